Background: an optimization exercise with open tools, aiming at small area. Do not read the settings as production practice. RTL that was checked went through simulation tests only; none was proved equivalent to the original. Runs are listed by start time; runs that overlapped did not see each other's results, and the first one shown may already differ from the original design. Some runs may be left out. An edit can pass the tests and still lose a function that they never use. Only the layout flow was run in runs 6 to 8; the RTL was not checked for function there. The flow treats the clock pin as an ideal source, which a real chip does not have.

$ cat design/flow/design.v
module bp_scanner (
    input  wire        clk,
    input  wire        rst,            
    input  wire        scan_init,      
    input  wire        scan_tick,      
    input  wire [15:0] cols,           
    input  wire        hnd_key_down,   
    input  wire        hnd_key_up,     
    output reg  [3:0]  row_sel,        
    output reg         ev_valid,       
    output reg  [3:0]  ev_row,         
    output reg  [15:0] ev_down,        
    output reg  [15:0] ev_up           
);
    localparam ROWS   = 16;
    localparam COLS   = 16;
    localparam N_DOWN = 4;
    localparam N_UP   = 3;
    localparam [2:0] S_UNKNOWN = 3'd0;
    localparam [2:0] S_AWDOWN  = 3'd1;
    localparam [2:0] S_DOWN    = 3'd2;
    localparam [2:0] S_AWUP    = 3'd3;
    localparam [2:0] S_UP      = 3'd4;
    wire do_init = rst | scan_init;
    wire do_tick = scan_tick & ~do_init;
    wire [ROWS*8*COLS-1:0] key_flat;
    wire [8*COLS-1:0]      row_cur = key_flat[row_sel*8*COLS +: 8*COLS];
    wire [8*COLS-1:0]      row_next;
    wire [COLS-1:0]        dn_vec;
    wire [COLS-1:0]        up_vec;
    genvar g;
    generate
        for (g = 0; g < ROWS; g = g + 1) begin : g_row
            reg [8*COLS-1:0] keys;
            always @(posedge clk) begin
                if (do_init)
                    keys <= {8*COLS{1'b0}};
                else if (do_tick && row_sel == g)
                    keys <= row_next;
            end
            assign key_flat[g*8*COLS +: 8*COLS] = keys;
        end
        for (g = 0; g < COLS; g = g + 1) begin : g_col
            wire [7:0] k   = row_cur[g*8 +: 8];
            wire [2:0] st  = k[7:5];
            wire [4:0] cnt = k[4:0];
            wire [4:0] cnt_inc = cnt + 5'd1;
            wire       s   = cols[g];
            reg  [7:0] nk;
            reg        dn;
            reg        up;
            always @(*) begin
                nk = k;
                dn = 1'b0;
                up = 1'b0;
                case (st)
                    S_UNKNOWN: begin
                        nk = s ? {S_DOWN, 5'd0} : {S_UP, 5'd0};
                    end
                    S_UP: begin
                        if (!s) begin
                            nk = {S_UP, 5'd0};
                        end else if (N_DOWN <= 1) begin
                            nk = {S_DOWN, 5'd0};
                            dn = 1'b1;
                        end else begin
                            nk = {S_AWDOWN, 5'd1};
                        end
                    end
                    S_AWDOWN: begin
                        if (!s) begin
                            nk = {S_UP, 5'd0};
                        end else if (cnt_inc >= N_DOWN) begin
                            nk = {S_DOWN, 5'd0};
                            dn = 1'b1;
                        end else begin
                            nk = {S_AWDOWN, cnt_inc};
                        end
                    end
                    S_DOWN: begin
                        if (s) begin
                            nk = {S_DOWN, 5'd0};
                        end else if (N_UP <= 1) begin
                            nk = {S_UP, 5'd0};
                            up = 1'b1;
                        end else begin
                            nk = {S_AWUP, 5'd1};
                        end
                    end
                    S_AWUP: begin
                        if (s) begin
                            nk = {S_AWUP, 5'd0};
                        end else if (cnt_inc >= N_UP) begin
                            nk = {S_UP, 5'd0};
                            up = 1'b1;
                        end else begin
                            nk = {S_AWUP, cnt_inc};
                        end
                    end
                    default: begin
                        nk = k;   
                    end
                endcase
            end
            assign row_next[g*8 +: 8] = nk;
            assign dn_vec[g] = dn;
            assign up_vec[g] = up;
        end
    endgenerate
    always @(posedge clk) begin
        if (do_init) begin
            row_sel  <= 4'd0;
            ev_valid <= 1'b0;
            ev_row   <= 4'd0;
            ev_down  <= {COLS{1'b0}};
            ev_up    <= {COLS{1'b0}};
        end else if (do_tick) begin
            row_sel  <= (row_sel == ROWS - 1) ? 4'd0 : row_sel + 4'd1;
            ev_valid <= 1'b1;
            ev_row   <= row_sel;
            ev_down  <= dn_vec & {COLS{hnd_key_down}};
            ev_up    <= up_vec & {COLS{hnd_key_up}};
        end else begin
            ev_valid <= 1'b0;
            ev_down  <= {COLS{1'b0}};
            ev_up    <= {COLS{1'b0}};
        end
    end
endmodule
$ cat design/flow/run.sh
#!/bin/bash
# synth_recipe.tcl (not shown) runs the flow's synth.tcl, then flattens the netlist and writes it again
# the make line also repeats each setting of config.mk as NAME=value (left out here)
make -C /OpenROAD-flow-scripts/flow DESIGN_CONFIG=/design/flow/config.mk WORK_HOME=/design/flow/orfs CLKGATE_MAP_FILE= SYNTH_SCRIPT=/design/flow/synth_recipe.tcl finish
$ cat design/flow/constraint.sdc
create_clock -name core_clock -period 8.0 [get_ports {clk}]
set_input_delay 1.6000 -clock core_clock [delete_from_list [all_inputs] [get_ports {clk}]]
set_output_delay 1.6000 -clock core_clock [all_outputs]
set_load 0.01 [all_outputs]
$ cat design/flow/config.mk
export PLATFORM = sky130hd
export DESIGN_NAME = bp_scanner
export DESIGN_NICKNAME = bp_scanner
export VERILOG_FILES = /design/flow/design.v
export SDC_FILE = /design/flow/constraint.sdc
export NUM_CORES = 4
export LEC_CHECK = 0
export CAP_MARGIN = 20
export CORE_MARGIN = 2
export CORE_UTILIZATION = 40
export PLACE_DENSITY = 0.6
export SLEW_MARGIN = 20
==> results of run 1 <==
-- state kept, by name (all words and copies together), names as in the netlist --
| name | count |
|---|---|
| g_row.keys | 2048 |
| ev_down | 16 |
| ev_up | 16 |
| ev_row | 4 |
| row_sel | 4 |
| ev_valid | 1 |
-- critical path, delay by kind of cell (launching register included) --
family / cells / cell delay [ns]
AO/OA/AOI/OAI: 6 / 1.96
buffers and inverters: 2 / 1.24
multiplexers: 1 / 0.81
flip-flops: 1 / 0.80
adder cells (fa/ha/maj): 1 / 0.36
-- cell type report --
| class | instances | area [sq um] |
|---|---|---|
| well taps | 3009 | 3760 |
| multi-input cells | 6808 | 45000 |
| repair buffers | 237 | 2520 |
| fillers | 21338 | 126000 |
| diodes | 5 | 12.5 |
| clock inverters | 87 | 1260 |
| clock buffers | 316 | 6340 |
| inverters | 81 | 304 |
| flip-flops and latches | 2089 | 41800 |
-- stage by stage --
stage	hold slack, ns	std cells	util (%)	setup WS, ns	cell area, sq um
5_1_grt	0.448	12628	44.5	2.36	101000
3_3_place_gp	0.426	12212	41.0	2.45	93200
4_1_cts	0.435	12622	44.4	2.72	101000
2_1_floorplan	0.410	10059	-	3.90	91400
3_5_place_dp	0.425	12219	41.0	2.36	93300
6_report	0.437	12632	44.5	2.67	101000
-- routing by layer --
layer / GRT usage (%) / part of all wire, % / vias to the layer above
met2: 40.0 / 45 / 3523
li1: - / - / 35072
met4: 9.03 / 3.5 / 4
met1: 35.5 / 43 / 37918
met3: 4.16 / 8.7 / 638
met5: 0 / 0.0092 / -
-- cell usage after synthesis, types with 19 or more instances --
| master | n |
|---|---|
| o31ai_1 | 25 |
| buf_1 | 63 |
| and2_1 | 29 |
| o22ai_1 | 148 |
| buf_2 | 116 |
| nand3_1 | 352 |
| and4_1 | 23 |
| buf_6 | 36 |
| mux4_2 | 526 |
| a21oi_2 | 23 |
| nand4_1 | 39 |
| and3_1 | 38 |
| nor2_1 | 320 |
| a211oi_1 | 117 |
| o211ai_1 | 30 |
| nor4_1 | 43 |
| nand2_1 | 1723 |
| clkbuf_1 | 807 |
| o21ai_1 | 49 |
| a22oi_1 | 137 |
| mux2i_1 | 72 |
| inv_1 | 75 |
| dfxtp_1 | 2089 |
| a31oi_1 | 94 |
| o21ai_0 | 1021 |
| a311oi_1 | 34 |
| o311ai_0 | 19 |
| a21oi_1 | 1590 |
| buf_4 | 47 |
| nand2b_1 | 27 |
| ha_1 | 36 |
-- final timing paths --
path	startpoint	to	slack [ns]	depth (start not counted)
min	g_row[15].keys[70]	g_row[15].keys[70]	0.44	2
max reg2reg	row_sel[0]	g_row[15].keys[63]	2.67	10
max	row_sel[0]	g_row[15].keys[63]	2.67	10
min reg2reg	g_row[15].keys[70]	g_row[15].keys[70]	0.44	2
-- cell families (layout without fill, tap and decap cells) --
family,after synthesis,count (layout),share of synthesized area [%]
AOI/OAI and AO/OA,3481,3481,21.6
xor gates and xnor gates,2,2,0.0192
adders and majority gates,36,36,0.493
buffers and inverters,1162,721,5.58
DFF,2089,2089,45.8
muxes,618,618,14.2
other,0,5,0
and+or+nand+nor,2671,2671,12.3
-- cell usage in the layout (no fill, tap or decap), drive strengths merged, types with 26 or more instances in the layout --
cell type and instances:
nor4 46, a311oi 39, clkinv 38, nand2 1725
nand4 39, o31ai 26, a31oi 96, ha 36
dfxtp 2089, o22ai 157, o21ai 1071, mux2i 72
nor2 320, a22oi 139, buf 172, and3 38
a211oi 121, clkdlybuf4s50 62, o211ai 30, a21oi 1613
nand3 352, nand2b 28, and2 29, inv 96
mux4 537, clkbuf 319
==> out/metrics.cfg, run 1 <==
[yosys]
ys_types=97
synthArstFlopShare_pct=0
ys_seq_elements=2089
synthesis.area_per_instance_sq_um=9.09
ys_top_cells_by_area=dfxtp_1 (46%), mux4_2 (13%), a21oi_1 (8.7%)
synthesis.nets=10117
sequential_fraction_of_the_synthesis_area_pct=45.8
synth_area_leader_cell=dfxtp_1
post_synth_inst_count=10059
dominantRegCellSynth=dfxtp_1
synth_warnings=1
netlist.area_leader.share_pct=45.8
syn-cell-area_sq_um=91400
edff_count_synth=0

[floorplanning]
std_cell_rows=175
floorplan.io_pins=63
floorplan.initialDensity_pct=40.2
dieHeight_um=482
fp.dieArea_sq_um=232000
die_width_um=482
design.core.area_sq_um=227000

[route]
drt_via_density=6.11
drt.antenna.violating_nets=0
totalWireLength_um=305000
drt-wirelength-per-cell_um=24.2
drc_violations_left=0
routed-via-count=77155
first_iter_violations=9441
firstDrtPassIters=6

[setup_path]
worst_path_max_stage_delay_ns=0.85
critical_path_class=reg2reg
crit_path_max_fanout=47
crit_path_cell_trace=buf_12 -> clkinv_1 -> mux4_2 -> a21o_1 -> ha_1 -> o2111a_1 -> o21a_1 -> o31ai_4 -> a21oi_2 -> o21ai_0
slowest_stage=clkinv_1
critPathLaunchType=flip-flop
worst_path_arrival_time_ns=6.11
critical_path.endpoint_type=flip-flop
cp.required_ns=8.77

[clocking]
h_tree_level_count=4
clock_tree_from_tritoncts=built
cts_root_buffer=clkbuf_16
clkSinkCount=2089
cts.repair.resized=0
cts_buffers=215
clock_tree.buffer_depth=3
post_cts.repair.setup_buffers=0
clk_pin_slew_worst_paths_ns=0.06
ctsHoldBuffers=0
clk-insertion-delay-late_ns=0.88

[worst_hold_path]
worstHoldPathType=reg2reg

[sta]
report.final.hold_viol_count=0
period_minus_slack_ns=5.33
finalSetupTns_ns=0
rsz0062_at_grt=false
fin_worst_skew_ns=0.0325
layout_worst_path_cycle_share_pct=66.7
achievable-frequency_mhz=188
worst_slew_pin_slew_ns=1.17
report.final.setup_viol=0
final-max-slew-violation-count=0
worst_slew_margin_rel_pct=21.5

[grt]
grt_first_pass_wirelength_um=460000
grt_resource_usage_total_pct=25.5
grt-ovfl-total=0
first_global_vias=73365
initial_antenna_violation_count=7
grt_max_degree=206

[place]
last_weighted_congestion_value_of_the_routability_driven_placer=0.817
dpl.hpwl_um=162000
port-buffer-count=62

[final_layout]
area_growth_syn_to_layout_pct=10.6
drive_above_1_share_pct=12.9
layout.nets=9490

[run]
drv.max_cap_violation_count=0

[outcome]
outcome=complete, no violations

Power of run 1 is not shown: the default activity estimate is doubtful for this run.
==> inputs of run 2 (changes only) <==
==> design/flow/design.v (replaced) <==
module bp_scanner (
    input  wire        clk,
    input  wire        rst,            
    input  wire        scan_init,      
    input  wire        scan_tick,      
    input  wire [15:0] cols,           
    input  wire        hnd_key_down,   
    input  wire        hnd_key_up,     
    output reg  [3:0]  row_sel,        
    output reg         ev_valid,       
    output wire [3:0]  ev_row,         
    output wire [15:0] ev_down,        
    output reg  [15:0] ev_up           
);
    localparam ROWS = 16;
    localparam COLS = 16;
    localparam W    = 3 * COLS;
    wire do_init = rst | scan_init;
    wire do_tick = scan_tick & ~do_init;
    reg  [ROWS*W-1:0] ring;
    wire [W-1:0] row_next;
    wire [COLS-1:0] up_vec;
    reg first_pass;
    always @(posedge clk) begin
        if (scan_tick)
            ring <= {row_next, ring[ROWS*W-1:W]};
    end
    genvar g;
    generate
        for (g = 0; g < COLS; g = g + 1) begin : g_col
            wire [2:0] k = ring[g*3 +: 3];
            wire       L = k[2];
            wire [1:0] c = k[1:0];
            wire       s = cols[g];
            reg  [2:0] nk;
            reg        up;
            always @(*) begin
                up = 1'b0;
                if (first_pass) begin
                    nk = {s, 2'b00};
                end else if (!L) begin
                    if (!s)
                        nk = 3'b000;
                    else if (c == 2'd3)
                        nk = {1'b1, {2{hnd_key_down}}};
                    else
                        nk = {1'b0, c + 2'd1};
                end else begin
                    if (s)
                        nk = 3'b100;
                    else if (c == 2'd2) begin
                        nk = 3'b000;
                        up = 1'b1;
                    end else if (c == 2'd3)
                        nk = 3'b101;
                    else
                        nk = {1'b1, c + 2'd1};
                end
            end
            assign row_next[g*3 +: 3] = nk;
            assign up_vec[g] = up;
            assign ev_down[g] = &ring[(ROWS-1)*W + g*3 +: 3];
        end
    endgenerate
    assign ev_row = row_sel - 4'd1;
    always @(posedge clk) begin
        ev_up <= up_vec & {COLS{hnd_key_up}};
        if (do_init) begin
            row_sel    <= 4'd0;
            ev_valid   <= 1'b0;
            first_pass <= 1'b1;
        end else if (do_tick) begin
            row_sel    <= row_sel + 4'd1;
            ev_valid   <= 1'b1;
            if (row_sel == ROWS - 1)
                first_pass <= 1'b0;
        end else begin
            ev_valid   <= 1'b0;
        end
    end
endmodule
==> out/metrics.cfg, run 2 <==
[outcome]
outcome=complete, no violations

[place]
dpl.hpwl_um=19000  ; -88%
last_weighted_congestion_value_of_the_routability_driven_placer=0.716  ; -12%
port-buffer-count=62  ; unchanged

[route]
drt.antenna.violating_nets=0  ; unchanged
drt_via_density=4.67  ; -24%
drc_violations_left=0  ; unchanged
totalWireLength_um=36700  ; -88%
firstDrtPassIters=5  ; -1
first_iter_violations=988  ; -90%
drt-wirelength-per-cell_um=16.5  ; -32%
routed-via-count=10382  ; -87%

[clocking]
h_tree_level_count=3  ; -1
clk_pin_slew_worst_paths_ns=0.06  ; about the same
cts_buffers=78  ; -64%
clock_tree.buffer_depth=3  ; unchanged
clkSinkCount=790  ; -62%
ctsHoldBuffers=0  ; unchanged
clk-insertion-delay-late_ns=0.60  ; -0.28 ns
cts.repair.resized=0  ; unchanged
clock_tree_from_tritoncts=built
post_cts.repair.setup_buffers=0  ; unchanged
cts_root_buffer=clkbuf_16

[yosys]
syn-cell-area_sq_um=25900  ; -72%
synth_area_leader_cell=edfxtp_1
post_synth_inst_count=1166  ; -88%
edff_count_synth=768  ; +768
synthesis.nets=1238  ; -88%
sequential_fraction_of_the_synthesis_area_pct=90.7  ; +45 points
post-synth-top-count-cell=edfxtp_1
synthArstFlopShare_pct=0  ; unchanged
ys_seq_elements=790  ; -62%
synth_warnings=1  ; unchanged
ys_types=31  ; -68%
synthesis.area_per_instance_sq_um=22.2  ; +140%
synth.top_cells.by_count=edfxtp_1 (768), inv_1 (61), nor2_1 (54), ha_1 (50), o21ai_0 (36)
ys_top_cells_by_area=edfxtp_1 (89%), ha_1 (2.4%), dfxtp_1 (1.7%)
netlist.area_leader.share_pct=89.0  ; +43 points
dominantRegCellSynth=edfxtp_1

[sta]
period_minus_slack_ns=4.01  ; -1.32 ns
achievable-frequency_mhz=249  ; +33%
report.final.hold_viol_count=0  ; unchanged
finalSetupTns_ns=0  ; unchanged
worst_slew_margin_rel_pct=27.3  ; +5.8 points
rsz0062_at_grt=false
layout_worst_path_cycle_share_pct=50.2  ; -16 points
report.final.setup_viol=0  ; unchanged
final-max-slew-violation-count=0  ; unchanged
fin_worst_skew_ns=0.0225  ; -0.0100 ns
worst_slew_pin_slew_ns=1.09  ; -0.0821 ns

[grt]
initial_antenna_violation_count=3  ; -4
grt_max_degree=201  ; -2.4%
first_global_vias=10241  ; -86%
grt_first_pass_wirelength_um=56600  ; -88%
grt-ovfl-total=0  ; unchanged
grt_resource_usage_total_pct=10.9  ; -15 points

[floorplanning]
floorplan.initialDensity_pct=40.3  ; +0.12 points
dieHeight_um=258  ; -46%
std_cell_rows=93  ; -47%
die_width_um=258  ; -46%
design.core.area_sq_um=64200  ; -72%
floorplan.io_pins=63  ; unchanged
fp.dieArea_sq_um=66800  ; -71%

[setup_path]
buffer_and_inverter_count_on_the_worst_path=2  ; unchanged
r2r_worst_path_depth=3  ; -7
path_depth=4  ; -6
cp.required_ns=6.40  ; -2.37 ns
worst_path_arrival_time_ns=2.41  ; -3.70 ns
worst-r2r-setup-slack_ns=6.08  ; +3.41 ns
critical_path_class=reg2out
worst_path_max_stage_delay_ns=0.63  ; -0.22 ns
largest_delay_share_family_worst_path=buffers and inverters
slowest_stage=clkdlybuf4s50_1
reg2reg_to=ring[723]
worst_r2r_startpoint=first_pass
critical_path.endpoint_type=output pin
crit_path_cell_trace=inv_1 -> ha_1 -> xor2_1 -> clkdlybuf4s50_1
crit_path_max_fanout=6  ; -87%
critPathLaunchType=flip-flop

[worst_hold_path]
whs_endpoint=ring[370]
min_delay_path_depth=0  ; -2
worstHoldPathType=reg2reg
hold_path_startpoint=ring[418]

[run]
drv.max_cap_violation_count=0  ; unchanged

[final_layout]
mostFrequentLayoutCells=edfxtp_1 (768), clkbuf_16 (81), inv_1 (61)
layout.nets=1375  ; -86%
layout.cells.most_common=edfxtp_1
largest_registers=ring x768, ev_up x16, row_sel x4
largest_reg_flops=768  ; -63%
drive_above_1_share_pct=9.66  ; -3.3 points
max_flop_register=ring
area_growth_syn_to_layout_pct=17.1

[run 2: per-layer routing]
layer  up-vias  global-route usage, %  part of all wire [%]
met4         4                   4.87                   2.6
met1      5295                   16.6                    50
met2       191                   14.8                    43
li1       4817                      -                     -
met3        75                   2.88                   5.2
met5         -                      0                 0.082
[run 2: worst register-to-register path, stage by stage, from the launching register on]
cell	delay [ns]
dfxtp_2	0.40
buf_4	0.38
or3b_1	0.52
o32ai_1	0.33
[run 2: how the worst max path moves through the flow]
stage | startpoint | to | slack [ns]
2_1_floorplan | row_sel[0] | ev_row[2] | 5.40
3_3_place_gp | scan_tick | row_sel[3] | 4.34
3_5_place_dp | scan_tick | first_pass | 4.29
4_1_cts | row_sel[0] | ev_row[2] | 3.79
5_1_grt | row_sel[0] | ev_row[2] | 3.78
6_report | row_sel[0] | ev_row[2] | 3.99
[run 2: logic make-up (layout without fill, tap and decap cells)]
| logic type | Yosys count | in the layout | synth area share [%] |
|---|---|---|---|
| other | 0 | 1 | 0 |
| buffers and inverters | 73 | 274 | 1.18 |
| XOR/XNOR | 5 | 5 | 0.169 |
| multiplexers | 1 | 1 | 0.0386 |
| adder cells (fa/ha/maj) | 50 | 50 | 2.42 |
| flip-flops | 790 | 790 | 90.7 |
| AND/OR/NAND/NOR | 152 | 152 | 3.23 |
| AO/OA/AOI/OAI | 95 | 95 | 2.24 |
[run 2: through the flow]
stage | cells | area [sq um] | worst slack [ns] | hold WS, ns | util, %
after floorplan | 1166 | 25900 | 5.40 | 0.400 | -
after global placement | 2077 | 27600 | 4.34 | 0.401 | 43.0
after detailed placement | 2077 | 27600 | 4.29 | 0.405 | 43.0
after CTS | 2221 | 30300 | 3.79 | 0.403 | 47.2
after global routing | 2223 | 30300 | 3.78 | 0.409 | 47.2
final | 2223 | 30300 | 3.99 | 0.403 | 47.2
[run 2: final cells by class]
cell class / instances / area, sq um
fillers: 5256 / 33900
clock buffers: 95 / 2120
clock inverters: 49 / 574
inverters: 61 / 229
multi-input cells: 303 / 2090
flip-flops and latches: 790 / 23500
well taps: 855 / 1070
repair buffers: 69 / 731
diodes: 1 / 2.50
Power of run 2 is not shown: the default activity estimate is doubtful for this run.
==> inputs of run 3 (changes only) <==
--- a/design/flow/design.v
+++ b/design/flow/design.v
@@ -17,2 +17,10 @@
     localparam W    = 3 * COLS;
+    localparam [2:0] S_U0 = 3'd0;
+    localparam [2:0] S_U1 = 3'd3;
+    localparam [2:0] S_U2 = 3'd1;
+    localparam [2:0] S_U3 = 3'd7;
+    localparam [2:0] S_D0 = 3'd2;
+    localparam [2:0] S_D1 = 3'd4;
+    localparam [2:0] S_D2 = 3'd5;
+    localparam [2:0] S_DS = 3'd6;
     wire do_init = rst | scan_init;
@@ -31,4 +39,2 @@
             wire [2:0] k = ring[g*3 +: 3];
-            wire       L = k[2];
-            wire [1:0] c = k[1:0];
             wire       s = cols[g];
@@ -39,20 +45,15 @@
                 if (first_pass) begin
-                    nk = {s, 2'b00};
-                end else if (!L) begin
-                    if (!s)
-                        nk = 3'b000;
-                    else if (c == 2'd3)
-                        nk = {1'b1, {2{hnd_key_down}}};
-                    else
-                        nk = {1'b0, c + 2'd1};
+                    nk = s ? S_D0 : S_U0;
                 end else begin
-                    if (s)
-                        nk = 3'b100;
-                    else if (c == 2'd2) begin
-                        nk = 3'b000;
-                        up = 1'b1;
-                    end else if (c == 2'd3)
-                        nk = 3'b101;
-                    else
-                        nk = {1'b1, c + 2'd1};
+                    case (k)
+                        S_U0: begin nk = s ? S_U1 : S_U0; end
+                        S_U1: begin nk = s ? S_U2 : S_U0; end
+                        S_U2: begin nk = s ? S_U3 : S_U0; end
+                        S_U3: begin nk = s ? (hnd_key_down ? S_DS : S_D0) : S_U0; end
+                        S_D0: begin nk = s ? S_D0 : S_D1; end
+                        S_D1: begin nk = s ? S_D0 : S_D2; end
+                        S_D2: begin nk = s ? S_D0 : S_U0; up = ~s; end
+                        S_DS: begin nk = s ? S_D0 : S_D1; end
+                        default: nk = S_U0;
+                    endcase
                 end
@@ -61,3 +62,3 @@
             assign up_vec[g] = up;
-            assign ev_down[g] = &ring[(ROWS-1)*W + g*3 +: 3];
+            assign ev_down[g] = (ring[(ROWS-1)*W + g*3 +: 3] == S_DS);
         end
--- a/design/flow/config.mk
+++ b/design/flow/config.mk
@@ -7,2 +7,3 @@
 export LEC_CHECK = 0
+export ABC_AREA = 1
 export CAP_MARGIN = 20
==> out/metrics.cfg, run 3 <==
[outcome]
outcome=complete, no violations

[grt]
first_global_vias=10420  ; +1.7%
grt-ovfl-total=0  ; unchanged
grt_resource_usage_total_pct=11.2  ; +0.29 points
initial_antenna_violation_count=2  ; -1
grt_first_pass_wirelength_um=57900  ; +2.3%
grt_max_degree=215  ; +7.0%

[final_layout]
multiInputGateArea_sq_um=1700  ; -19%
largest_registers=ring x768, ev_up x16, row_sel x4
antenna_fix_cells=0  ; -1
area_growth_syn_to_layout_pct=16.3
layout.nets=1392  ; +1.2%
max_flop_register=ring
mostFrequentLayoutCells=edfxtp_1 (768), nand2_1 (128), nor2_1 (92)
register_area_sq_um=23500  ; unchanged
drive_above_1_share_pct=9.95  ; +0.29 points
final.fill_count=5231  ; -0.48%
largest_reg_flops=768  ; unchanged
layout.cells.most_common=edfxtp_1
final_area_sq_um=29600  ; -2.2%

[sta]
worst_slew_margin_rel_pct=30.0  ; +2.6 points
report.final.setup_viol=0  ; unchanged
achievable-frequency_mhz=276  ; +11%
worst_slew_pin_slew_ns=1.05  ; -0.0397 ns
final-max-slew-violation-count=0  ; unchanged
period_minus_slack_ns=3.62  ; -0.394 ns
layout_setup_ws_ns=4.38  ; +0.394 ns
layout_worst_path_cycle_share_pct=45.3  ; -4.9 points
rsz0062_at_grt=false
report.final.hold_viol_count=0  ; unchanged
fin_worst_skew_ns=0.0276  ; +0.00508 ns
hold-worst-slack_ns=0.394  ; -0.00900 ns
finalSetupTns_ns=0  ; unchanged

[floorplanning]
dieHeight_um=256  ; -0.77%
floorplan.initialDensity_pct=40.4  ; +0.095 points
std_cell_rows=92  ; -1.1%
floorplan.io_pins=63  ; unchanged
fp.dieArea_sq_um=65800  ; -1.5%
design.core.area_sq_um=63100  ; -1.8%
die_width_um=256  ; -0.77%

[clocking]
post_cts.repair.setup_buffers=0  ; unchanged
clkSinkCount=790  ; unchanged
cts_buffers=78  ; unchanged
h_tree_level_count=3  ; unchanged
clock_tree_from_tritoncts=built
cts.repair.resized=0  ; unchanged
clk-insertion-delay-late_ns=0.60  ; about the same
cts_root_buffer=clkbuf_16
ctsHoldBuffers=0  ; unchanged
clock_tree.buffer_depth=3  ; unchanged
clk_pin_slew_worst_paths_ns=0.06  ; about the same

[route]
first_iter_violations=1039  ; +5.2%
drt_via_density=4.66  ; -0.15%
drt-wirelength-per-cell_um=16.5  ; -0.22%
firstDrtPassIters=6  ; +1
drc_violations_left=0  ; unchanged
drt.antenna.violating_nets=0  ; unchanged
routed-via-count=10600  ; +2.1%
totalWireLength_um=37500  ; +2.0%

[place]
dpl.hpwl_um=19000  ; about the same
last_weighted_congestion_value_of_the_routability_driven_placer=0.739  ; +3.3%
pre_cts_slack_ns=4.22  ; -0.0690 ns
placement_cell_area_sq_um=27200  ; -1.5%
port-buffer-count=62  ; unchanged

[yosys]
post-synth-top-count-cell=edfxtp_1
dominantRegCellSynth=edfxtp_1
synthesis.area_per_instance_sq_um=20.8  ; -6.3%
synthesis.nets=1249  ; +0.89%
synth_area_leader_cell=edfxtp_1
ys_types=23  ; -26%
edff_count_synth=768  ; unchanged
syn-cell-area_sq_um=25500  ; -1.6%
ys_seq_elements=790  ; unchanged
post_synth_inst_count=1225  ; +5.1%
synth_warnings=1  ; unchanged
synthArstFlopShare_pct=0  ; unchanged
netlist.area_leader.share_pct=90.4  ; +1.4 points
synth.top_cells.by_count=edfxtp_1 (768), nand2_1 (128), nor2_1 (92), inv_1 (55), nand3_1 (40)
ys_top_cells_by_area=edfxtp_1 (90%), nand2_1 (1.9%), dfxtp_1 (1.7%)
sequential_fraction_of_the_synthesis_area_pct=92.2  ; +1.4 points

[setup_path]
critical_path_class=reg2out
cp.required_ns=6.40  ; about the same
critPathLaunchType=flip-flop
crit_path_max_fanout=5  ; -1
worst_path_arrival_time_ns=2.02  ; -0.39 ns
critical_path.endpoint_type=output pin

[run]
drv.max_cap_violation_count=0  ; unchanged

[worst_hold_path]
worstHoldPathType=reg2reg

run 3: worst paths after layout:
| kind | startpoint | slack (ns) | to | cells after the start |
|---|---|---|---|---|
| worst min register to register | ring[490] | 0.39 | ring[442] | 0 |
| worst max register to register | first_pass | 6.09 | ring[759] | 4 |
| worst min-delay path | ring[490] | 0.39 | ring[442] | 0 |
| worst max-delay path | row_sel[0] | 4.38 | ev_row[1] | 4 |
run 3: cell families after synthesis:
family,synth area share [%]
buffers and inverters,1.18
AO/OA/AOI/OAI,1.02
XOR/XNOR,0.103
adder cells (fa/ha/maj),0.0981
flip-flops,92.2
AND/OR/NAND/NOR,5.43
run 3: stage by stage:
step | util (%) | std cells
after floorplan | - | 1225
after global placement | 43.1 | 2133
after detailed placement | 43.1 | 2133
after CTS | 47.0 | 2272
after global routing | 47.0 | 2273
final | 47.0 | 2273
run 3: per-layer routing:
| layer | routed length (um) | vias up | global-route usage [%] |
|---|---|---|---|
| li1 | - | 4885 | - |
| met1 | 18700 | 5382 | 17.0 |
| met2 | 15800 | 255 | 15.4 |
| met3 | 1950 | 74 | 2.67 |
| met4 | 951 | 4 | 5.12 |
| met5 | 23 | - | 0 |
run 3: final cells by class:
class | count | share of cell area (%)
sequential | 790 | 79.3
clock buffer | 100 | 7.07
multi-input combinational | 371 | 5.72
tap | 846 | 3.57
timing repair buffer | 71 | 2.53
clock inverter | 39 | 1.13
inverter | 56 | 0.709
run 3: worst max-delay path, stage by stage (launching register included):
cell,delay (ns)
dfxtp_1,0.42
inv_1,0.11
ha_1,0.29
inv_1,0.08
clkdlybuf4s50_1,0.53
Power of run 3 is not shown: the default activity estimate is doubtful for this run.
==> inputs of run 4 (changes only) <==
--- a/design/flow/config.mk
+++ b/design/flow/config.mk
@@ -11,2 +11,4 @@
 export CORE_UTILIZATION = 40
+export CTS_CLUSTER_DIAMETER = 100
+export CTS_CLUSTER_SIZE = 30
 export PLACE_DENSITY = 0.6
==> out/metrics.cfg, run 4 <==
[outcome]
outcome=complete, no violations

[clocking]
clock_tree.buffer_depth=3  ; unchanged
cts.repair.resized=0  ; unchanged
ctsHoldBuffers=0  ; unchanged
clk-insertion-delay-late_ns=0.61  ; about the same
post_cts.repair.setup_buffers=0  ; unchanged
cts_root_buffer=clkbuf_16
clk_pin_slew_worst_paths_ns=0.11  ; +0.05 ns
cts_buffers=30  ; -62%
clock_tree_from_tritoncts=built
h_tree_level_count=1  ; -2
clkSinkCount=790  ; unchanged

[yosys]
synth_area_leader_cell=edfxtp_1
post_synth_inst_count=1225  ; unchanged
synthesis.nets=1249  ; unchanged
synthesis.area_per_instance_sq_um=20.8  ; unchanged
ys_seq_elements=790  ; unchanged
netlist.area_leader.share_pct=90.4  ; unchanged
post-synth-top-count-cell=edfxtp_1
dominantRegCellSynth=edfxtp_1
synth.top_cells.by_count=edfxtp_1 (768), nand2_1 (128), nor2_1 (92), inv_1 (55), nand3_1 (40)
edff_count_synth=768  ; unchanged
sequential_fraction_of_the_synthesis_area_pct=92.2  ; unchanged
ys_top_cells_by_area=edfxtp_1 (90%), nand2_1 (1.9%), dfxtp_1 (1.7%)
ys_types=23  ; unchanged
synth_warnings=1  ; unchanged
syn-cell-area_sq_um=25500  ; unchanged
synthArstFlopShare_pct=0  ; unchanged

[final_layout]
layout.nets=1344  ; -3.4%
largest_registers=ring x768, ev_up x16, row_sel x4
max_flop_register=ring
antenna_fix_cells=0  ; unchanged
largest_reg_flops=768  ; unchanged
layout.cells.most_common=edfxtp_1
drive_above_1_share_pct=5.06  ; -4.9 points
area_growth_syn_to_layout_pct=10.2
mostFrequentLayoutCells=edfxtp_1 (768), nand2_1 (128), nor2_1 (92)

[setup_path]
critical_path_class=reg2out
crit_path_max_fanout=5  ; unchanged
critPathLaunchType=flip-flop
cp.required_ns=6.40  ; about the same
critical_path.endpoint_type=output pin
worst_path_arrival_time_ns=2.05  ; +0.03 ns

[grt]
grt-ovfl-total=0  ; unchanged
grtUsageMet2_pct=15.0  ; -0.43 points
global_route.usage.met3_pct=1.91  ; -0.76 points
initial_antenna_violation_count=2  ; unchanged
grt_first_pass_wirelength_um=55800  ; -3.6%
top_usage_layer=met1
grtUsageMet1_pct=16.9  ; -0.13 points
grt_max_degree=215  ; unchanged
grt_resource_usage_total_pct=10.6  ; -0.60 points
first_global_vias=9876  ; -5.2%

[place]
last_weighted_congestion_value_of_the_routability_driven_placer=0.739  ; unchanged
port-buffer-count=62  ; unchanged
dpl.hpwl_um=19000  ; unchanged

[floorplanning]
dieHeight_um=256  ; unchanged
die_width_um=256  ; unchanged
floorplan.io_pins=63  ; unchanged
design.core.area_sq_um=63100  ; unchanged
fp.dieArea_sq_um=65800  ; unchanged
floorplan.initialDensity_pct=40.4  ; unchanged
std_cell_rows=92  ; unchanged

[sta]
worst_slew_margin_rel_pct=30.9  ; +0.94 points
period_minus_slack_ns=3.65  ; +0.0321 ns
achievable-frequency_mhz=274  ; -0.88%
layout_worst_path_cycle_share_pct=45.7  ; +0.40 points
rsz0062_at_grt=false
report.final.setup_viol=0  ; unchanged
worst_slew_pin_slew_ns=1.04  ; -0.0141 ns
report.final.hold_viol_count=0  ; unchanged
final-max-slew-violation-count=0  ; unchanged
finalSetupTns_ns=0  ; unchanged
fin_worst_skew_ns=0.0174  ; -0.0102 ns

[worst_hold_path]
worstHoldPathType=reg2reg

[route]
drt_via_density=4.67  ; +0.13%
first_iter_violations=1096  ; +5.5%
drt.antenna.violating_nets=0  ; unchanged
routed-via-count=10226  ; -3.5%
totalWireLength_um=36100  ; -3.8%
drc_violations_left=0  ; unchanged
drt-wirelength-per-cell_um=16.5  ; -0.12%
firstDrtPassIters=5  ; -1

[run]
drv.max_cap_violation_count=0  ; unchanged

## run 4: kinds of logic (layout without fill, tap and decap cells)
family,count (synthesis),after routing,synth area share (%)
AND/OR/NAND/NOR,314,314,5.43
buffers and inverters,64,183,1.18
XOR/XNOR,3,3,0.103
flip-flops,790,790,92.2
adder cells (fa/ha/maj),2,2,0.0981
AO/OA/AOI/OAI,52,52,1.02
## run 4: routing by layer
metal / up-vias / routed length, um / part of all wire [%]
met5: - / 23 / 0.064
met4: 4 / 735 / 2.0
met3: 54 / 1490 / 4.1
met2: 171 / 15300 / 42
met1: 5246 / 18500 / 51
li1: 4751 / - / -
## run 4: path summary, 6_finish.rpt
check        slack (ns)       start  cells past startpoint   endpoint
max                4.35  row_sel[0]                      4  ev_row[1]
min                0.41   ring[375]                      0  ring[327]
max reg2reg        6.07  first_pass                      4  ring[729]
min reg2reg        0.41   ring[375]                      0  ring[327]
## run 4: final cells by class
type,count,area (sq um)
timing repair buffer,71,751
multi-input combinational,371,1700
inverter,56,210
clock buffer,54,872
clock inverter,2,20.0
tap,846,1060
sequential,790,23500
fill,5362,35000
## run 4: metrics by stage
| step | setup slack (ns) | utilization, % | instances | cell area (sq um) | hold WS, ns |
|---|---|---|---|---|---|
| CTS | 4.30 | 44.5 | 2189 | 28100 | 0.416 |
| detailed placement | 4.22 | 43.1 | 2133 | 27200 | 0.405 |
| global route | 4.21 | 44.6 | 2190 | 28100 | 0.420 |
| floorplan | 5.41 | - | 1225 | 25500 | 0.400 |
| global placement | 4.30 | 43.1 | 2133 | 27200 | 0.400 |
| finish | 4.35 | 44.6 | 2190 | 28100 | 0.410 |
## run 4: worst max-delay path: stages, from the launching register on
cell and delay, ns:
dfxtp_1 0.44, inv_1 0.10, ha_1 0.29, inv_1 0.08, clkdlybuf4s50_1 0.53
Power of run 4 is not shown: the default activity estimate is doubtful for this run.
==> inputs of run 5 (changes only) <==
==> design/flow/flow/run.sh (new file) <==
#!/bin/bash
# Layout flow: the standard ORFS flow, with two changes passed to ORFS's
# own knobs:
#  - clock tree synthesis without dummy loads (they only balance the tree),
#    with larger sink clusters;
#  - port buffers of the smallest buffer cell.
# Each ORFS step writes its full log under orfs/logs/; the output of the
# whole run goes to flow.log here.
set -euo pipefail
cd "$(dirname "$0")/.."
export CTS_ARGS="-sink_clustering_enable -repair_clock_nets -dont_use_dummy_load -sink_clustering_size 30 -sink_clustering_max_diameter 100"
export BUFFER_PORTS_ARGS="-buffer_cell sky130_fd_sc_hd__buf_1"
bash standard.sh finish > flow.log 2>&1
==> design/flow/standard.sh (new file) <==
#!/bin/bash
# synth_recipe.tcl (not shown) runs the flow's synth.tcl, then flattens the netlist and writes it again
# the make line also repeats each setting of config.mk as NAME=value (left out here)
make -C /OpenROAD-flow-scripts/flow DESIGN_CONFIG=/design/flow/config.mk WORK_HOME=/design/flow/orfs CLKGATE_MAP_FILE= SYNTH_SCRIPT=/design/flow/synth_recipe.tcl "${@:-finish}"
removed: design/flow/run.sh
==> out/metrics.cfg, run 5 <==
[clocking]
clkSinkCount=790  ; unchanged
clock_tree_from_tritoncts=built
cts.repair.resized=0  ; unchanged
clk-insertion-delay-late_ns=0.61  ; about the same
cts_buffers=31  ; +3.3%
clock_tree.buffer_depth=3  ; unchanged
clk_pin_slew_worst_paths_ns=0.10  ; about the same
cts_root_buffer=clkbuf_16
post_cts.repair.setup_buffers=0  ; unchanged
ctsHoldBuffers=0  ; unchanged
h_tree_level_count=1  ; unchanged

[final_layout]
mostFrequentLayoutCells=edfxtp_1 (768), nand2_1 (128), nor2_1 (92)
largest_registers=ring x768, ev_up x16, row_sel x4
post-route-util_pct=43.7  ; -0.84 points
final.fill_count=5345  ; -0.32%
register_area_sq_um=23500  ; unchanged
area_growth_syn_to_layout_pct=8.17
fin_cells=2163  ; -1.2%
multiInputGateArea_sq_um=1700  ; unchanged
max_flop_register=ring
layout.nets=1343  ; -0.074%
largest_reg_flops=768  ; unchanged
layout.cells.most_common=edfxtp_1
antenna_fix_cells=0  ; unchanged
drive_above_1_share_pct=4.78  ; -0.28 points

[yosys]
synth-adder-area-share_pct=0.0981  ; unchanged
synthesis.nets=1249  ; unchanged
post_synth_inst_count=1225  ; unchanged
ys_seq_elements=790  ; unchanged
netlist.area_leader.share_pct=90.4  ; unchanged
ys_top_cells_by_area=edfxtp_1 (90%), nand2_1 (1.9%), dfxtp_1 (1.7%)
synth_comb_area_leader=simple AND/OR/NAND/NOR gates
synthArstFlopShare_pct=0  ; unchanged
synth_area_leader_cell=edfxtp_1
edff_count_synth=768  ; unchanged
sequential_fraction_of_the_synthesis_area_pct=92.2  ; unchanged
synth.top_cells.by_count=edfxtp_1 (768), nand2_1 (128), nor2_1 (92), inv_1 (55), nand3_1 (40)
synth_xor_xnor_area_share_pct=0.103  ; unchanged
yosys.area_share.simple_pct=5.43  ; unchanged
post-synth-top-count-cell=edfxtp_1
synth.area.mux_share_pct=0  ; unchanged
ys_types=23  ; unchanged
syn-cell-area_sq_um=25500  ; unchanged
synth_compound_area_share_pct=1.02  ; unchanged
synth_warnings=1  ; unchanged
synthesis.area_per_instance_sq_um=20.8  ; unchanged
dominantRegCellSynth=edfxtp_1

[setup_path]
worst_r2r_startpoint=first_pass
worst-r2r-setup-slack_ns=5.94  ; -0.13 ns
r2r_worst_path_depth=4  ; unchanged
worst_path_arrival_time_ns=1.63  ; -0.42 ns
critPathCapture=ev_row[1]
reg2reg_to=ring[759]
critical_path.endpoint_type=output pin
crit_path_max_fanout=5  ; unchanged
cp-startpoint=row_sel[0]
critical_path_class=reg2out
cp.required_ns=6.40  ; about the same
critPathLaunchType=flip-flop

[sta]
layout_worst_path_cycle_share_pct=40.4  ; -5.2 points
rsz0062_at_grt=false
report.final.setup_viol=0  ; unchanged
worst_slew_pin_slew_ns=1.15  ; +0.115 ns
final-max-slew-violation-count=0  ; unchanged
fin_worst_skew_ns=0.0560  ; +0.0387 ns
period_minus_slack_ns=3.23  ; -0.419 ns
report.final.hold_viol_count=0  ; unchanged
hold-worst-slack_ns=0.361  ; -0.0490 ns
finalSetupTns_ns=0  ; unchanged
worst_slew_margin_rel_pct=23.2  ; -7.7 points
achievable-frequency_mhz=309  ; +13%

[floorplanning]
die_width_um=256  ; unchanged
fp.dieArea_sq_um=65800  ; unchanged
floorplan.io_pins=63  ; unchanged
design.core.area_sq_um=63100  ; unchanged
dieHeight_um=256  ; unchanged
std_cell_rows=92  ; unchanged
floorplan.initialDensity_pct=40.4  ; unchanged

[grt]
initial_antenna_violation_count=0  ; -2
grt_resource_usage_total_pct=10.7  ; +0.029 points
grt-ovfl-total=0  ; unchanged
grt_max_degree=196  ; -8.8%
grt_first_pass_wirelength_um=55700  ; -0.27%
first_global_vias=9982  ; +1.1%

[place]
dpl.cell_count=2132  ; -0.047%
port-buffer-count=62  ; unchanged
last_weighted_congestion_value_of_the_routability_driven_placer=0.712  ; -3.6%
dpl.hpwl_um=19200  ; +1.2%

[route]
firstDrtPassIters=5  ; unchanged
drt.antenna.violating_nets=0  ; unchanged
routed-via-count=10169  ; -0.56%
drt_via_density=4.70  ; +0.68%
totalWireLength_um=36200  ; +0.29%
drc_violations_left=0  ; unchanged
first_iter_violations=987  ; -9.9%
drt-wirelength-per-cell_um=16.7  ; +1.5%

[outcome]
outcome=complete, no violations

[run]
drv.max_cap_violation_count=0  ; unchanged

[worst_hold_path]
worstHoldPathType=reg2reg

==> run 5: cell count changes in the layout (fill, tap and decap cells not counted), moves of 2 or more <==
cell	before	now
buf_1	0	61
buf_4	5	3
clkdlybuf4s50_1	61	0
clkbuf_1	22	0
==> run 5: how the worst min path moves through the flow <==
stage                     startpoint   endpoint  slack (ns)  cells after the start
final                      ring[120]   ring[72]        0.36                      0
after global routing       ring[120]   ring[72]        0.37                      0
after CTS                  ring[120]   ring[72]        0.36                      0
after detailed placement   ring[176]  ring[128]        0.40                      0
after global placement     ring[470]  ring[422]        0.40                      0
after floorplan             ring[48]    ring[0]        0.40                      0
==> run 5: layout make-up <==
cell class                 instances  area share (%)
inverter                          56           0.762
timing repair buffer              69            1.23
clock buffer                      31            2.81
sequential                       790            85.2
multi-input combinational        371            6.15
tap                              846            3.84
==> run 5: cells by family (layout without fill, tap and decap cells) <==
logic type / Yosys count / after routing
AOI/OAI and AO/OA: 52 / 52
xor gates and xnor gates: 3 / 3
adders and majority gates: 2 / 2
buffers and inverters: 64 / 156
DFF: 790 / 790
and+or+nand+nor: 314 / 314
==> run 5: worst max-delay path: stages (launching register included) <==
cell and delay, ns:
dfxtp_1 0.42, inv_1 0.10, ha_1 0.29, inv_1 0.07, buf_1 0.15
==> run 5: per-stage QoR <==
| step | setup slack (ns) | cell area, sq um |
|---|---|---|
| detailed placement | 4.14 | 26800 |
| global route | 4.56 | 27600 |
| CTS | 4.71 | 27600 |
| floorplan | 5.41 | 25500 |
| global placement | 4.23 | 26800 |
| finish | 4.77 | 27600 |
==> run 5: layer usage <==
metal  share of wire (%)  GRT usage (%)
met2                  43           15.4
met3                 3.7           1.84
met5                   0              0
met1                  51           16.5
met4                 2.4           3.47
Power of run 5 is not shown: the default activity estimate is doubtful for this run.
==> inputs of run 6 (changes only) <==
--- a/design/flow/design.v
+++ b/design/flow/design.v
@@ -40,22 +40,9 @@
             wire       s = cols[g];
-            reg  [2:0] nk;
-            reg        up;
-            always @(*) begin
-                up = 1'b0;
-                if (first_pass) begin
-                    nk = s ? S_D0 : S_U0;
-                end else begin
-                    case (k)
-                        S_U0: begin nk = s ? S_U1 : S_U0; end
-                        S_U1: begin nk = s ? S_U2 : S_U0; end
-                        S_U2: begin nk = s ? S_U3 : S_U0; end
-                        S_U3: begin nk = s ? (hnd_key_down ? S_DS : S_D0) : S_U0; end
-                        S_D0: begin nk = s ? S_D0 : S_D1; end
-                        S_D1: begin nk = s ? S_D0 : S_D2; end
-                        S_D2: begin nk = s ? S_D0 : S_U0; up = ~s; end
-                        S_DS: begin nk = s ? S_D0 : S_D1; end
-                        default: nk = S_U0;
-                    endcase
-                end
-            end
+            wire k0 = k[0], k1 = k[1], k2 = k[2];
+            wire n2 = ~first_pass & (s ? (k0 & ((k1 & k2) ? hnd_key_down : (~k1 & ~k2)))
+                                       : (~k0 & (k1 | k2)));
+            wire n1 = s & (first_pass | k2 | ~k1 | ~k0);
+            wire n0 = ~first_pass & (s ? (~k2 & (~k1 | k0)) : (k2 & ~k1 & ~k0));
+            wire [2:0] nk = {n2, n1, n0};
+            wire up = ~first_pass & ~s & k2 & ~k1 & k0;
             assign row_next[g*3 +: 3] = nk;
--- a/design/flow/flow/run.sh
+++ b/design/flow/flow/run.sh
@@ -10,3 +10,3 @@
 cd "$(dirname "$0")/.."
-export CTS_ARGS="-sink_clustering_enable -repair_clock_nets -dont_use_dummy_load -sink_clustering_size 30 -sink_clustering_max_diameter 100"
+export CTS_ARGS="-sink_clustering_enable -repair_clock_nets -dont_use_dummy_load -sink_clustering_size 35 -sink_clustering_max_diameter 60"
 export BUFFER_PORTS_ARGS="-buffer_cell sky130_fd_sc_hd__buf_1"
==> out/metrics.cfg, run 6 <==
[yosys]
ys_top_cells_by_area=edfxtp_1 (91%), dfxtp_1 (1.7%), nand2_1 (1.2%)
synthArstFlopShare_pct=0  ; unchanged
dominantRegCellSynth=edfxtp_1
syn-cell-area_sq_um=25400  ; -0.32%
yosys.area_share.simple_pct=3.16  ; -2.3 points
synth-adder-area-share_pct=0.0984  ; +0.00031 points
synthesis.area_per_instance_sq_um=21.7  ; +4.4%
ys_types=25  ; +8.7%
synth_xor_xnor_area_share_pct=0.0689  ; -0.034 points
ys_seq_elements=790  ; unchanged
netlist.area_leader.share_pct=90.7  ; +0.29 points
synth.top_cells.by_count=edfxtp_1 (768), nand2_1 (79), inv_1 (72), a21oi_1 (56), nor2_1 (52)
edff_count_synth=768  ; unchanged
post_synth_inst_count=1170  ; -4.5%
synth_area_leader_cell=edfxtp_1
synth_comb_area_leader=simple AND/OR/NAND/NOR gates
synthesis.nets=1194  ; -4.4%
synth.area.mux_share_pct=0  ; unchanged
sequential_fraction_of_the_synthesis_area_pct=92.5  ; +0.29 points
post-synth-top-count-cell=edfxtp_1
synth_compound_area_share_pct=2.76  ; +1.7 points
synth_warnings=1  ; unchanged

[clocking]
clk-insertion-delay-late_ns=0.59  ; -0.02 ns
cts.repair.resized=0  ; unchanged
ctsHoldBuffers=0  ; unchanged
clock_tree.buffer_depth=3  ; unchanged
clk_pin_slew_worst_paths_ns=0.10  ; about the same
cts_root_buffer=clkbuf_16
clock_tree_from_tritoncts=built
h_tree_level_count=2  ; +1
cts_buffers=43  ; +39%
post_cts.repair.setup_buffers=0  ; unchanged
clkSinkCount=790  ; unchanged

[floorplanning]
std_cell_rows=92  ; unchanged
dieHeight_um=256  ; -0.16%
floorplan.io_pins=63  ; unchanged
floorplan.initialDensity_pct=40.4  ; -0.055 points
fp.dieArea_sq_um=65600  ; -0.32%
die_width_um=256  ; -0.16%
design.core.area_sq_um=63000  ; -0.18%

[sta]
rsz0062_at_grt=false
worst_slew_margin_rel_pct=35.4  ; +12 points
period_minus_slack_ns=3.57  ; +0.335 ns
finalSetupTns_ns=0  ; unchanged
fin_worst_skew_ns=0.0570  ; +0.000962 ns
achievable-frequency_mhz=280  ; -9.4%
report.final.setup_viol=0  ; unchanged
report.final.hold_viol_count=0  ; unchanged
layout_worst_path_cycle_share_pct=44.6  ; +4.2 points
final-max-slew-violation-count=0  ; unchanged
worst_slew_pin_slew_ns=0.969  ; -0.183 ns

[outcome]
outcome=complete, no violations

[route]
firstDrtPassIters=5  ; unchanged
drt-wirelength-per-cell_um=17.1  ; +2.2%
drc_violations_left=0  ; unchanged
totalWireLength_um=36300  ; +0.32%
first_iter_violations=1077  ; +9.1%
drt_via_density=4.72  ; +0.49%
routed-via-count=10035  ; -1.3%
drt.antenna.violating_nets=0  ; unchanged

[setup_path]
timing.critical_path.mode_cell=inv_1
worst_path_arrival_time_ns=1.97  ; +0.34 ns
buffer_and_inverter_count_on_the_worst_path=3  ; unchanged
crit_path_max_fanout=5  ; unchanged
crit_path_cell_trace=inv_1 -> ha_1 -> inv_1 -> buf_1
cp.required_ns=6.40  ; about the same
largest_delay_share_family_worst_path=buffers and inverters
slowest_stage=buf_1
critical_path_class=reg2out
critPathLaunchType=flip-flop
worst_path_max_stage_delay_ns=0.53  ; +0.11 ns
critical_path.endpoint_type=output pin

[place]
last_weighted_congestion_value_of_the_routability_driven_placer=0.716  ; +0.55%
dpl.hpwl_um=18600  ; -3.1%
port-buffer-count=62  ; unchanged

[run]
drv.max_cap_violation_count=0  ; unchanged

[final_layout]
largest_registers=ring x768, ev_up x16, row_sel x4
multiInputGateArea_sq_um=1550  ; -8.8%
mostFrequentLayoutCells=edfxtp_1 (768), nand2_1 (79), inv_1 (72)
drive_above_1_share_pct=5.64  ; +0.85 points
largest_reg_flops=768  ; unchanged
max_flop_register=ring
register_area_sq_um=23500  ; unchanged
layout.nets=1303  ; -3.0%
layout.cells.most_common=edfxtp_1
final.fill_count=5308  ; -0.69%
area_growth_syn_to_layout_pct=9.43

[grt]
grt_max_degree=186  ; -5.1%
grt_resource_usage_total_pct=10.8  ; +0.11 points
first_global_vias=9735  ; -2.5%
initial_antenna_violation_count=1  ; +1
grt-ovfl-total=0  ; unchanged
grt_first_pass_wirelength_um=55300  ; -0.60%

[worst_hold_path]
worstHoldPathType=reg2reg

-- run 6: area by class of cell --
cell class / count / share of cell area (%)
Sequential cell: 790 / 84.5
Multi-Input combinational cell: 299 / 5.56
Clock buffer: 43 / 3.87
Tap cell: 846 / 3.81
Timing Repair Buffer: 72 / 1.26
Inverter: 73 / 1.00
Antenna cell: 1 / 0.00900
-- run 6: stage by stage --
step / hold slack, ns / setup slack [ns] / utilization [%] / area, sq um / cells
3_5_place_dp: 0.405 / 4.34 / 42.5 / 26700 / 2080
3_3_place_gp: 0.400 / 4.43 / 42.5 / 26700 / 2080
4_1_cts: 0.367 / 4.48 / 44.2 / 27800 / 2123
2_1_floorplan: 0.400 / 5.43 / - / 25400 / 1170
5_1_grt: 0.369 / 4.34 / 44.2 / 27800 / 2123
6_report: 0.362 / 4.43 / 44.2 / 27800 / 2124
-- run 6: path summary, 6_finish.rpt --
path	slack, ns	start	cells after the start	end
worst min register to register	0.36	ring[104]	0	ring[56]
worst max-delay path	4.43	row_sel[0]	4	ev_row[1]
worst min-delay path	0.36	ring[104]	0	ring[56]
worst max register to register	6.34	first_pass	3	ring[763]
-- run 6: routing by layer --
metal / track usage, % / vias to the layer above / wire length [um]
li1: - / 4649 / -
met2: 14.6 / 175 / 14800
met5: 0 / - / 0
met4: 4.55 / 0 / 1200
met3: 2.87 / 71 / 1790
met1: 16.3 / 5140 / 18500
-- run 6: cell families (layout without fill, tap and decap cells) --
| logic type | Yosys count | in the layout |
|---|---|---|
| compound gates | 114 | 114 |
| xor+xnor | 2 | 2 |
| fa+ha+maj | 2 | 2 |
| buf+inv | 81 | 188 |
| flops | 790 | 790 |
| other cells | 0 | 1 |
| simple gates | 181 | 181 |
Power of run 6 is not shown: the default activity estimate is doubtful for this run.
==> inputs of run 7 (changes only) <==
--- a/design/flow/flow/run.sh
+++ b/design/flow/flow/run.sh
@@ -10,3 +10,3 @@
 cd "$(dirname "$0")/.."
-export CTS_ARGS="-sink_clustering_enable -repair_clock_nets -dont_use_dummy_load -sink_clustering_size 35 -sink_clustering_max_diameter 60"
+export CTS_ARGS="-sink_clustering_enable -repair_clock_nets -dont_use_dummy_load -sink_clustering_size 34 -sink_clustering_max_diameter 150"
 export BUFFER_PORTS_ARGS="-buffer_cell sky130_fd_sc_hd__buf_1"
==> out/metrics.cfg, run 7 <==
[clocking]
clkSinkCount=790  ; unchanged
cts_root_buffer=clkbuf_16
cts.repair.resized=0  ; unchanged
cts_buffers=27  ; -37%
clock_tree_from_tritoncts=built
post_cts.repair.setup_buffers=0  ; unchanged
clk-insertion-delay-late_ns=0.59  ; about the same
clk_pin_slew_worst_paths_ns=0.11  ; about the same
clock_tree.buffer_depth=3  ; unchanged
ctsHoldBuffers=0  ; unchanged
h_tree_level_count=1  ; -1

[sta]
achievable-frequency_mhz=277  ; -1.2%
worst_slew_pin_slew_ns=0.988  ; +0.0191 ns
hold-worst-slack_ns=0.371  ; +0.00903 ns
report.final.hold_viol_count=0  ; unchanged
rsz0062_at_grt=false
final-max-slew-violation-count=0  ; unchanged
report.final.setup_viol=0  ; unchanged
layout_worst_path_cycle_share_pct=45.1  ; +0.54 points
finalSetupTns_ns=0  ; unchanged
fin_worst_skew_ns=0.0429  ; -0.0141 ns
period_minus_slack_ns=3.61  ; +0.0435 ns
worst_slew_margin_rel_pct=34.1  ; -1.3 points

[final_layout]
max_flop_register=ring
mostFrequentLayoutCells=edfxtp_1 (768), nand2_1 (79), inv_1 (72)
largest_reg_flops=768  ; unchanged
layout.cells.most_common=edfxtp_1
largest_registers=ring x768, ev_up x16, row_sel x4
drive_above_1_share_pct=4.44  ; -1.2 points
area_growth_syn_to_layout_pct=7.86
layout.nets=1287  ; -1.2%

[worst_hold_path]
worstHoldPathType=reg2reg

[route]
totalWireLength_um=35800  ; -1.3%
firstDrtPassIters=5  ; unchanged
routed-via-count=9947  ; -0.88%
first_iter_violations=1130  ; +4.9%
drt.antenna.violating_nets=0  ; unchanged
drt_via_density=4.72  ; -0.12%
drc_violations_left=0  ; unchanged
drt-wirelength-per-cell_um=17.0  ; -0.55%

[setup_path]
largest_delay_share_family_worst_path=buffers and inverters
slowest_stage=buf_1
critical_path.endpoint_type=output pin
critPathLaunchType=flip-flop
crit_path_max_fanout=5  ; unchanged
buffer_and_inverter_count_on_the_worst_path=3  ; unchanged
worst_path_arrival_time_ns=2.01  ; +0.04 ns
timing.critical_path.mode_cell=inv_1
critical_path_class=reg2out
cp.required_ns=6.40  ; about the same
crit_path_cell_trace=inv_1 -> ha_1 -> inv_1 -> buf_1
worst_path_max_stage_delay_ns=0.52  ; about the same

[yosys]
ys_top_cells_by_area=edfxtp_1 (91%), dfxtp_1 (1.7%), nand2_1 (1.2%)
syn-cell-area_sq_um=25400  ; unchanged
synth_warnings=1  ; unchanged
dominantRegCellSynth=edfxtp_1
sequential_fraction_of_the_synthesis_area_pct=92.5  ; unchanged
netlist.area_leader.share_pct=90.7  ; unchanged
edff_count_synth=768  ; unchanged
synth.top_cells.by_count=edfxtp_1 (768), nand2_1 (79), inv_1 (72), a21oi_1 (56), nor2_1 (52)
synthesis.area_per_instance_sq_um=21.7  ; unchanged
synthArstFlopShare_pct=0  ; unchanged
ys_seq_elements=790  ; unchanged
synthesis.nets=1194  ; unchanged
ys_types=25  ; unchanged
synth_area_leader_cell=edfxtp_1
post-synth-top-count-cell=edfxtp_1
post_synth_inst_count=1170  ; unchanged

[floorplanning]
std_cell_rows=92  ; unchanged
floorplan.io_pins=63  ; unchanged
fp.dieArea_sq_um=65600  ; unchanged
dieHeight_um=256  ; unchanged
die_width_um=256  ; unchanged
design.core.area_sq_um=63000  ; unchanged
floorplan.initialDensity_pct=40.4  ; unchanged

[grt]
grtUsageMet2_pct=14.5  ; -0.18 points
grt_first_pass_wirelength_um=54600  ; -1.4%
global_route.usage.met3_pct=2.53  ; -0.35 points
grt-ovfl-total=0  ; unchanged
grt_resource_usage_total_pct=10.5  ; -0.31 points
first_global_vias=9598  ; -1.4%
initial_antenna_violation_count=1  ; unchanged
grtUsageMet1_pct=16.4  ; +0.052 points
grt_max_degree=186  ; unchanged
top_usage_layer=met1

[place]
dpl.hpwl_um=18600  ; unchanged
port-buffer-count=62  ; unchanged
last_weighted_congestion_value_of_the_routability_driven_placer=0.716  ; unchanged

[run]
drv.max_cap_violation_count=0  ; unchanged

[outcome]
outcome=complete, no violations

[run 7: cell counts after synthesis]
Identical to the previous run, type by type.
[run 7: cell families (layout without fill, tap and decap cells)]
| family | after synthesis | after routing | share of synthesized area, % |
|---|---|---|---|
| adder cells (fa/ha/maj) | 2 | 2 | 0.0984 |
| AND/OR/NAND/NOR | 181 | 181 | 3.16 |
| buffers and inverters | 81 | 172 | 1.45 |
| XOR/XNOR | 2 | 2 | 0.0689 |
| AO/OA/AOI/OAI | 114 | 114 | 2.76 |
| flip-flops | 790 | 790 | 92.5 |
| other | 0 | 1 | 0 |
[run 7: path summary, 6_finish.rpt]
kind          endpoint  slack, ns       start  cells past startpoint
max          ev_row[1]       4.39  row_sel[0]                      4
max reg2reg  ring[763]       6.36  first_pass                      3
min          ring[662]       0.37   ring[710]                      0
min reg2reg  ring[662]       0.37   ring[710]                      0
[run 7: layer usage]
layer,vias to the layer above,routed length [um]
met5,-,0
met4,0,989
met3,54,1770
met2,186,14800
met1,5097,18200
li1,4610,-
[run 7: area by class of cell]
cell class / count / area [sq um]
well taps: 846 / 1060
multi-input cells: 299 / 1550
inverters: 73 / 279
clock buffers: 27 / 676
fillers: 5343 / 35600
flip-flops and latches: 790 / 23500
diodes: 1 / 2.50
repair buffers: 72 / 349
[run 7: through the flow]
step                      cells  utilization [%]  instance area [sq um]  setup slack [ns]
after floorplan            1170                -                  25400              5.43
after detailed placement   2080             42.5                  26700              4.34
final                      2108             43.5                  27400              4.39
after global placement     2080             42.5                  26700              4.43
after global routing       2107             43.5                  27400              4.29
after CTS                  2107             43.5                  27400              4.43
Power of run 7 is not shown: the default activity estimate is doubtful for this run.
==> inputs of run 8 (changes only) <==
--- a/design/flow/flow/run.sh
+++ b/design/flow/flow/run.sh
@@ -10,3 +10,3 @@
 cd "$(dirname "$0")/.."
-export CTS_ARGS="-sink_clustering_enable -repair_clock_nets -dont_use_dummy_load -sink_clustering_size 34 -sink_clustering_max_diameter 150"
+export CTS_ARGS="-sink_clustering_enable -repair_clock_nets -dont_use_dummy_load -sink_clustering_size 32 -sink_clustering_max_diameter 150"
 export BUFFER_PORTS_ARGS="-buffer_cell sky130_fd_sc_hd__buf_1"
==> out/metrics.cfg, run 8 <==
[setup_path]
critical_path.endpoint_type=output pin
crit_path_max_fanout=5  ; unchanged
critPathLaunchType=flip-flop
cp.required_ns=6.40  ; about the same
critical_path_class=reg2out
worst_path_arrival_time_ns=2.04  ; +0.03 ns

[floorplanning]
std_cell_rows=92  ; unchanged
floorplan.io_pins=63  ; unchanged
dieHeight_um=256  ; unchanged
fp.dieArea_sq_um=65600  ; unchanged
design.core.area_sq_um=63000  ; unchanged
die_width_um=256  ; unchanged
floorplan.initialDensity_pct=40.4  ; unchanged

[final_layout]
max_flop_register=ring
drive_above_1_share_pct=4.52  ; +0.076 points
register_area_sq_um=23500  ; unchanged
layout.nets=1288  ; +0.078%
mostFrequentLayoutCells=edfxtp_1 (768), nand2_1 (79), inv_1 (72)
layout.cells.most_common=edfxtp_1
largest_registers=ring x768, ev_up x16, row_sel x4
final.fill_count=5346  ; +0.056%
area_growth_syn_to_layout_pct=7.95  ; about the same
fin_cells=2109  ; +0.047%
multiInputGateArea_sq_um=1550  ; unchanged
largest_reg_flops=768  ; unchanged

[sta]
worst_slew_pin_slew_ns=0.967  ; -0.0211 ns
final-max-slew-violation-count=0  ; unchanged
report.final.hold_viol_count=0  ; unchanged
finalSetupTns_ns=0  ; unchanged
rsz0062_at_grt=false
achievable-frequency_mhz=275  ; -0.87%
report.final.setup_viol=0  ; unchanged
layout_worst_path_cycle_share_pct=45.5  ; +0.39 points
period_minus_slack_ns=3.64  ; +0.0316 ns
worst_slew_margin_rel_pct=35.6  ; +1.4 points
fin_worst_skew_ns=0.0229  ; -0.0200 ns

[yosys]
ys_types=25  ; unchanged
syn-cell-area_sq_um=25400  ; unchanged
synthesis.area_per_instance_sq_um=21.7  ; unchanged
edff_count_synth=768  ; unchanged
synth.top_cells.by_count=edfxtp_1 (768), nand2_1 (79), inv_1 (72), a21oi_1 (56), nor2_1 (52)
synth_warnings=1  ; unchanged
synthArstFlopShare_pct=0  ; unchanged
sequential_fraction_of_the_synthesis_area_pct=92.5  ; unchanged
netlist.area_leader.share_pct=90.7  ; unchanged
dominantRegCellSynth=edfxtp_1
synth_area_leader_cell=edfxtp_1
post_synth_inst_count=1170  ; unchanged
synthesis.nets=1194  ; unchanged
post-synth-top-count-cell=edfxtp_1
ys_top_cells_by_area=edfxtp_1 (91%), dfxtp_1 (1.7%), nand2_1 (1.2%)
ys_seq_elements=790  ; unchanged

[clocking]
clock_tree_from_tritoncts=built
cts_buffers=28  ; +3.7%
clk_pin_slew_worst_paths_ns=0.12  ; about the same
cts.repair.resized=0  ; unchanged
cts_root_buffer=clkbuf_16
clk-insertion-delay-late_ns=0.61  ; +0.02 ns
ctsHoldBuffers=0  ; unchanged
h_tree_level_count=1  ; unchanged
post_cts.repair.setup_buffers=0  ; unchanged
clock_tree.buffer_depth=3  ; unchanged
clkSinkCount=790  ; unchanged

[grt]
grt_first_pass_wirelength_um=54600  ; about the same
grtUsageMet1_pct=16.3  ; -0.11 points
grt_max_degree=186  ; unchanged
first_global_vias=9603  ; +0.052%
grtUsageMet2_pct=14.3  ; -0.17 points
grt_resource_usage_total_pct=10.5  ; +0.011 points
grt-ovfl-total=0  ; unchanged
initial_antenna_violation_count=2  ; +1
global_route.usage.met3_pct=2.60  ; +0.079 points
top_usage_layer=met1

[worst_hold_path]
worstHoldPathType=reg2reg

[route]
firstDrtPassIters=5  ; unchanged
drt.antenna.violating_nets=0  ; unchanged
drt-wirelength-per-cell_um=16.9  ; -0.30%
drc_violations_left=0  ; unchanged
drt_via_density=4.71  ; -0.28%
totalWireLength_um=35700  ; -0.25%
first_iter_violations=1174  ; +3.9%
routed-via-count=9924  ; -0.23%

[place]
dpl.hpwl_um=18600  ; unchanged
last_weighted_congestion_value_of_the_routability_driven_placer=0.716  ; unchanged
port-buffer-count=62  ; unchanged
dpl.cell_count=2080  ; unchanged

[outcome]
outcome=complete, no violations

[run]
drv.max_cap_violation_count=0  ; unchanged

## run 8: final timing paths
path	startpoint	endpoint	slack (ns)	cells past startpoint
worst max-delay path	row_sel[0]	ev_row[1]	4.36	4
worst min-delay path	ring[257]	ring[209]	0.42	0
worst max register to register	first_pass	ring[742]	6.35	3
worst min register to register	ring[257]	ring[209]	0.42	0
## run 8: metrics by stage
stage | hold slack (ns) | cell area [sq um] | utilization, % | worst slack, ns
after global placement | 0.400 | 26700 | 42.5 | 4.43
after global routing | 0.419 | 27400 | 43.6 | 4.29
after detailed placement | 0.405 | 26700 | 42.5 | 4.34
after floorplan | 0.400 | 25400 | - | 5.43
after CTS | 0.414 | 27400 | 43.6 | 4.42
final | 0.415 | 27400 | 43.6 | 4.36
## run 8: logic make-up (layout without fill, tap and decap cells)
logic type      count (synthesis)  count (layout)  synth area share [%]
other cells                     0               1                     0
compound gates                114             114                  2.76
fa+ha+maj                       2               2                0.0984
xor+xnor                        2               2                0.0689
flops                         790             790                  92.5
simple gates                  181             181                  3.16
buf+inv                        81             173                  1.45
## run 8: metal layers
| layer | part of all wire, % | wire length, um |
|---|---|---|
| met5 | 0 | 0 |
| met1 | 51 | 18100 |
| met4 | 3.5 | 1240 |
| met3 | 4.8 | 1720 |
| met2 | 41 | 14700 |
## run 8: worst max-delay path, stage by stage (launching register included)
cell and delay [ns]:
dfxtp_1 0.42, inv_1 0.13, ha_1 0.31, inv_1 0.07, buf_1 0.53
## run 8: cell type report
cell class / instances / area share (%)
diodes: 1 / 0.00912
clock buffers: 28 / 2.55
inverters: 73 / 1.02
multi-input cells: 299 / 5.64
flip-flops and latches: 790 / 85.7
well taps: 846 / 3.86
repair buffers: 72 / 1.27
Power of run 8 is not shown: the default activity estimate is doubtful for this run.
==> inputs of run 9 (changes only) <==
--- a/design/flow/design.v
+++ b/design/flow/design.v
@@ -18,9 +18,9 @@
     localparam [2:0] S_U0 = 3'd0;
-    localparam [2:0] S_U1 = 3'd3;
-    localparam [2:0] S_U2 = 3'd1;
+    localparam [2:0] S_U1 = 3'd1;
+    localparam [2:0] S_U2 = 3'd3;
     localparam [2:0] S_U3 = 3'd7;
-    localparam [2:0] S_D0 = 3'd2;
-    localparam [2:0] S_D1 = 3'd4;
-    localparam [2:0] S_D2 = 3'd5;
-    localparam [2:0] S_DS = 3'd6;
+    localparam [2:0] S_D0 = 3'd5;
+    localparam [2:0] S_D1 = 3'd6;
+    localparam [2:0] S_D2 = 3'd2;
+    localparam [2:0] S_DS = 3'd4;
     wire do_init = rst | scan_init;
@@ -40,9 +40,22 @@
             wire       s = cols[g];
-            wire k0 = k[0], k1 = k[1], k2 = k[2];
-            wire n2 = ~first_pass & (s ? (k0 & ((k1 & k2) ? hnd_key_down : (~k1 & ~k2)))
-                                       : (~k0 & (k1 | k2)));
-            wire n1 = s & (first_pass | k2 | ~k1 | ~k0);
-            wire n0 = ~first_pass & (s ? (~k2 & (~k1 | k0)) : (k2 & ~k1 & ~k0));
-            wire [2:0] nk = {n2, n1, n0};
-            wire up = ~first_pass & ~s & k2 & ~k1 & k0;
+            reg  [2:0] nk;
+            reg        up;
+            always @(*) begin
+                up = 1'b0;
+                if (first_pass) begin
+                    nk = s ? S_D0 : S_U0;
+                end else begin
+                    case (k)
+                        S_U0: begin nk = s ? S_U1 : S_U0; end
+                        S_U1: begin nk = s ? S_U2 : S_U0; end
+                        S_U2: begin nk = s ? S_U3 : S_U0; end
+                        S_U3: begin nk = s ? (hnd_key_down ? S_DS : S_D0) : S_U0; end
+                        S_D0: begin nk = s ? S_D0 : S_D1; end
+                        S_D1: begin nk = s ? S_D0 : S_D2; end
+                        S_D2: begin nk = s ? S_D0 : S_U0; up = ~s; end
+                        S_DS: begin nk = s ? S_D0 : S_D1; end
+                        default: nk = S_U0;
+                    endcase
+                end
+            end
             assign row_next[g*3 +: 3] = nk;
--- a/design/flow/flow/run.sh
+++ b/design/flow/flow/run.sh
@@ -10,3 +10,3 @@
 cd "$(dirname "$0")/.."
-export CTS_ARGS="-sink_clustering_enable -repair_clock_nets -dont_use_dummy_load -sink_clustering_size 32 -sink_clustering_max_diameter 150"
+export CTS_ARGS="-sink_clustering_enable -repair_clock_nets -dont_use_dummy_load -sink_clustering_size 34 -sink_clustering_max_diameter 150"
 export BUFFER_PORTS_ARGS="-buffer_cell sky130_fd_sc_hd__buf_1"
==> out/metrics.cfg, run 9 <==
[outcome]
outcome=complete, no violations

[setup_path]
crit_path_max_fanout=5  ; unchanged
critical_path_class=reg2out
crit_path_cell_trace=inv_1 -> ha_1 -> xor2_1 -> buf_1
slowest_stage=dfxtp_1
buffer_and_inverter_count_on_the_worst_path=2  ; -1
critPathLaunchType=flip-flop
worst_path_arrival_time_ns=1.71  ; -0.33 ns
worst_path_max_stage_delay_ns=0.41  ; -0.12 ns
largest_delay_share_family_worst_path=flip-flops
critical_path.endpoint_type=output pin
cp.required_ns=6.40  ; about the same

[clocking]
cts.repair.resized=0  ; unchanged
cts_root_buffer=clkbuf_16
post_cts.repair.setup_buffers=0  ; unchanged
ctsHoldBuffers=0  ; unchanged
clk-insertion-delay-late_ns=0.59  ; -0.02 ns
clk_pin_slew_worst_paths_ns=0.12  ; about the same
clkSinkCount=790  ; unchanged
h_tree_level_count=1  ; unchanged
clock_tree_from_tritoncts=built
clock_tree.buffer_depth=3  ; unchanged
cts_buffers=27  ; -3.6%

[floorplanning]
fp.dieArea_sq_um=64500  ; -1.7%
std_cell_rows=91  ; -1.1%
die_width_um=254  ; -0.85%
dieHeight_um=254  ; -0.85%
floorplan.initialDensity_pct=40.5  ; +0.11 points
design.core.area_sq_um=61700  ; -2.0%
floorplan.io_pins=63  ; unchanged

[yosys]
synthesis.area_per_instance_sq_um=23.1  ; +6.4%
sequential_fraction_of_the_synthesis_area_pct=94.1  ; +1.6 points
synth_compound_area_share_pct=1.14  ; -1.6 points
synthesis.nets=1105  ; -7.5%
synth.area.mux_share_pct=0  ; unchanged
synth_comb_area_leader=simple AND/OR/NAND/NOR gates
ys_types=23  ; -8.0%
synth.top_cells.by_count=edfxtp_1 (768), inv_1 (60), nand3_1 (48), nand2_1 (39), a21oi_1 (35)
synth_xor_xnor_area_share_pct=0.0701  ; +0.0012 points
post-synth-top-count-cell=edfxtp_1
edff_count_synth=768  ; unchanged
ys_seq_elements=790  ; unchanged
dominantRegCellSynth=edfxtp_1
synth_area_leader_cell=edfxtp_1
netlist.area_leader.share_pct=92.3  ; +1.6 points
synth-adder-area-share_pct=0.100  ; +0.0017 points
ys_top_cells_by_area=edfxtp_1 (92%), dfxtp_1 (1.8%), nand3_1 (0.96%)
post_synth_inst_count=1081  ; -7.6%
syn-cell-area_sq_um=25000  ; -1.7%
synth_warnings=1  ; unchanged
synthArstFlopShare_pct=0  ; unchanged
yosys.area_share.simple_pct=3.38  ; +0.22 points

[final_layout]
post-route-util_pct=43.8  ; +0.20 points
max_flop_register=ring
drive_above_1_share_pct=5.03  ; +0.52 points
final_area_sq_um=27000  ; -1.5%
antenna_fix_cells=0  ; -1
area_growth_syn_to_layout_pct=8.15
layout.nets=1198  ; -7.0%
largest_reg_flops=768  ; unchanged
final.fill_count=5249  ; -1.8%
largest_registers=ring x768, ev_up x16, row_sel x4
mostFrequentLayoutCells=edfxtp_1 (768), buf_1 (61), inv_1 (60)
layout.cells.most_common=edfxtp_1

[sta]
report.final.hold_viol_count=0  ; unchanged
fin_worst_skew_ns=0.0599  ; +0.0370 ns
worst_slew_pin_slew_ns=1.06  ; +0.0940 ns
rsz0062_at_grt=false
layout_setup_ws_ns=4.69  ; +0.336 ns
final-max-slew-violation-count=0  ; unchanged
layout_worst_path_cycle_share_pct=41.3  ; -4.2 points
finalSetupTns_ns=0  ; unchanged
period_minus_slack_ns=3.31  ; -0.336 ns
worst_slew_margin_rel_pct=29.3  ; -6.3 points
achievable-frequency_mhz=302  ; +10%
report.final.setup_viol=0  ; unchanged

[route]
drc_violations_left=0  ; unchanged
routed-via-count=9386  ; -5.4%
first_iter_violations=1113  ; -5.2%
drt.antenna.violating_nets=0  ; unchanged
drt_via_density=4.67  ; -0.71%
totalWireLength_um=34000  ; -5.0%
firstDrtPassIters=5  ; unchanged
drt-wirelength-per-cell_um=16.9  ; -0.22%

[grt]
first_global_vias=8931  ; -7.0%
grt-ovfl-total=0  ; unchanged
grt_max_degree=218  ; +17%
grt_resource_usage_total_pct=10.1  ; -0.33 points
initial_antenna_violation_count=1  ; -1
grt_first_pass_wirelength_um=51000  ; -6.6%

[place]
pre_cts_slack_ns=4.27  ; -0.0670 ns
port-buffer-count=62  ; unchanged
dpl.hpwl_um=17100  ; -8.2%
last_weighted_congestion_value_of_the_routability_driven_placer=0.736  ; +2.7%
placement_cell_area_sq_um=26300  ; -1.7%

[worst_hold_path]
worstHoldPathType=reg2reg

[run]
drv.max_cap_violation_count=0  ; unchanged

-- run 9: cell count changes in the layout (fill, tap and decap cells not counted), sizes merged, moves of 12 or more --
cell / change
inv: -12
o21ai: -15
a41oi: -16
nor2: -12
a31oi: +14
nand3: +15
a21o: -15
nand2: -41
nor3b: +16
a21oi: -30
-- run 9: path summary, 6_finish.rpt --
check / startpoint / end / slack (ns) / cells past startpoint
setup / recovery: row_sel[0] / ev_row[2] / 4.69 / 4
hold / removal: ring[667] / ring[619] / 0.35 / 0
setup reg to reg: first_pass / ring[729] / 6.04 / 5
hold reg to reg: ring[667] / ring[619] / 0.35 / 0
-- run 9: per-stage QoR --
stage | std cells | hold WS [ns]
detailed placement | 1980 | 0.405
global route | 2009 | 0.357
CTS | 2007 | 0.350
global placement | 1980 | 0.401
finish | 2009 | 0.346
floorplan | 1081 | 0.400
-- run 9: area by class of cell --
class                           instances  area, sq um  area share (%)
Timing Repair Buffer                   72          389            1.44
Tap cell                              837         1050            3.88
Inverter                               61          231           0.857
Clock buffer                           27          676            2.50
Sequential cell                       790        23500            87.0
Multi-Input combinational cell        222         1170            4.33
-- run 9: routing by layer --
layer	part of all wire [%]	GRT usage [%]	wire length, um	vias to the layer above
met5	0	0	0	-
met4	2.1	2.87	707	0
met3	3.9	1.55	1330	43
met2	41	13.8	14000	173
met1	53	16.7	17900	4868
li1	-	-	-	4302
-- run 9: worst reg2reg max path, cell delays in order (launching register included) --
cell	delay (ns)
dfxtp_2	0.33
buf_4	0.31
nor2_4	0.77
nand4_1	0.18
nand2_1	0.10
inv_1	0.04
-- run 9: cell families after synthesis --
group | count (synthesis)
flops | 790
simple gates | 165
buf+inv | 69
compound gates | 53
xor+xnor | 2
fa+ha+maj | 2
Power of run 9 is not shown: the default activity estimate is doubtful for this run.
==> inputs of run 10 (changes only) <==
--- a/design/flow/flow/run.sh
+++ b/design/flow/flow/run.sh
@@ -10,3 +10,3 @@
 cd "$(dirname "$0")/.."
-export CTS_ARGS="-sink_clustering_enable -repair_clock_nets -dont_use_dummy_load -sink_clustering_size 34 -sink_clustering_max_diameter 150"
+export CTS_ARGS="-sink_clustering_enable -repair_clock_nets -dont_use_dummy_load -sink_clustering_size 30 -sink_clustering_max_diameter 150"
 export BUFFER_PORTS_ARGS="-buffer_cell sky130_fd_sc_hd__buf_1"
==> out/metrics.cfg, run 10 <==
[final_layout]
antenna_fix_cells=0  ; unchanged
drive_above_1_share_pct=5.28  ; +0.24 points
layout.nets=1201  ; +0.25%
post-route-util_pct=43.9  ; +0.12 points
max_flop_register=ring
mostFrequentLayoutCells=edfxtp_1 (768), buf_1 (61), inv_1 (60)
layout.cells.most_common=edfxtp_1
area_growth_syn_to_layout_pct=8.45
fin_cells=2012  ; +0.15%
largest_reg_flops=768  ; unchanged
final.fill_count=5242  ; -0.13%
largest_registers=ring x768, ev_up x16, row_sel x4

[setup_path]
critPathLaunchType=flip-flop
buffer_and_inverter_count_on_the_worst_path=2  ; unchanged
slowest_stage=dfxtp_1
worst_path_max_stage_delay_ns=0.41  ; about the same
critical_path_class=reg2out
crit_path_max_fanout=5  ; unchanged
largest_delay_share_family_worst_path=flip-flops
critical_path.endpoint_type=output pin
worst_path_arrival_time_ns=1.73  ; +0.02 ns
cp.required_ns=6.40  ; about the same
crit_path_cell_trace=inv_1 -> ha_1 -> xor2_1 -> buf_1

[route]
routed-via-count=9421  ; +0.37%
firstDrtPassIters=5  ; unchanged
drt_via_density=4.68  ; +0.22%
drt.antenna.violating_nets=0  ; unchanged
totalWireLength_um=34200  ; +0.67%
first_iter_violations=1033  ; -7.2%
drc_violations_left=0  ; unchanged
drt-wirelength-per-cell_um=17.0  ; +0.52%

[yosys]
synth.top_cells.by_count=edfxtp_1 (768), inv_1 (60), nand3_1 (48), nand2_1 (39), a21oi_1 (35)
synth_compound_area_share_pct=1.14  ; unchanged
synthArstFlopShare_pct=0  ; unchanged
ys_types=23  ; unchanged
synth_area_leader_cell=edfxtp_1
synth_comb_area_leader=simple AND/OR/NAND/NOR gates
synthesis.nets=1105  ; unchanged
synthesis.area_per_instance_sq_um=23.1  ; unchanged
dominantRegCellSynth=edfxtp_1
syn-cell-area_sq_um=25000  ; unchanged
synth_warnings=1  ; unchanged
yosys.area_share.simple_pct=3.38  ; unchanged
ys_seq_elements=790  ; unchanged
synth_xor_xnor_area_share_pct=0.0701  ; unchanged
edff_count_synth=768  ; unchanged
post_synth_inst_count=1081  ; unchanged
synth.area.mux_share_pct=0  ; unchanged
synth-adder-area-share_pct=0.100  ; unchanged
ys_top_cells_by_area=edfxtp_1 (92%), dfxtp_1 (1.8%), nand3_1 (0.96%)
netlist.area_leader.share_pct=92.3  ; unchanged
sequential_fraction_of_the_synthesis_area_pct=94.1  ; unchanged
post-synth-top-count-cell=edfxtp_1

[grt]
grt_max_degree=218  ; unchanged
grt-ovfl-total=0  ; unchanged
grt_resource_usage_total_pct=10.2  ; +0.056 points
first_global_vias=9003  ; +0.81%
grt_first_pass_wirelength_um=51100  ; +0.34%
initial_antenna_violation_count=1  ; unchanged

[place]
port-buffer-count=62  ; unchanged
last_weighted_congestion_value_of_the_routability_driven_placer=0.736  ; unchanged
dpl.hpwl_um=17100  ; unchanged
dpl.cell_count=1980  ; unchanged

[sta]
worst_slew_pin_slew_ns=0.976  ; -0.0844 ns
achievable-frequency_mhz=301  ; -0.60%
worst_slew_margin_rel_pct=34.9  ; +5.6 points
report.final.setup_viol=0  ; unchanged
fin_worst_skew_ns=0.0471  ; -0.0128 ns
report.final.hold_viol_count=0  ; unchanged
finalSetupTns_ns=0  ; unchanged
rsz0062_at_grt=false
layout_worst_path_cycle_share_pct=41.6  ; +0.25 points
final-max-slew-violation-count=0  ; unchanged
period_minus_slack_ns=3.33  ; +0.0200 ns

[clocking]
cts.repair.resized=0  ; unchanged
ctsHoldBuffers=0  ; unchanged
clock_tree_from_tritoncts=built
h_tree_level_count=1  ; unchanged
cts_root_buffer=clkbuf_16
clk_pin_slew_worst_paths_ns=0.11  ; about the same
clock_tree.buffer_depth=3  ; unchanged
clkSinkCount=790  ; unchanged
post_cts.repair.setup_buffers=0  ; unchanged
clk-insertion-delay-late_ns=0.60  ; about the same
cts_buffers=30  ; +11%

[floorplanning]
floorplan.io_pins=63  ; unchanged
die_width_um=254  ; unchanged
design.core.area_sq_um=61700  ; unchanged
fp.dieArea_sq_um=64500  ; unchanged
dieHeight_um=254  ; unchanged
std_cell_rows=91  ; unchanged
floorplan.initialDensity_pct=40.5  ; unchanged

[outcome]
outcome=complete, no violations

[run]
drv.max_cap_violation_count=0  ; unchanged

[worst_hold_path]
worstHoldPathType=reg2reg

[run 10: layout make-up]
cell class | count | area, sq um | area share (%)
clock buffers | 30 | 751 | 2.77
inverters | 61 | 231 | 0.854
multi-input cells | 222 | 1170 | 4.32
flip-flops and latches | 790 | 23500 | 86.8
well taps | 837 | 1050 | 3.87
repair buffers | 72 | 389 | 1.44
[run 10: kinds of logic after synthesis]
| kind of cell | count (synthesis) |
|---|---|
| compound gates | 53 |
| xor+xnor | 2 |
| fa+ha+maj | 2 |
| buf+inv | 69 |
| flops | 790 |
| simple gates | 165 |
[run 10: worst paths after layout]
kind	from	endpoint	slack, ns	depth (start not counted)
worst max-delay path	row_sel[0]	ev_row[2]	4.67	4
worst min-delay path	ring[342]	ring[294]	0.37	0
worst max register to register	first_pass	ring[729]	6.04	5
worst min register to register	ring[342]	ring[294]	0.37	0
[run 10: metal layers]
layer  track usage (%)  vias up  wire [um]
met3              1.74       54       1490
met4              3.14        0        771
li1                  -     4308          -
met2              13.8      172      14100
met1              16.7     4887      17800
met5                 0        -          0
[run 10: through the flow]
step                area, sq um  setup WS, ns  hold slack [ns]
finish                    27100          4.67            0.365
global route              27100          4.55            0.372
detailed placement        26300          4.27            0.405
CTS                       27000          4.63            0.364
floorplan                 25000          5.43            0.400
global placement          26300          4.37            0.401
Power of run 10 is not shown: the default activity estimate is doubtful for this run.
==> inputs of run 11 (changes only) <==
--- a/design/flow/flow/run.sh
+++ b/design/flow/flow/run.sh
@@ -10,3 +10,3 @@
 cd "$(dirname "$0")/.."
-export CTS_ARGS="-sink_clustering_enable -repair_clock_nets -dont_use_dummy_load -sink_clustering_size 30 -sink_clustering_max_diameter 150"
+export CTS_ARGS="-sink_clustering_enable -repair_clock_nets -dont_use_dummy_load -sink_clustering_size 32 -sink_clustering_max_diameter 150"
 export BUFFER_PORTS_ARGS="-buffer_cell sky130_fd_sc_hd__buf_1"
==> out/metrics.cfg, run 11 <==
[sta]
worst_slew_margin_rel_pct=36.3  ; +1.4 points
period_minus_slack_ns=3.31  ; -0.0195 ns
final-max-slew-violation-count=0  ; unchanged
worst_slew_pin_slew_ns=0.956  ; -0.0207 ns
hold-worst-slack_ns=0.402  ; +0.0367 ns
finalSetupTns_ns=0  ; unchanged
achievable-frequency_mhz=302  ; +0.59%
fin_worst_skew_ns=0.0265  ; -0.0206 ns
report.final.hold_viol_count=0  ; unchanged
rsz0062_at_grt=false
report.final.setup_viol=0  ; unchanged
layout_worst_path_cycle_share_pct=41.3  ; -0.24 points

[final_layout]
mostFrequentLayoutCells=edfxtp_1 (768), buf_1 (61), inv_1 (60)
largest_reg_flops=768  ; unchanged
layout.cells.most_common=edfxtp_1
area_growth_syn_to_layout_pct=8.25
antenna_fix_cells=0  ; unchanged
largest_registers=ring x768, ev_up x16, row_sel x4
drive_above_1_share_pct=5.12  ; -0.16 points
layout.nets=1199  ; -0.17%
final_area_sq_um=27000  ; -0.18%
fin_cells=2010  ; -0.099%
max_flop_register=ring
final.fill_count=5248  ; +0.11%

[yosys]
sequential_fraction_of_the_synthesis_area_pct=94.1  ; unchanged
syn-cell-area_sq_um=25000  ; unchanged
ys_seq_elements=790  ; unchanged
edff_count_synth=768  ; unchanged
synth.top_cells.by_count=edfxtp_1 (768), inv_1 (60), nand3_1 (48), nand2_1 (39), a21oi_1 (35)
post_synth_inst_count=1081  ; unchanged
synthArstFlopShare_pct=0  ; unchanged
ys_types=23  ; unchanged
ys_top_cells_by_area=edfxtp_1 (92%), dfxtp_1 (1.8%), nand3_1 (0.96%)
synthesis.nets=1105  ; unchanged
dominantRegCellSynth=edfxtp_1
post-synth-top-count-cell=edfxtp_1
netlist.area_leader.share_pct=92.3  ; unchanged
synth_warnings=1  ; unchanged
synth_area_leader_cell=edfxtp_1
synthesis.area_per_instance_sq_um=23.1  ; unchanged

[clocking]
clock_tree_from_tritoncts=built
clkSinkCount=790  ; unchanged
cts_buffers=28  ; -6.7%
ctsHoldBuffers=0  ; unchanged
h_tree_level_count=1  ; unchanged
clk-insertion-delay-late_ns=0.61  ; about the same
cts.repair.resized=0  ; unchanged
cts_root_buffer=clkbuf_16
clock_tree.buffer_depth=3  ; unchanged
clk_pin_slew_worst_paths_ns=0.11  ; about the same
post_cts.repair.setup_buffers=0  ; unchanged

[outcome]
outcome=complete, no violations

[route]
drt.antenna.violating_nets=0  ; unchanged
drt-wirelength-per-cell_um=16.9  ; -0.45%
first_iter_violations=989  ; -4.3%
firstDrtPassIters=6  ; +1
routed-via-count=9330  ; -0.97%
drc_violations_left=0  ; unchanged
drt_via_density=4.64  ; -0.87%
totalWireLength_um=34000  ; -0.55%

[run]
drv.max_cap_violation_count=0  ; unchanged

[grt]
first_global_vias=8910  ; -1.0%
initial_antenna_violation_count=1  ; unchanged
grt_resource_usage_total_pct=10.2  ; -0.022 points
grt_max_degree=218  ; unchanged
grt_first_pass_wirelength_um=51000  ; -0.32%
grt-ovfl-total=0  ; unchanged

[setup_path]
critical_path_class=reg2out
crit_path_cell_trace=inv_1 -> ha_1 -> xor2_1 -> buf_1
worst_path_max_stage_delay_ns=0.41  ; about the same
slowest_stage=dfxtp_1
crit_path_max_fanout=5  ; unchanged
critPathLaunchType=flip-flop
critical_path.endpoint_type=output pin
worst_path_arrival_time_ns=1.71  ; -0.02 ns
cp.required_ns=6.40  ; about the same

[floorplanning]
dieHeight_um=254  ; unchanged
floorplan.initialDensity_pct=40.5  ; unchanged
std_cell_rows=91  ; unchanged
design.core.area_sq_um=61700  ; unchanged
fp.dieArea_sq_um=64500  ; unchanged
die_width_um=254  ; unchanged
floorplan.io_pins=63  ; unchanged

[place]
last_weighted_congestion_value_of_the_routability_driven_placer=0.736  ; unchanged
dpl.hpwl_um=17100  ; unchanged
dpl.cell_count=1980  ; unchanged
placement_cell_area_sq_um=26300  ; unchanged
port-buffer-count=62  ; unchanged

[worst_hold_path]
worstHoldPathType=reg2reg

==> run 11: cell types whose count changed in the layout (fill, tap and decap cells not counted), sizes merged <==
cell and delta:
clkbuf -2
==> run 11: worst max-delay path, delay by kind of cell (launching register included) <==
kind       cells  cell delay, ns
xor+xnor       1            0.17
fa+ha+maj      1            0.23
flops          1            0.41
buf+inv        2            0.30
==> run 11: layout make-up <==
type	count	area, sq um	area share (%)
inverter	61	231	0.856
tap	837	1050	3.87
clock buffer	28	701	2.59
multi-input combinational	222	1170	4.33
timing repair buffer	72	389	1.44
sequential	790	23500	86.9
==> run 11: metal layers <==
metal  wire length (um)  share of wire [%]  global-route usage (%)
met5                  0                  0                       0
met4                801                2.4                    3.03
met3               1250                3.7                    1.69
met2              14100                 41                    13.8
met1              17900                 53                    16.7
==> run 11: cell families (layout without fill, tap and decap cells) <==
| logic type | Yosys count | in the layout | synth area share (%) |
|---|---|---|---|
| xor gates and xnor gates | 2 | 2 | 0.0701 |
| and+or+nand+nor | 165 | 165 | 3.38 |
| buffers and inverters | 69 | 161 | 1.23 |
| DFF | 790 | 790 | 94.1 |
| AOI/OAI and AO/OA | 53 | 53 | 1.14 |
| adders and majority gates | 2 | 2 | 0.100 |
==> run 11: through the flow <==
stage | utilization [%] | setup slack, ns
floorplan | - | 5.43
global placement | 42.6 | 4.37
detailed placement | 42.6 | 4.27
CTS | 43.7 | 4.64
global route | 43.8 | 4.57
finish | 43.8 | 4.69
==> run 11: worst paths after layout <==
check              from  slack (ns)  cells after the start        end
max          row_sel[0]        4.69                      4  ev_row[2]
min           ring[198]        0.40                      0  ring[150]
min reg2reg   ring[198]        0.40                      0  ring[150]
max reg2reg  first_pass        6.05                      5  ring[729]
Power of run 11 is not shown: the default activity estimate is doubtful for this run.
==> inputs of run 12 (changes only) <==
--- a/design/flow/design.v
+++ b/design/flow/design.v
@@ -17,10 +17,10 @@
     localparam W    = 3 * COLS;
-    localparam [2:0] S_U0 = 3'd0;
-    localparam [2:0] S_U1 = 3'd1;
-    localparam [2:0] S_U2 = 3'd3;
-    localparam [2:0] S_U3 = 3'd7;
-    localparam [2:0] S_D0 = 3'd5;
-    localparam [2:0] S_D1 = 3'd6;
-    localparam [2:0] S_D2 = 3'd2;
-    localparam [2:0] S_DS = 3'd4;
+    localparam [2:0] S_U0 = 3'd6;
+    localparam [2:0] S_U1 = 3'd2;
+    localparam [2:0] S_U2 = 3'd0;
+    localparam [2:0] S_U3 = 3'd1;
+    localparam [2:0] S_D0 = 3'd3;
+    localparam [2:0] S_D1 = 3'd5;
+    localparam [2:0] S_D2 = 3'd4;
+    localparam [2:0] S_DS = 3'd7;
     wire do_init = rst | scan_init;
==> out/metrics.cfg, run 12 <==
[yosys]
post_synth_inst_count=1070  ; -1.0%
synth_warnings=1  ; unchanged
synthesis.nets=1094  ; -1.0%
dominantRegCellSynth=edfxtp_1
ys_types=22  ; -4.3%
ys_seq_elements=790  ; unchanged
ys_top_cells_by_area=edfxtp_1 (93%), dfxtp_1 (1.8%), nand2_1 (1.1%)
synthesis.area_per_instance_sq_um=23.2  ; +0.33%
synthArstFlopShare_pct=0  ; unchanged
synth.top_cells.by_count=edfxtp_1 (768), nand2_1 (70), inv_1 (42), nand3_1 (35), nor2_1 (28)
sequential_fraction_of_the_synthesis_area_pct=94.7  ; +0.65 points
post-synth-top-count-cell=edfxtp_1
synth_area_leader_cell=edfxtp_1
edff_count_synth=768  ; unchanged
netlist.area_leader.share_pct=93.0  ; +0.64 points
syn-cell-area_sq_um=24800  ; -0.69%

[clocking]
clk_pin_slew_worst_paths_ns=0.11  ; about the same
clock_tree_from_tritoncts=built
cts_root_buffer=clkbuf_16
ctsHoldBuffers=0  ; unchanged
clk-insertion-delay-late_ns=0.60  ; about the same
cts_buffers=28  ; unchanged
clkSinkCount=790  ; unchanged
post_cts.repair.setup_buffers=0  ; unchanged
h_tree_level_count=1  ; unchanged
clock_tree.buffer_depth=3  ; unchanged
cts.repair.resized=0  ; unchanged

[grt]
first_global_vias=8795  ; -1.3%
initial_antenna_violation_count=2  ; +1
grt_first_pass_wirelength_um=51000  ; about the same
grt-ovfl-total=0  ; unchanged
grt_resource_usage_total_pct=10.1  ; -0.040 points
grt_max_degree=204  ; -6.4%

[route]
drt-wirelength-per-cell_um=17.0  ; +0.35%
totalWireLength_um=33100  ; -2.5%
first_iter_violations=1101  ; +11%
firstDrtPassIters=5  ; -1
routed-via-count=9221  ; -1.2%
drt.antenna.violating_nets=0  ; unchanged
drc_violations_left=0  ; unchanged
drt_via_density=4.72  ; +1.7%

[floorplanning]
die_width_um=253  ; -0.34%
design.core.area_sq_um=61500  ; -0.37%
dieHeight_um=253  ; -0.34%
floorplan.initialDensity_pct=40.4  ; -0.13 points
fp.dieArea_sq_um=64000  ; -0.68%
floorplan.io_pins=63  ; unchanged
std_cell_rows=91  ; unchanged

[final_layout]
largest_registers=ring x768, ev_up x16, row_sel x4
layout.nets=1189  ; -0.83%
final.fill_count=5171  ; -1.5%
max_flop_register=ring
antenna_fix_cells=0  ; unchanged
multiInputGateArea_sq_um=1080  ; -7.7%
mostFrequentLayoutCells=edfxtp_1 (768), nand2_1 (70), buf_1 (61)
area_growth_syn_to_layout_pct=8.04
largest_reg_flops=768  ; unchanged
final_area_sq_um=26800  ; -0.88%
drive_above_1_share_pct=5.33  ; +0.22 points
post-route-util_pct=43.6  ; -0.22 points
layout.cells.most_common=edfxtp_1
register_area_sq_um=23500  ; about the same

[outcome]
outcome=complete, no violations

[sta]
final-max-slew-violation-count=0  ; unchanged
report.final.setup_viol=0  ; unchanged
layout_worst_path_cycle_share_pct=41.0  ; -0.38 points
period_minus_slack_ns=3.28  ; -0.0306 ns
report.final.hold_viol_count=0  ; unchanged
worst_slew_margin_rel_pct=27.6  ; -8.7 points
achievable-frequency_mhz=305  ; +0.93%
finalSetupTns_ns=0  ; unchanged
rsz0062_at_grt=false
fin_worst_skew_ns=0.0420  ; +0.0155 ns
worst_slew_pin_slew_ns=1.09  ; +0.131 ns

[setup_path]
critical_path_class=in2reg
crit_path_cell_trace=clkbuf_4 -> buf_4 -> buf_4
cp.required_ns=8.22  ; +1.82 ns
worst_path_arrival_time_ns=3.50  ; +1.79 ns
slowest_stage=buf_4
timing.critical_path.mode_cell=buf_4
worst_path_max_stage_delay_ns=0.68  ; +0.27 ns
critical_path.endpoint_type=flip-flop
crit_path_max_fanout=62  ; +57
critPathLaunchType=primary input

[place]
last_weighted_congestion_value_of_the_routability_driven_placer=0.721  ; -2.0%
placement_cell_area_sq_um=26100  ; -0.70%
port-buffer-count=62  ; unchanged
dpl.hpwl_um=17200  ; +0.53%

[run]
drv.max_cap_violation_count=0  ; unchanged

[worst_hold_path]
worstHoldPathType=reg2reg

run 12: cell types whose count changed in the layout (fill, tap and decap cells not counted), sizes merged, moves of 13 or more:
| cell | before | now |
|---|---|---|
| and3 | 0 | 16 |
| nand2 | 39 | 70 |
| a21oi | 35 | 2 |
| nand3 | 48 | 35 |
| a31oi | 14 | 0 |
| o21ai | 3 | 18 |
| nor3b | 16 | 0 |
| o22ai | 1 | 15 |
run 12: area by class of cell:
type	count	share of cell area [%]
sequential	790	87.7
multi-input combinational	222	4.03
tap	790	3.69
inverter	53	0.742
clock buffer	28	2.61
timing repair buffer	70	1.25
run 12: final timing paths:
kind               endpoint  slack, ns  depth (start not counted)       start
setup / recovery   ring[96]       4.72                          3   scan_tick
hold reg to reg   ring[222]       0.40                          0   ring[270]
hold / removal    ring[222]       0.40                          0   ring[270]
setup reg to reg  ev_up[15]       5.68                          3  first_pass
run 12: cells by family (layout without fill, tap and decap cells):
logic type,Yosys count,count (layout),share of synthesized area (%)
AO/OA/AOI/OAI,35,35,0.782
adder cells (fa/ha/maj),2,2,0.101
AND/OR/NAND/NOR,182,182,3.36
XOR/XNOR,3,3,0.106
buffers and inverters,58,151,0.913
flip-flops,790,790,94.7
run 12: stage by stage:
stage / std cells / hold WS [ns] / setup WS (ns)
after floorplan: 1070 / 0.400 / 5.41
after global placement: 1925 / 0.401 / 4.14
after detailed placement: 1925 / 0.405 / 4.03
after CTS: 1953 / 0.405 / 4.70
after global routing: 1953 / 0.406 / 4.58
final: 1953 / 0.400 / 4.72
run 12: worst max-delay path, delay by kind of cell:
family | cells | cell delay [ns]
buffers and inverters | 3 | 1.82
run 12: layer usage:
layer | part of all wire (%) | up-vias | track usage [%]
li1 | - | 4254 | -
met1 | 51 | 4801 | 16.1
met2 | 43 | 120 | 14.5
met3 | 3.6 | 42 | 1.70
met4 | 1.9 | 4 | 2.74
met5 | 0.081 | - | 0
Power of run 12 is not shown: the default activity estimate is doubtful for this run.
==> inputs of run 13 (changes only) <==
--- a/design/flow/flow/run.sh
+++ b/design/flow/flow/run.sh
@@ -10,3 +10,3 @@
 cd "$(dirname "$0")/.."
-export CTS_ARGS="-sink_clustering_enable -repair_clock_nets -dont_use_dummy_load -sink_clustering_size 32 -sink_clustering_max_diameter 150"
+export CTS_ARGS="-sink_clustering_enable -repair_clock_nets -dont_use_dummy_load -sink_clustering_size 32 -sink_clustering_max_diameter 250 -balance_levels"
 export BUFFER_PORTS_ARGS="-buffer_cell sky130_fd_sc_hd__buf_1"
==> out/metrics.cfg, run 13 <==
[clocking]
clk-insertion-delay-late_ns=0.60  ; about the same
cts.repair.resized=0  ; unchanged
clock_tree_from_tritoncts=built
cts_buffers=28  ; unchanged
h_tree_level_count=1  ; unchanged
ctsHoldBuffers=0  ; unchanged
clock_tree.buffer_depth=3  ; unchanged
clkSinkCount=790  ; unchanged
cts_root_buffer=clkbuf_16
post_cts.repair.setup_buffers=0  ; unchanged
clk_pin_slew_worst_paths_ns=0.11  ; about the same

[worst_hold_path]
min_delay_path_depth=0  ; unchanged
whs_endpoint=ring[222]
worstHoldPathType=reg2reg
hold_path_startpoint=ring[270]

[route]
drt-wirelength-per-cell_um=17.0  ; unchanged
totalWireLength_um=33100  ; unchanged
first_iter_violations=1101  ; unchanged
drc_violations_left=0  ; unchanged
drt.antenna.violating_nets=0  ; unchanged
firstDrtPassIters=5  ; unchanged
drt_via_density=4.72  ; unchanged
routed-via-count=9221  ; unchanged

[setup_path]
worst_path_arrival_time_ns=3.50  ; about the same
crit_path_cell_trace=clkbuf_4 -> buf_4 -> buf_4
r2r_worst_path_depth=3  ; unchanged
cp.required_ns=8.22  ; about the same
critPathLaunchType=primary input
critical_path.endpoint_type=flip-flop
worst-r2r-setup-slack_ns=5.68  ; about the same
worst_path_max_stage_delay_ns=0.68  ; about the same
timing.critical_path.mode_cell=buf_4
cp-startpoint=scan_tick
slowest_stage=buf_4
critical_path_class=in2reg
reg2reg_to=ev_up[15]
crit_path_max_fanout=62  ; unchanged
worst_r2r_startpoint=first_pass

[yosys]
synth.top_cells.by_count=edfxtp_1 (768), nand2_1 (70), inv_1 (42), nand3_1 (35), nor2_1 (28)
synth_warnings=1  ; unchanged
synthArstFlopShare_pct=0  ; unchanged
synth_comb_area_leader=simple AND/OR/NAND/NOR gates
dominantRegCellSynth=edfxtp_1
edff_count_synth=768  ; unchanged
synth_compound_area_share_pct=0.782  ; unchanged
post_synth_inst_count=1070  ; unchanged
synth.area.mux_share_pct=0  ; unchanged
synthesis.area_per_instance_sq_um=23.2  ; unchanged
sequential_fraction_of_the_synthesis_area_pct=94.7  ; unchanged
syn-cell-area_sq_um=24800  ; unchanged
synth-adder-area-share_pct=0.101  ; unchanged
synth_xor_xnor_area_share_pct=0.106  ; unchanged
netlist.area_leader.share_pct=93.0  ; unchanged
yosys.area_share.simple_pct=3.36  ; unchanged
synthesis.nets=1094  ; unchanged
ys_types=22  ; unchanged
synth_area_leader_cell=edfxtp_1
ys_seq_elements=790  ; unchanged
ys_top_cells_by_area=edfxtp_1 (93%), dfxtp_1 (1.8%), nand2_1 (1.1%)
post-synth-top-count-cell=edfxtp_1

[sta]
worst_slew_margin_rel_pct=27.6  ; unchanged
period_minus_slack_ns=3.28  ; unchanged
final-max-slew-violation-count=0  ; unchanged
layout_setup_ws_ns=4.72  ; unchanged
finalSetupTns_ns=0  ; unchanged
layout_worst_path_cycle_share_pct=41.0  ; unchanged
hold-worst-slack_ns=0.400  ; unchanged
report.final.setup_viol=0  ; unchanged
fin_worst_skew_ns=0.0420  ; unchanged
report.final.hold_viol_count=0  ; unchanged
worst_slew_pin_slew_ns=1.09  ; unchanged
achievable-frequency_mhz=305  ; unchanged
rsz0062_at_grt=false

[grt]
grt-ovfl-total=0  ; unchanged
top_usage_layer=met1
grt_max_degree=204  ; unchanged
grt_first_pass_wirelength_um=51000  ; unchanged
grtUsageMet2_pct=14.5  ; unchanged
grt_resource_usage_total_pct=10.1  ; unchanged
first_global_vias=8795  ; unchanged
initial_antenna_violation_count=2  ; unchanged
global_route.usage.met3_pct=1.70  ; unchanged
grtUsageMet1_pct=16.1  ; unchanged

[floorplanning]
fp.dieArea_sq_um=64000  ; unchanged
std_cell_rows=91  ; unchanged
floorplan.io_pins=63  ; unchanged
dieHeight_um=253  ; unchanged
design.core.area_sq_um=61500  ; unchanged
die_width_um=253  ; unchanged
floorplan.initialDensity_pct=40.4  ; unchanged

[final_layout]
post-route-util_pct=43.6  ; unchanged
max_flop_register=ring
register_area_sq_um=23500  ; unchanged
multiInputGateArea_sq_um=1080  ; unchanged
area_growth_syn_to_layout_pct=8.04  ; unchanged
layout.nets=1189  ; unchanged
antenna_fix_cells=0  ; unchanged
largest_registers=ring x768, ev_up x16, row_sel x4
largest_reg_flops=768  ; unchanged
final.fill_count=5171  ; unchanged
mostFrequentLayoutCells=edfxtp_1 (768), nand2_1 (70), buf_1 (61)
drive_above_1_share_pct=5.33  ; unchanged
layout.cells.most_common=edfxtp_1

[place]
port-buffer-count=62  ; unchanged
dpl.hpwl_um=17200  ; unchanged
last_weighted_congestion_value_of_the_routability_driven_placer=0.721  ; unchanged
pre_cts_slack_ns=4.03  ; unchanged

[run]
drv.max_cap_violation_count=0  ; unchanged

[outcome]
outcome=complete, no violations

[run 13: worst max path at each step]
stage                            to  cells past startpoint
after CTS                 ev_row[1]                      4
final                      ring[96]                      3
after global routing      ring[578]                      3
after floorplan           ev_row[2]                      3
after detailed placement    ring[0]                      3
after global placement    ring[145]                      3
[run 13: per-layer routing]
| metal | share of wire (%) | up-vias |
|---|---|---|
| met5 | 0.081 | - |
| met4 | 1.9 | 4 |
| met3 | 3.6 | 42 |
| met2 | 43 | 120 |
| met1 | 51 | 4801 |
| li1 | - | 4254 |
[run 13: final cells by class]
class / instances / share of cell area (%)
well taps: 790 / 3.69
flip-flops and latches: 790 / 87.7
clock buffers: 28 / 2.61
inverters: 53 / 0.742
multi-input cells: 222 / 4.03
repair buffers: 70 / 1.25
[run 13: metrics by stage]
stage,area [sq um],cells
detailed placement,26100,1925
global placement,26100,1925
CTS,26800,1953
floorplan,24800,1070
finish,26800,1953
global route,26800,1953
[run 13: cell families (layout without fill, tap and decap cells)]
kind of cell,after synthesis,after routing
buf+inv,58,151
xor+xnor,3,3
compound gates,35,35
simple gates,182,182
fa+ha+maj,2,2
flops,790,790
[run 13: critical path: cells and delay by family]
kind	cells	cell delay [ns]
buffers and inverters	3	1.82
Power of run 13 is not shown: the default activity estimate is doubtful for this run.
==> inputs of run 14 (changes only) <==
--- a/design/flow/flow/run.sh
+++ b/design/flow/flow/run.sh
@@ -10,3 +10,3 @@
 cd "$(dirname "$0")/.."
-export CTS_ARGS="-sink_clustering_enable -repair_clock_nets -dont_use_dummy_load -sink_clustering_size 32 -sink_clustering_max_diameter 250 -balance_levels"
+export CTS_ARGS="-sink_clustering_enable -repair_clock_nets -dont_use_dummy_load -sink_clustering_size 33 -sink_clustering_max_diameter 150"
 export BUFFER_PORTS_ARGS="-buffer_cell sky130_fd_sc_hd__buf_1"
--- a/design/flow/config.mk
+++ b/design/flow/config.mk
@@ -10,6 +10,6 @@
 export CORE_MARGIN = 2
-export CORE_UTILIZATION = 40
+export CORE_UTILIZATION = 55
 export CTS_CLUSTER_DIAMETER = 100
 export CTS_CLUSTER_SIZE = 30
-export PLACE_DENSITY = 0.6
+export PLACE_DENSITY = 0.75
 export SLEW_MARGIN = 20
==> out/metrics.cfg, run 14 <==
[outcome]
outcome=complete, no violations

[sta]
report.final.hold_viol_count=0  ; unchanged
rsz0062_at_grt=false
worst_slew_pin_slew_ns=1.10  ; +0.0146 ns
report.final.setup_viol=0  ; unchanged
final-max-slew-violation-count=0  ; unchanged
achievable-frequency_mhz=303  ; -0.56%
period_minus_slack_ns=3.30  ; +0.0186 ns
layout_worst_path_cycle_share_pct=41.2  ; +0.23 points
fin_worst_skew_ns=0.0318  ; -0.0101 ns
worst_slew_margin_rel_pct=26.6  ; -0.98 points
finalSetupTns_ns=0  ; unchanged

[clocking]
cts_root_buffer=clkbuf_16
clock_tree_from_tritoncts=built
clock_tree.buffer_depth=3  ; unchanged
clk_pin_slew_worst_paths_ns=0.12  ; about the same
ctsHoldBuffers=0  ; unchanged
cts_buffers=27  ; -3.6%
h_tree_level_count=1  ; unchanged
clkSinkCount=790  ; unchanged
cts.repair.resized=0  ; unchanged
post_cts.repair.setup_buffers=0  ; unchanged
clk-insertion-delay-late_ns=0.60  ; about the same

[floorplanning]
die_width_um=216  ; -14%
std_cell_rows=77  ; -15%
fp.dieArea_sq_um=46800  ; -27%
design.core.area_sq_um=44400  ; -28%
dieHeight_um=216  ; -14%
floorplan.initialDensity_pct=55.9  ; +16 points
floorplan.io_pins=63  ; unchanged

[run]
drv.max_cap_violation_count=0  ; unchanged

[setup_path]
worst-r2r-setup-slack_ns=5.79  ; +0.11 ns
critPathLaunchType=flip-flop
worst_r2r_startpoint=first_pass
r2r_worst_path_depth=3  ; unchanged
critical_path_class=reg2out
critical_path.endpoint_type=output pin
crit_path_max_fanout=5  ; -92%
reg2reg_to=ev_up[7]
worst_path_max_stage_delay_ns=0.45  ; -0.23 ns
cp.required_ns=6.40  ; -1.82 ns
slowest_stage=dfxtp_1
worst_path_arrival_time_ns=1.70  ; -1.80 ns
crit_path_cell_trace=inv_1 -> ha_1 -> xor2_1 -> buf_1

[worst_hold_path]
worstHoldPathType=reg2reg
min_delay_path_depth=0  ; unchanged
hold_path_startpoint=ring[189]
whs_endpoint=ring[141]

[final_layout]
layout.cells.most_common=edfxtp_1
drive_above_1_share_pct=5.00  ; -0.33 points
fin_cells=1753  ; -10%
layout.nets=1185  ; -0.34%
largest_registers=ring x768, ev_up x16, row_sel x4
area_growth_syn_to_layout_pct=6.92
mostFrequentLayoutCells=edfxtp_1 (768), nand2_1 (70), buf_1 (61)
largest_reg_flops=768  ; unchanged
max_flop_register=ring

[yosys]
synthesis.nets=1094  ; unchanged
synth.top_cells.by_count=edfxtp_1 (768), nand2_1 (70), inv_1 (42), nand3_1 (35), nor2_1 (28)
edff_count_synth=768  ; unchanged
syn-cell-area_sq_um=24800  ; unchanged
yosys.area_share.simple_pct=3.36  ; unchanged
post_synth_inst_count=1070  ; unchanged
synthArstFlopShare_pct=0  ; unchanged
post-synth-top-count-cell=edfxtp_1
synth_area_leader_cell=edfxtp_1
ys_types=22  ; unchanged
ys_seq_elements=790  ; unchanged
synth_compound_area_share_pct=0.782  ; unchanged
synth_comb_area_leader=simple AND/OR/NAND/NOR gates
ys_top_cells_by_area=edfxtp_1 (93%), dfxtp_1 (1.8%), nand2_1 (1.1%)
synth_warnings=1  ; unchanged
synth.area.mux_share_pct=0  ; unchanged
synth_xor_xnor_area_share_pct=0.106  ; unchanged
synthesis.area_per_instance_sq_um=23.2  ; unchanged
sequential_fraction_of_the_synthesis_area_pct=94.7  ; unchanged
dominantRegCellSynth=edfxtp_1
synth-adder-area-share_pct=0.101  ; unchanged
netlist.area_leader.share_pct=93.0  ; unchanged

[route]
totalWireLength_um=32300  ; -2.5%
first_iter_violations=1114  ; +1.2%
routed-via-count=9287  ; +0.72%
drt-wirelength-per-cell_um=18.4  ; +8.6%
firstDrtPassIters=6  ; +1
drt_via_density=5.30  ; +12%
drc_violations_left=0  ; unchanged
drt.antenna.violating_nets=0  ; unchanged

[grt]
initial_antenna_violation_count=2  ; unchanged
grt_resource_usage_total_pct=13.4  ; +3.2 points
grt_first_pass_wirelength_um=48300  ; -5.3%
grt_max_degree=207  ; +1.5%
grt-ovfl-total=0  ; unchanged
first_global_vias=8660  ; -1.5%

[place]
last_weighted_congestion_value_of_the_routability_driven_placer=0.752  ; +4.3%
port-buffer-count=62  ; unchanged
dpl.hpwl_um=17200  ; +0.13%
dpl.cell_count=1724  ; -10%

==> run 14: worst max-delay path: cells and delay by family, from the launching register on <==
kind / cells / cell delay (ns)
buffers and inverters: 2 / 0.30
XOR/XNOR: 1 / 0.15
adder cells (fa/ha/maj): 1 / 0.22
flip-flops: 1 / 0.45
==> run 14: how the worst max path moves through the flow <==
stage | start | to
global route | row_sel[0] | ev_row[2]
global placement | scan_tick | row_sel[3]
finish | row_sel[0] | ev_row[2]
detailed placement | scan_tick | row_sel[3]
floorplan | row_sel[0] | ev_row[2]
CTS | row_sel[0] | ev_row[2]
==> run 14: stage by stage <==
step / cell area (sq um) / util (%) / hold slack (ns) / setup WS, ns
floorplan: 24800 / - / 0.400 / 5.41
global placement: 25800 / 58.2 / 0.400 / 4.47
detailed placement: 25800 / 58.2 / 0.405 / 4.37
CTS: 26500 / 59.7 / 0.403 / 4.70
global route: 26500 / 59.7 / 0.417 / 4.61
finish: 26500 / 59.7 / 0.403 / 4.70
==> run 14: cells by family after synthesis <==
group,count (synthesis)
compound gates,35
xor+xnor,3
fa+ha+maj,2
buf+inv,58
flops,790
simple gates,182
==> run 14: per-layer routing <==
metal	global-route usage (%)	wire length [um]	vias up
li1	-	-	4252
met1	22.2	16200	4783
met2	18.7	14000	204
met3	1.81	1410	46
met4	4.11	659	2
met5	0	16	-
==> run 14: final cells by class <==
class	count	area [sq um]
multi-input combinational	222	1080
tap	592	741
antenna	2	5.00
inverter	53	199
fill	2990	17900
timing repair buffer	67	324
clock buffer	27	676
sequential	790	23500
Power of run 14 is not shown: the default activity estimate is doubtful for this run.
==> inputs of run 15 (changes only) <==
--- a/design/flow/config.mk
+++ b/design/flow/config.mk
@@ -8,8 +8,8 @@
 export ABC_AREA = 1
-export CAP_MARGIN = 20
+export CAP_MARGIN = 5
 export CORE_MARGIN = 2
-export CORE_UTILIZATION = 55
+export CORE_UTILIZATION = 40
 export CTS_CLUSTER_DIAMETER = 100
 export CTS_CLUSTER_SIZE = 30
-export PLACE_DENSITY = 0.75
-export SLEW_MARGIN = 20
+export PLACE_DENSITY = 0.6
+export SLEW_MARGIN = 5
==> out/metrics.cfg, run 15 <==
[clocking]
cts_buffers=27  ; unchanged
h_tree_level_count=1  ; unchanged
ctsHoldBuffers=0  ; unchanged
post_cts.repair.setup_buffers=0  ; unchanged
clkSinkCount=790  ; unchanged
cts_root_buffer=clkbuf_16
cts.repair.resized=0  ; unchanged
clock_tree_from_tritoncts=built
clock_tree.buffer_depth=3  ; unchanged
clk_pin_slew_worst_paths_ns=0.12  ; about the same
clk-insertion-delay-late_ns=0.58  ; -0.02 ns

[final_layout]
antenna_fix_cells=0  ; -2
mostFrequentLayoutCells=edfxtp_1 (768), nand2_1 (70), buf_1 (61)
layout.cells.most_common=edfxtp_1
largest_reg_flops=768  ; unchanged
largest_registers=ring x768, ev_up x16, row_sel x4
area_growth_syn_to_layout_pct=7.94
drive_above_1_share_pct=5.25  ; +0.25 points
layout.nets=1188  ; +0.25%
max_flop_register=ring

[route]
routed-via-count=9209  ; -0.84%
totalWireLength_um=32800  ; +1.4%
firstDrtPassIters=5  ; -1
drt_via_density=4.72  ; -11%
drt.antenna.violating_nets=0  ; unchanged
first_iter_violations=1015  ; -8.9%
drc_violations_left=0  ; unchanged
drt-wirelength-per-cell_um=16.8  ; -8.9%

[yosys]
sequential_fraction_of_the_synthesis_area_pct=94.7  ; unchanged
dominantRegCellSynth=edfxtp_1
synth.top_cells.by_count=edfxtp_1 (768), nand2_1 (70), inv_1 (42), nand3_1 (35), nor2_1 (28)
synthesis.nets=1094  ; unchanged
post_synth_inst_count=1070  ; unchanged
synth_area_leader_cell=edfxtp_1
synth_warnings=1  ; unchanged
synthArstFlopShare_pct=0  ; unchanged
netlist.area_leader.share_pct=93.0  ; unchanged
post-synth-top-count-cell=edfxtp_1
syn-cell-area_sq_um=24800  ; unchanged
ys_types=22  ; unchanged
synthesis.area_per_instance_sq_um=23.2  ; unchanged
edff_count_synth=768  ; unchanged
ys_top_cells_by_area=edfxtp_1 (93%), dfxtp_1 (1.8%), nand2_1 (1.1%)
ys_seq_elements=790  ; unchanged

[sta]
finalSetupTns_ns=0  ; unchanged
achievable-frequency_mhz=305  ; +0.39%
layout_worst_path_cycle_share_pct=41.0  ; -0.16 points
period_minus_slack_ns=3.28  ; -0.0127 ns
rsz0062_at_grt=false
report.final.hold_viol_count=0  ; unchanged
final-max-slew-violation-count=0  ; unchanged
worst_slew_pin_slew_ns=1.09  ; -0.00936 ns
report.final.setup_viol=0  ; unchanged
fin_worst_skew_ns=0.0149  ; -0.0170 ns
hold-worst-slack_ns=0.416  ; +0.0132 ns
layout_setup_ws_ns=4.72  ; +0.0127 ns
worst_slew_margin_rel_pct=27.2  ; +0.62 points

[grt]
grt-ovfl-total=0  ; unchanged
grt_resource_usage_total_pct=10.0  ; -3.4 points
first_global_vias=8725  ; +0.75%
grt_first_pass_wirelength_um=50400  ; +4.4%
grt_max_degree=204  ; -1.4%
initial_antenna_violation_count=2  ; unchanged

[floorplanning]
fp.dieArea_sq_um=64000  ; +37%
floorplan.initialDensity_pct=40.4  ; -16 points
dieHeight_um=253  ; +17%
design.core.area_sq_um=61500  ; +38%
floorplan.io_pins=63  ; unchanged
std_cell_rows=91  ; +18%
die_width_um=253  ; +17%

[outcome]
outcome=complete, no violations

[place]
pre_cts_slack_ns=4.03  ; -0.338 ns
port-buffer-count=62  ; unchanged
dpl.hpwl_um=17200  ; -0.13%
last_weighted_congestion_value_of_the_routability_driven_placer=0.721  ; -4.1%

[setup_path]
critical_path_class=in2reg
worst_path_arrival_time_ns=3.77  ; +2.07 ns
cp.required_ns=8.49  ; +2.09 ns
crit_path_max_fanout=198  ; +193
critPathLaunchType=primary input
critical_path.endpoint_type=flip-flop

[worst_hold_path]
worstHoldPathType=reg2reg

[run]
drv.max_cap_violation_count=0  ; unchanged

[run 15: cell counts after synthesis]
Identical to the previous run, type by type.
[run 15: path summary, 6_finish.rpt]
kind         startpoint          to  slack, ns  cells after the start
max           scan_tick  row_sel[3]       4.72                      5
min           ring[284]   ring[236]       0.42                      0
max reg2reg  first_pass   ev_up[15]       5.65                      3
min reg2reg   ring[284]   ring[236]       0.42                      0
[run 15: metal layers]
metal / GRT usage, % / part of all wire [%] / routed length (um)
met5: 0 / 0.082 / 27
met4: 2.60 / 1.8 / 592
met3: 1.56 / 3.3 / 1090
met2: 14.2 / 43 / 14100
met1: 16.1 / 52 / 16900
[run 15: area by class of cell]
type                    count  area (sq um)
flip-flops and latches    790         23500
well taps                 790           988
clock buffers              27           676
multi-input cells         222          1080
fillers                  5177         34700
inverters                  53           199
repair buffers             70           334
[run 15: cell families (layout without fill, tap and decap cells)]
| family | Yosys count | after routing | synth area share [%] |
|---|---|---|---|
| compound gates | 35 | 35 | 0.782 |
| flops | 790 | 790 | 94.7 |
| xor+xnor | 3 | 3 | 0.106 |
| fa+ha+maj | 2 | 2 | 0.101 |
| buf+inv | 58 | 150 | 0.913 |
| simple gates | 182 | 182 | 3.36 |
[run 15: critical path: stages]
cell and delay, ns:
clkbuf_4 0.59, buf_12 0.70, nand2_1 0.26, nor3_1 0.23, nor2_1 0.08
[run 15: through the flow]
step	cell area (sq um)	instances	utilization [%]
6_report	26800	1952	43.6
4_1_cts	26800	1952	43.6
3_3_place_gp	26100	1925	42.5
2_1_floorplan	24800	1070	-
3_5_place_dp	26100	1925	42.5
5_1_grt	26800	1952	43.6
Power of run 15 is not shown: the default activity estimate is doubtful for this run.
==> inputs of run 16 (changes only) <==
--- a/design/flow/config.mk
+++ b/design/flow/config.mk
@@ -8,3 +8,3 @@
 export ABC_AREA = 1
-export CAP_MARGIN = 5
+export CAP_MARGIN = 20
 export CORE_MARGIN = 2
@@ -14,2 +14,2 @@
 export PLACE_DENSITY = 0.6
-export SLEW_MARGIN = 5
+export SLEW_MARGIN = 20
==> out/metrics.cfg, run 16 <==
[final_layout]
final.fill_count=5177  ; unchanged
largest_reg_flops=768  ; unchanged
area_growth_syn_to_layout_pct=7.94  ; unchanged
antenna_fix_cells=0  ; unchanged
post-route-util_pct=43.6  ; unchanged
layout.cells.most_common=edfxtp_1
largest_registers=ring x768, ev_up x16, row_sel x4
drive_above_1_share_pct=5.25  ; unchanged
max_flop_register=ring
layout.nets=1188  ; unchanged
mostFrequentLayoutCells=edfxtp_1 (768), nand2_1 (70), buf_1 (61)

[worst_hold_path]
hold_path_startpoint=ring[284]
min_delay_path_depth=0  ; unchanged
whs_endpoint=ring[236]
worstHoldPathType=reg2reg

[yosys]
synthesis.nets=1094  ; unchanged
netlist.area_leader.share_pct=93.0  ; unchanged
edff_count_synth=768  ; unchanged
ys_top_cells_by_area=edfxtp_1 (93%), dfxtp_1 (1.8%), nand2_1 (1.1%)
synthesis.area_per_instance_sq_um=23.2  ; unchanged
syn-cell-area_sq_um=24800  ; unchanged
post-synth-top-count-cell=edfxtp_1
synth_warnings=1  ; unchanged
ys_types=22  ; unchanged
dominantRegCellSynth=edfxtp_1
sequential_fraction_of_the_synthesis_area_pct=94.7  ; unchanged
ys_seq_elements=790  ; unchanged
synthArstFlopShare_pct=0  ; unchanged
synth_area_leader_cell=edfxtp_1
post_synth_inst_count=1070  ; unchanged
synth.top_cells.by_count=edfxtp_1 (768), nand2_1 (70), inv_1 (42), nand3_1 (35), nor2_1 (28)

[sta]
fin_worst_skew_ns=0.0149  ; unchanged
rsz0062_at_grt=false
report.final.setup_viol=0  ; unchanged
report.final.hold_viol_count=0  ; unchanged
worst_slew_pin_slew_ns=1.09  ; unchanged
period_minus_slack_ns=3.28  ; unchanged
worst_slew_margin_rel_pct=27.2  ; unchanged
finalSetupTns_ns=0  ; unchanged
final-max-slew-violation-count=0  ; unchanged
achievable-frequency_mhz=305  ; unchanged
layout_worst_path_cycle_share_pct=41.0  ; unchanged

[clocking]
clk-insertion-delay-late_ns=0.58  ; about the same
clock_tree.buffer_depth=3  ; unchanged
cts.repair.resized=0  ; unchanged
clkSinkCount=790  ; unchanged
cts_buffers=27  ; unchanged
clock_tree_from_tritoncts=built
ctsHoldBuffers=0  ; unchanged
clk_pin_slew_worst_paths_ns=0.12  ; about the same
post_cts.repair.setup_buffers=0  ; unchanged
cts_root_buffer=clkbuf_16
h_tree_level_count=1  ; unchanged

[route]
first_iter_violations=1015  ; unchanged
drc_violations_left=0  ; unchanged
drt-wirelength-per-cell_um=16.8  ; unchanged
totalWireLength_um=32800  ; unchanged
drt.antenna.violating_nets=0  ; unchanged
firstDrtPassIters=5  ; unchanged
drt_via_density=4.72  ; unchanged
routed-via-count=9209  ; unchanged

[run]
drv.max_cap_violation_count=0  ; unchanged

[place]
last_weighted_congestion_value_of_the_routability_driven_placer=0.721  ; unchanged
dpl.hpwl_um=17200  ; unchanged
port-buffer-count=62  ; unchanged

[grt]
grt_resource_usage_total_pct=10.0  ; unchanged
first_global_vias=8725  ; unchanged
grt_first_pass_wirelength_um=50400  ; unchanged
initial_antenna_violation_count=2  ; unchanged
grt-ovfl-total=0  ; unchanged
grt_max_degree=204  ; unchanged

[floorplanning]
fp.dieArea_sq_um=64000  ; unchanged
die_width_um=253  ; unchanged
std_cell_rows=91  ; unchanged
floorplan.io_pins=63  ; unchanged
dieHeight_um=253  ; unchanged
design.core.area_sq_um=61500  ; unchanged
floorplan.initialDensity_pct=40.4  ; unchanged

[setup_path]
critical_path_class=in2reg
worst_path_arrival_time_ns=3.77  ; about the same
worst_path_max_stage_delay_ns=0.70  ; about the same
worst-r2r-setup-slack_ns=5.65  ; about the same
slowest_stage=buf_12
crit_path_cell_trace=clkbuf_4 -> buf_12 -> nand2_1 -> nor3_1 -> nor2_1
crit_path_max_fanout=198  ; unchanged
cp.required_ns=8.49  ; about the same
reg2reg_to=ev_up[15]
critPathLaunchType=primary input
critical_path.endpoint_type=flip-flop
cp-startpoint=scan_tick
worst_r2r_startpoint=first_pass
r2r_worst_path_depth=3  ; unchanged

[outcome]
outcome=complete, no violations

run 16: cell counts in the layout (fill, tap and decap cells not counted):
No cell type changed its count.
run 16: cells by family (layout without fill, tap and decap cells):
logic type               Yosys count  in the layout  share of synthesized area, %
AO/OA/AOI/OAI                     35             35                         0.782
XOR/XNOR                           3              3                         0.106
adder cells (fa/ha/maj)            2              2                         0.101
buffers and inverters             58            150                         0.913
flip-flops                       790            790                          94.7
AND/OR/NAND/NOR                  182            182                          3.36
run 16: critical path, delay by kind of cell:
kind | cells | cell delay (ns)
buf+inv | 2 | 1.29
simple gates | 3 | 0.57
run 16: per-layer routing:
layer	wire length (um)	vias to the layer above	track usage, %	share of wire (%)
met2	14100	120	14.2	43
met5	27	-	0	0.082
met3	1090	42	1.56	3.3
met1	16900	4786	16.1	52
li1	-	4257	-	-
met4	592	4	2.60	1.8
run 16: cell type report:
type	instances	area (sq um)	area share [%]
Inverter	53	199	0.743
Tap cell	790	988	3.69
Timing Repair Buffer	70	334	1.25
Multi-Input combinational cell	222	1080	4.03
Clock buffer	27	676	2.52
Sequential cell	790	23500	87.8
run 16: per-stage QoR:
stage,setup WS (ns),hold WS (ns),cells,cell area [sq um]
6_report,4.72,0.416,1952,26800
5_1_grt,4.58,0.424,1952,26800
4_1_cts,4.70,0.415,1952,26800
3_5_place_dp,4.03,0.405,1925,26100
3_3_place_gp,4.14,0.401,1925,26100
2_1_floorplan,5.41,0.400,1070,24800
run 16: how the worst max path moves through the flow:
stage	end	slack, ns	depth (start not counted)
after floorplan	ev_row[2]	5.41	3
after global placement	ring[145]	4.14	3
after detailed placement	ring[0]	4.03	3
after CTS	ev_row[1]	4.70	4
after global routing	ring[530]	4.58	3
final	row_sel[3]	4.72	5
Power of run 16 is not shown: the default activity estimate is doubtful for this run.

-- re-timing with driven ports --
No port has a modelled driver above. Below, the same layouts with a new extraction and two added sets of constraints. Step 1: set_driving_cell puts a clkbuf_16 on clk and a buf_2 on each other input, an assumption about the parent block. Step 2, shift: input delay + t, output delay - t, t = (earliest + latest rising clock arrival at the registers) / 2. This alone moves slack from input paths to output paths. Slacks: no drivers / after step 1 / after step 2; pairs: no drivers / after step 1.
run | t, ns | setup WS [ns] | hold slack, ns | worst setup path at the end
run 1 | 0.969 | 2.667 / 2.667 / 2.304 | 0.437 / 0.437 / 0.437 | input to register
run 2 | 0.645 | 3.986 / 3.929 / 4.286 | 0.403 / 0.403 / 0.403 | input to register
run 3 | 0.646 | 4.380 / 4.321 / 4.099 | 0.394 / 0.394 / 0.394 | input to register
run 4 | 0.663 | 4.348 / 4.290 / 4.136 | 0.410 / 0.410 / 0.410 | input to register
run 5 | 0.639 | 4.767 / 4.711 / 4.203 | 0.361 / 0.361 / 0.361 | input to register
run 6 | 0.627 | 4.432 / 4.375 / 4.315 | 0.362 / 0.362 / 0.362 | input to register
run 7 | 0.624 | 4.389 / 4.333 / 4.381 | 0.371 / 0.371 / 0.371 | input to register
run 8 | 0.646 | 4.357 / 4.304 / 4.361 | 0.415 / 0.415 / 0.415 | input to register
run 9 | 0.622 | 4.693 / 4.636 / 4.258 | 0.346 / 0.346 / 0.346 | input to register
run 10 | 0.643 | 4.673 / 4.616 / 4.161 | 0.365 / 0.365 / 0.365 | input to register
run 11 | 0.647 | 4.692 / 4.641 / 4.208 | 0.402 / 0.402 / 0.402 | input to register
run 12 | 0.636 | 4.723 / 4.673 / 4.111 | 0.400 / 0.400 / 0.400 | input to register
run 13 | 0.636 | 4.723 / 4.673 / 4.111 | 0.400 / 0.400 / 0.400 | input to register
run 14 | 0.633 | 4.704 / 4.654 / 4.343 | 0.403 / 0.403 / 0.403 | input to register
run 15 | 0.632 | 4.717 / 4.682 / 4.109 | 0.416 / 0.416 / 0.416 | input to register
run 16 | 0.632 | 4.717 / 4.682 / 4.109 | 0.416 / 0.416 / 0.416 | input to register
After both steps every run listed still meets setup and hold.
